From an optimization exercise on the open Yosys and OpenROAD flow, aimed at small area; shortcuts taken in it are not production practice.
At most, simulation tests tie the RTL to the original design; equivalence was not proved.
Order is by start time. A run may have started before the one above it ended, and the first run may already hold edits.
Not every run is shown, and edits may drop behaviour that the tests do not exercise.
No functional check of the RTL was part of runs 2 and 3.
No activity file was given, so power comes from the tool's default toggle rates.

<file path="flow/config.mk">
export PLATFORM = sky130hd
export DESIGN_NAME = ck16_decode
export DESIGN_NICKNAME = ck16_decode
export VERILOG_FILES = /design/flow/design.v
export SDC_FILE = /design/flow/constraint.sdc
export NUM_CORES = 4
export LEC_CHECK = 0
export ABC_AREA = 1
export CAP_MARGIN = 20
export CORE_MARGIN = 2
export CORE_UTILIZATION = 70
export PLACE_DENSITY = 0.8
export SLEW_MARGIN = 20
</file>
<file path="flow/constraint.sdc">
create_clock -name core_clock -period 10.0 [get_ports {clk}]
set_input_delay 2.0000 -clock core_clock [delete_from_list [all_inputs] [get_ports {clk}]]
set_output_delay 2.0000 -clock core_clock [all_outputs]
set_load 0.01 [all_outputs]
</file>
<file path="flow/design.v">
module ck16_decode (
    input  wire        clk,
    input  wire        rst,
    input  wire        start,
    input  wire [10:0] win_len,
    input  wire        csum_strict,
    input  wire        end_check,
    output reg         busy,
    output reg         done,
    output wire        mem_rd_en,
    output wire [9:0]  mem_rd_addr,
    input  wire [7:0]  mem_rd_data,
    output reg  [3:0]  result,
    output wire        valid,
    output reg  [7:0]  flags,    
    output wire [7:0]  rec_ncells,
    output reg  [15:0] rec_vmin,
    output reg  [15:0] rec_vmax,
    output wire [15:0] rec_vdelta,
    output wire [31:0] rec_tmos,
    output wire [31:0] rec_tp1,
    output wire [31:0] rec_tp2,
    output reg  [15:0] rec_vpack,
    output wire [31:0] rec_ipack,
    output reg  [7:0]  rec_soc,
    output reg  [5:0]  rec_fixvalid,
    output wire [7:0]  rec_nextra,
    output wire [16:0] rec_cellhdr,
    output wire [16:0] fr_len,
    output wire [31:0] fr_csum,
    output wire [15:0] fr_pend,
    output wire [15:0] fr_xoff,
    output wire [15:0] fr_eoff,
    input  wire [4:0]  cell_sel,
    output wire [23:0] cell_word,
    input  wire [3:0]  xe_sel,
    output wire [31:0] xe_hdr,
    output wire [31:0] xe_value
);
    localparam [3:0] R_OK         = 4'd1;
    localparam [3:0] R_SHORT      = 4'd2;
    localparam [3:0] R_BAD_START  = 4'd3;
    localparam [3:0] R_INCOMPLETE = 4'd4;
    localparam [3:0] R_CSUM_FATAL = 4'd5;
    localparam [3:0] R_NO_PAYLOAD = 4'd6;
    localparam [3:0] R_BAD_END    = 4'd7;
    localparam [3:0] R_NO_CELLS   = 4'd8;
    localparam [4:0] S_IDLE   = 5'd0,
                     S_HDR    = 5'd1,
                     S_LENCHK = 5'd2,
                     S_CSUM   = 5'd3,
                     S_ST1    = 5'd4,
                     S_ST2    = 5'd5,
                     S_END    = 5'd6,
                     S_CB1    = 5'd7,
                     S_CB2    = 5'd8,
                     S_CLOOP  = 5'd9,
                     S_CRD    = 5'd10,
                     S_CWR    = 5'd11,
                     S_FIX    = 5'd12,
                     S_FLOOP  = 5'd13,
                     S_FTAG   = 5'd14,
                     S_FV     = 5'd15,
                     S_XLOOP  = 5'd16,
                     S_XTAG   = 5'd17,
                     S_XDUP   = 5'd18,
                     S_XTXT   = 5'd19,
                     S_XLRD   = 5'd20,
                     S_XLWR   = 5'd21,
                     S_XEND   = 5'd22,
                     S_DONE   = 5'd23;
    function [5:0] fct_lookup;   
        input [7:0] t;
        begin
            case (t)
                8'h86:   fct_lookup = {1'b1, 5'd0};
                8'h9D:   fct_lookup = {1'b1, 5'd1};
                8'hA9:   fct_lookup = {1'b1, 5'd2};
                8'hAB:   fct_lookup = {1'b1, 5'd3};
                8'hAC:   fct_lookup = {1'b1, 5'd4};
                8'hAE:   fct_lookup = {1'b1, 5'd5};
                8'hAF:   fct_lookup = {1'b1, 5'd6};
                8'hC0:   fct_lookup = {1'b1, 5'd7};
                8'h87:   fct_lookup = {1'b1, 5'd8};
                8'h8A:   fct_lookup = {1'b1, 5'd9};
                8'h8B:   fct_lookup = {1'b1, 5'd10};
                8'h8C:   fct_lookup = {1'b1, 5'd11};
                8'h8E:   fct_lookup = {1'b1, 5'd12};
                8'h8F:   fct_lookup = {1'b1, 5'd13};
                8'h90:   fct_lookup = {1'b1, 5'd14};
                8'h91:   fct_lookup = {1'b1, 5'd15};
                8'h92:   fct_lookup = {1'b1, 5'd16};
                8'h93:   fct_lookup = {1'b1, 5'd17};
                8'h94:   fct_lookup = {1'b1, 5'd18};
                8'h95:   fct_lookup = {1'b1, 5'd19};
                8'h96:   fct_lookup = {1'b1, 5'd20};
                8'h97:   fct_lookup = {1'b1, 5'd21};
                8'hAD:   fct_lookup = {1'b1, 5'd22};
                8'hB0:   fct_lookup = {1'b1, 5'd23};
                8'h89:   fct_lookup = {1'b1, 5'd24};
                8'hAA:   fct_lookup = {1'b1, 5'd25};
                8'hB5:   fct_lookup = {1'b1, 5'd26};
                8'hB6:   fct_lookup = {1'b1, 5'd27};
                8'hB2:   fct_lookup = {1'b1, 5'd28};
                8'hB4:   fct_lookup = {1'b1, 5'd29};
                8'hB7:   fct_lookup = {1'b1, 5'd30};
                8'hBA:   fct_lookup = {1'b1, 5'd31};
                default: fct_lookup = 6'd0;
            endcase
        end
    endfunction
    function [7:0] fct_code;
        input [4:0] id;
        begin
            case (id)
                5'd0:  fct_code = 8'h86;
                5'd1:  fct_code = 8'h9D;
                5'd2:  fct_code = 8'hA9;
                5'd3:  fct_code = 8'hAB;
                5'd4:  fct_code = 8'hAC;
                5'd5:  fct_code = 8'hAE;
                5'd6:  fct_code = 8'hAF;
                5'd7:  fct_code = 8'hC0;
                5'd8:  fct_code = 8'h87;
                5'd9:  fct_code = 8'h8A;
                5'd10: fct_code = 8'h8B;
                5'd11: fct_code = 8'h8C;
                5'd12: fct_code = 8'h8E;
                5'd13: fct_code = 8'h8F;
                5'd14: fct_code = 8'h90;
                5'd15: fct_code = 8'h91;
                5'd16: fct_code = 8'h92;
                5'd17: fct_code = 8'h93;
                5'd18: fct_code = 8'h94;
                5'd19: fct_code = 8'h95;
                5'd20: fct_code = 8'h96;
                5'd21: fct_code = 8'h97;
                5'd22: fct_code = 8'hAD;
                5'd23: fct_code = 8'hB0;
                5'd24: fct_code = 8'h89;
                5'd25: fct_code = 8'hAA;
                5'd26: fct_code = 8'hB5;
                5'd27: fct_code = 8'hB6;
                5'd28: fct_code = 8'hB2;
                5'd29: fct_code = 8'hB4;
                5'd30: fct_code = 8'hB7;
                default: fct_code = 8'hBA;
            endcase
        end
    endfunction
    function [4:0] fct_width;
        input [4:0] id;
        begin
            if (id[4:3] == 2'b00)
                fct_width = 5'd1;
            else if (id[4:3] != 2'b11)
                fct_width = 5'd2;
            else if (id[2] == 1'b0)
                fct_width = 5'd4;
            else case (id[1:0])
                2'd0:    fct_width = 5'd10;
                2'd1:    fct_width = 5'd8;
                2'd2:    fct_width = 5'd15;
                default: fct_width = 5'd24;
            endcase
        end
    endfunction
    function [17:0] add18;
        input [17:0] a;
        input [17:0] b;
        input        ci;
        integer j;
        reg c;
        begin
            c = ci;
            for (j = 0; j < 18; j = j + 1) begin
                add18[j] = a[j] ^ b[j] ^ c;
                c = (a[j] & b[j]) | (c & (a[j] ^ b[j]));
            end
        end
    endfunction
    function lt18;   
        input [17:0] a;
        input [17:0] b;
        integer j;
        reg l;
        begin
            l = 1'b0;
            for (j = 0; j < 18; j = j + 1)
                l = (~a[j] & b[j]) | (~(a[j] ^ b[j]) & l);
            lt18 = l;
        end
    endfunction
    reg [4:0]  state;
    reg        pend;           
    reg [4:0]  k;              
    reg [10:0] off;            
    reg        strict_q;
    reg        endchk_q;
    reg [7:0]  tmp;
    reg [15:0] lenf;
    reg [15:0] acc;
    reg [15:0] stcs;
    reg [15:0] cellhdr;
    reg [4:0]  ncell;
    reg [2:0]  fk;
    reg [16:0] tmos_q, tp1_q, tp2_q, ipack_q;
    reg [8:0]  xoff_q;
    reg [4:0]  nx;
    reg [4:0]  xid;
    reg        hit;
    reg [1:0]  xl;
    reg [4:0]  xlen;
    reg        xprint;
    reg [3:0]  tl0, tl1, tl2;
    reg [4:0]  tl3;
    reg [4:0]  cc;             
    reg [3:0]  xc;             
    reg [24*24-1:0] cring;
    reg [16*21-1:0] xring;
    reg [8*16-1:0]  uring;
    integer i;
    wire idle = (state == S_IDLE);
    wire [7:0] rd = mem_rd_data;
    wire reads = (state == S_HDR)  || (state == S_CSUM) || (state == S_ST1) ||
                 (state == S_ST2)  || (state == S_END)  || (state == S_CB1) ||
                 (state == S_CB2)  || (state == S_CRD)  || (state == S_FTAG) ||
                 (state == S_FV)   || (state == S_XTAG) || (state == S_XTXT) ||
                 ((state == S_XLRD) && (k != 5'd0));
    wire [10:0] base = (state == S_HDR) ? 11'd0 : off;
    assign mem_rd_en   = reads && !pend;
    wire [17:0] addr_s = add18({8'd0, base[9:0]}, {13'd0, k}, 1'b0);
    assign mem_rd_addr = addr_s[9:0];
    wire [17:0] kinc_s = add18({13'd0, k}, 18'd1, 1'b0);
    wire [4:0]  kinc   = kinc_s[4:0];
    wire [17:0] e_s  = add18({7'd0, lenf[10:0]}, 18'd2, 1'b0);
    wire [4:0]  xw;
    wire [1:0]  fw;
    reg  [4:0]  cmpc;
    always @* begin
        case (state)
            S_LENCHK: cmpc = 5'd0;
            S_CSUM:   cmpc = 5'd5;
            S_CLOOP:  cmpc = 5'd2;
            S_FLOOP:  cmpc = {3'd0, fw};
            S_XDUP:   cmpc = xw;
            default:  cmpc = 5'd9;
        endcase
    end
    wire [17:0] x_s = add18({7'd0, off}, {13'd0, cmpc}, 1'b0);
    wire        ltE = lt18({6'd0, x_s[11:0]}, {6'd0, e_s[11:0]});
    reg  [4:0]  step;
    always @* begin
        case (state)
            S_CWR:   step = 5'd2;
            S_FV:    step = {3'd0, fw};
            S_XDUP,
            S_XLWR:  step = xw;
            default: step = 5'd0;
        endcase
    end
    wire [17:0] oadv_s = add18({7'd0, off}, {13'd0, step}, 1'b1);
    wire [10:0] oadv   = oadv_s[10:0];
    wire [17:0] cc_s  = add18({13'd0, cc}, 18'd1, 1'b0);
    wire [4:0]  cc_nx = (cc == 5'd23) ? 5'd0 : cc_s[4:0];
    wire [15:0] wb = idle ? 16'd0 : {tmp, rd};
    wire        lshort = lt18({2'd0, lenf}, 18'd260);
    wire        is_tmp = (fk != 3'd4);
    wire [16:0] fx     = (!is_tmp && lshort) ? {2'b0, tmp[6:0], rd} : {1'b0, tmp, rd};
    wire [16:0] fkc    = is_tmp ? 17'd100 : (lshort ? 17'd0 : 17'd10000);
    wire        fneg   = is_tmp ? lt18(18'd100, {2'd0, tmp, rd}) : (lshort ? !tmp[7] : 1'b1);
    wire [17:0] fsub   = add18({1'b0, fkc}, ~{1'b0, fx}, 1'b1);
    wire [16:0] fdec   = fneg ? fsub[16:0] : fx;
    wire [16:0] fbus   = idle ? 17'd0 : fdec;
    assign      fw     = (fk == 3'd5) ? 2'd1 : 2'd2;
    wire [23:0] c_tail = cring[23*24 +: 24];
    wire        cwe    = (state == S_CWR) && (cc_nx == ncell);
    wire [15:0] mv     = {c_tail[15:8], tmp};
    wire        vmax_z = (rec_vmax == 16'd0);
    wire [20:0] x_tail = xring[15*21 +: 21];
    wire [15:0] u_tail = uring[7*16 +: 16];
    assign      xw     = fct_width(xid);
    wire        xtext  = (xid[4:2] == 3'b111);
    wire        xwide  = (xid[4:3] == 2'b11);
    wire [17:0] xc_s   = add18({14'd0, xc}, 18'd1, 1'b0);
    wire [3:0]  xc1    = xc_s[3:0];
    wire        xwe    = (state == S_XLWR) && !xl[1] && (xc1 == nx[3:0]);
    wire        uwe    = (state == S_XLWR) &&  xl[1] && (xc1[2:0] == xid[2:0]);
    wire        jvalid = lt18({14'd0, xc1}, {13'd0, nx});
    wire        hitnow = hit || (jvalid && (x_tail[20:16] == xid));
    wire [5:0]  lk     = fct_lookup(rd);
    wire        prt    = (rd >= 8'h20) && (rd <= 8'h7E);
    wire [17:0] xlen_s = add18({13'd0, xlen}, 18'd0, xprint && prt);
    wire [4:0]  xlen_n = xlen_s[4:0];
    wire [17:0] nc1_s  = add18({13'd0, ncell}, 18'd1, 1'b0);
    wire [17:0] nc3_s  = add18({12'd0, nc1_s[4:0], 1'b0}, {13'd0, nc1_s[4:0]}, 1'b0);   
    wire        cdone  = lt18({10'd0, cellhdr[15:8]}, nc3_s);
    wire [17:0] bc13_s = add18({10'd0, cellhdr[15:8]}, 18'd13, 1'b0);
    wire [17:0] nx1_s  = add18({13'd0, nx}, 18'd1, 1'b0);
    wire [17:0] fk1_s  = add18({15'd0, fk}, 18'd1, 1'b0);
    wire [17:0] acc_s  = add18({2'd0, acc}, {10'd0, rd}, 1'b0);
    wire [17:0] xw3_s  = add18({13'd0, xw}, ~18'd3, 1'b1);
    always @(posedge clk) begin
        if (rst) begin
            cc <= 5'd0;
            xc <= 4'd0;
        end else begin
            cc <= cc_nx;
            xc <= xc1;
        end
        cring <= {cring[0 +: 23*24],
                  (cwe && k == 5'd0) ? tmp : c_tail[23:16],
                  (cwe && k == 5'd1) ? tmp : c_tail[15:8],
                  (cwe && k == 5'd2) ? tmp : c_tail[7:0]};
        xring <= {xring[0 +: 15*21],
                  (xwe && xl[0]) ? xid : x_tail[20:16],
                  (xwe && xl[0]) ? tmp : x_tail[15:8],
                  (xwe && !xl[0]) ? tmp : x_tail[7:0]};
        uring <= {uring[0 +: 7*16],
                  (uwe && xl[0]) ? tmp : u_tail[15:8],
                  (uwe && !xl[0]) ? tmp : u_tail[7:0]};
    end
    always @(posedge clk) begin
        if (rst) begin
            state <= S_IDLE;
            pend  <= 1'b0;
            busy  <= 1'b0;
            done  <= 1'b0;
        end else if (idle) begin
            if (start) begin
                busy     <= 1'b1;
                done     <= 1'b0;
                strict_q <= csum_strict;
                endchk_q <= end_check;
                pend     <= 1'b0;
                off      <= win_len;
                k        <= 5'd0;
                result       <= 4'd0;
                flags        <= 8'd0;
                ncell        <= 5'd0;
                nx           <= 5'd0;
                rec_vmin     <= 16'd5000;
                rec_vmax     <= wb;
                tmos_q       <= fbus;
                tp1_q        <= fbus;
                tp2_q        <= fbus;
                ipack_q      <= fbus;
                rec_vpack    <= wb;
                rec_soc      <= wb[7:0];
                rec_fixvalid <= 6'd0;
                cellhdr      <= wb;
                lenf         <= wb;
                stcs         <= wb;
                acc          <= wb;
                xoff_q       <= wb[8:0];
                if (lt18({7'd0, win_len}, 18'd20)) begin
                    result <= R_SHORT;
                    state  <= S_DONE;
                end else begin
                    state <= S_HDR;
                end
            end
        end else if (reads && !pend) begin
            pend <= 1'b1;
        end else begin
            pend <= 1'b0;
            case (state)
                S_HDR: begin
                    k <= kinc;
                    case (k[1:0])
                        2'd0: if (rd != 8'h4E) begin result <= R_BAD_START; state <= S_DONE; end
                        2'd1: if (rd != 8'h57) begin result <= R_BAD_START; state <= S_DONE; end
                        2'd2: tmp <= rd;
                        default: begin
                            lenf  <= wb;
                            state <= S_LENCHK;
                        end
                    endcase
                end
                S_LENCHK: begin
                    if (lenf[15:11] != 5'd0 || ltE) begin
                        result <= R_INCOMPLETE;
                        state  <= S_DONE;
                    end else begin
                        off <= 11'd0;
                        if (lenf[10:2] != 9'd0 || lenf[1:0] == 2'd3) begin
                            k     <= 5'd0;
                            state <= S_CSUM;
                        end else begin
                            k     <= {3'd0, lenf[1:0]};    
                            state <= S_ST1;
                        end
                    end
                end
                S_CSUM: begin
                    acc <= acc_s[15:0];
                    if (!ltE) begin
                        k     <= 5'd3;
                        state <= S_ST1;
                    end else begin
                        off <= oadv;
                    end
                end
                S_ST1: begin
                    tmp   <= rd;
                    k     <= kinc;
                    state <= S_ST2;
                end
                S_ST2: begin
                    stcs <= wb;
                    if ({tmp, rd} != acc)
                        flags[0] <= 1'b1;
                    if ({tmp, rd} != acc && strict_q) begin
                        result <= R_CSUM_FATAL;
                        state  <= S_DONE;
                    end else if (lt18({7'd0, lenf[10:0]}, 18'd19)) begin
                        result <= R_NO_PAYLOAD;
                        state  <= S_DONE;
                    end else if (endchk_q) begin
                        k     <= 5'd0;
                        state <= S_END;
                    end else begin
                        off   <= 11'd11;
                        k     <= 5'd1;
                        state <= S_CB1;
                    end
                end
                S_END: begin
                    if (rd != 8'h68) begin
                        result <= R_BAD_END;
                        state  <= S_DONE;
                    end else begin
                        off   <= 11'd11;
                        k     <= 5'd1;
                        state <= S_CB1;
                    end
                end
                S_CB1: begin
                    tmp   <= rd;              
                    k     <= 5'd0;
                    state <= S_CB2;
                end
                S_CB2: begin
                    cellhdr <= wb;            
                    if (rd != 8'h79)
                        flags[1] <= 1'b1;
                    off   <= 11'd13;
                    state <= S_CLOOP;
                end
                S_CLOOP: begin
                    k <= 5'd0;
                    if (cdone) begin
                        state <= S_FIX;
                    end else if (ncell == 5'd24) begin
                        flags[2] <= 1'b1;
                        state    <= S_FIX;
                    end else if (!ltE) begin
                        flags[3] <= 1'b1;
                        state    <= S_FIX;
                    end else begin
                        state <= S_CRD;
                    end
                end
                S_CRD: begin
                    tmp   <= rd;
                    state <= S_CWR;
                end
                S_CWR: begin
                    if (cwe) begin
                        if (k == 5'd2) begin
                            if (lt18({2'd0, rec_vmax}, {2'd0, mv}))
                                rec_vmax <= mv;
                            if (mv != 16'd0 && (vmax_z || lt18({2'd0, mv}, {2'd0, rec_vmin})))
                                rec_vmin <= mv;
                            ncell <= nc1_s[4:0];
                            off   <= oadv;
                            state <= S_CLOOP;
                        end else begin
                            k     <= kinc;
                            state <= S_CRD;
                        end
                    end
                end
                S_FIX: begin
                    off <= bc13_s[10:0];
                    if (ncell != 5'd0 && vmax_z)
                        rec_vmin <= 16'd0;
                    fk    <= 3'd0;
                    state <= S_FLOOP;
                end
                S_FLOOP: begin
                    k <= 5'd0;
                    if (fk == 3'd6) begin
                        xoff_q <= off[8:0];
                        state  <= S_XLOOP;
                    end else if (ltE) begin
                        state <= S_FTAG;
                    end else begin
                        fk <= fk1_s[2:0];
                    end
                end
                S_FTAG: begin
                    if (rd == {5'b10000, fk}) begin
                        k     <= 5'd1;
                        state <= S_FV;
                    end else begin
                        fk    <= fk1_s[2:0];
                        state <= S_FLOOP;
                    end
                end
                S_FV: begin
                    if (fk != 3'd5 && k == 5'd1) begin
                        tmp <= rd;
                        k   <= 5'd2;
                    end else begin
                        case (fk)
                            3'd0: tmos_q    <= fbus;
                            3'd1: tp1_q     <= fbus;
                            3'd2: tp2_q     <= fbus;
                            3'd3: rec_vpack <= wb;
                            3'd4: ipack_q   <= fbus;
                            default: rec_soc <= wb[7:0];
                        endcase
                        rec_fixvalid[fk] <= 1'b1;
                        off   <= oadv;
                        fk    <= fk1_s[2:0];
                        state <= S_FLOOP;
                    end
                end
                S_XLOOP: begin
                    k <= 5'd0;
                    if (ltE && !nx[4])
                        state <= S_XTAG;
                    else
                        state <= S_XEND;
                end
                S_XTAG: begin
                    if (!lk[5]) begin
                        flags[6] <= 1'b1;
                        off      <= oadv;
                        state    <= S_XLOOP;
                    end else begin
                        xid   <= lk[4:0];
                        hit   <= 1'b0;
                        state <= S_XDUP;
                    end
                end
                S_XDUP: begin
                    hit <= hitnow;
                    k   <= kinc;
                    if (k[3:0] == 4'd15) begin
                        if (hitnow) begin
                            flags[7] <= 1'b1;
                            off      <= oadv;
                            state    <= S_XLOOP;
                        end else if (!ltE) begin
                            flags[5] <= 1'b1;
                            state    <= S_XEND;
                        end else if (xtext) begin
                            k      <= 5'd1;
                            xlen   <= 5'd0;
                            xprint <= 1'b1;
                            state  <= S_XTXT;
                        end else begin
                            xl    <= xwide ? 2'd3 : 2'd1;
                            k     <= xwide ? 5'd1 : {4'd0, xw[1]};
                            state <= S_XLRD;
                        end
                    end
                end
                S_XTXT: begin
                    xlen <= xlen_n;
                    if (!prt)
                        xprint <= 1'b0;
                    if (k == xw) begin
                        case (xid[1:0])
                            2'd0: tl0 <= xlen_n[3:0];
                            2'd1: tl1 <= xlen_n[3:0];
                            2'd2: tl2 <= xlen_n[3:0];
                            default: tl3 <= xlen_n;
                        endcase
                        xl    <= 2'd3;
                        k     <= xw3_s[4:0];
                        state <= S_XLRD;
                    end else begin
                        k <= kinc;
                    end
                end
                S_XLRD: begin
                    tmp   <= (k == 5'd0) ? 8'd0 : rd;
                    state <= S_XLWR;
                end
                S_XLWR: begin
                    if (xwe || uwe) begin
                        if (xl == 2'd0) begin
                            nx    <= nx1_s[4:0];
                            off   <= oadv;
                            state <= S_XLOOP;
                        end else begin
                            xl    <= {xl[1] & xl[0], ~xl[0]};
                            k     <= kinc;
                            state <= S_XLRD;
                        end
                    end
                end
                S_XEND: begin
                    if (nx[4] && ltE)
                        flags[4] <= 1'b1;
                    result <= (ncell != 5'd0) ? R_OK : R_NO_CELLS;
                    state  <= S_DONE;
                end
                S_DONE: begin
                    busy  <= 1'b0;
                    done  <= 1'b1;
                    state <= S_IDLE;
                end
                default: state <= S_IDLE;
            endcase
        end
    end
    wire reached3 = (result[3:1] != 3'b001);                            
    wire reached5 = (result == R_OK) || (result == R_BAD_END) || (result == R_NO_CELLS);
    wire reached7 = (result == R_OK) || (result == R_NO_CELLS);
    assign valid       = (result == R_OK);
    assign rec_ncells  = {3'd0, ncell};
    assign rec_nextra  = {3'd0, nx};
    wire [17:0] vd_s   = add18({2'd0, rec_vmax}, ~{2'd0, rec_vmin}, 1'b1);
    wire [17:0] pe_s   = add18({8'd0, lenf[9:0]}, ~18'd7, 1'b1);
    assign rec_vdelta  = vmax_z ? 16'd0 : vd_s[15:0];
    assign rec_tmos    = {{15{tmos_q[16]}}, tmos_q};
    assign rec_tp1     = {{15{tp1_q[16]}}, tp1_q};
    assign rec_tp2     = {{15{tp2_q[16]}}, tp2_q};
    assign rec_ipack   = {{15{ipack_q[16]}}, ipack_q};
    assign rec_cellhdr = {reached7, cellhdr};
    assign fr_len      = {reached3, lenf};
    assign fr_csum     = {stcs, acc};
    assign fr_pend     = reached5 ? {6'd0, pe_s[9:0]} : 16'd0;
    assign fr_xoff     = {7'd0, xoff_q};
    assign fr_eoff     = reached7 ? {5'd0, off} : 16'd0;
    wire [17:0] cdiff = add18({13'd0, cc}, ~{13'd0, cell_sel}, 1'b1);
    wire [17:0] cfix  = add18({13'd0, cdiff[4:0]}, 18'd24, 1'b0);
    wire [4:0]  cp    = cdiff[5] ? cfix[4:0] : cdiff[4:0];
    reg [16*24-1:0] cm1;
    reg [8*24-1:0]  cm2;
    reg [4*24-1:0]  cm3;
    reg [2*24-1:0]  cm4;
    reg [8*24-1:0]  ch1;
    reg [4*24-1:0]  ch2;
    reg [2*24-1:0]  ch3;
    reg [23:0]      cmux;
    always @* begin
        for (i = 0; i < 8; i = i + 1)
            cm1[i*24 +: 24] = cp[0] ? cring[(2*i+1)*24 +: 24] : cring[(2*i)*24 +: 24];
        for (i = 0; i < 4; i = i + 1)
            cm2[i*24 +: 24] = cp[1] ? cm1[(2*i+1)*24 +: 24] : cm1[(2*i)*24 +: 24];
        for (i = 0; i < 2; i = i + 1)
            cm3[i*24 +: 24] = cp[2] ? cm2[(2*i+1)*24 +: 24] : cm2[(2*i)*24 +: 24];
        cm4[23:0] = cp[3] ? cm3[47:24] : cm3[23:0];
        for (i = 0; i < 4; i = i + 1)
            ch1[i*24 +: 24] = cp[0] ? cring[(16+2*i+1)*24 +: 24] : cring[(16+2*i)*24 +: 24];
        for (i = 0; i < 2; i = i + 1)
            ch2[i*24 +: 24] = cp[1] ? ch1[(2*i+1)*24 +: 24] : ch1[(2*i)*24 +: 24];
        ch3[23:0] = cp[2] ? ch2[47:24] : ch2[23:0];
        cmux = cp[4] ? ch3[23:0] : cm4[23:0];
        cm1[16*24-1:8*24] = {8*24{1'b0}};
        cm2[8*24-1:4*24]  = {4*24{1'b0}};
        cm3[4*24-1:2*24]  = {2*24{1'b0}};
        cm4[2*24-1:24]    = 24'd0;
        ch1[8*24-1:4*24]  = {4*24{1'b0}};
        ch2[4*24-1:2*24]  = {2*24{1'b0}};
        ch3[2*24-1:24]    = 24'd0;
    end
    assign cell_word = lt18({13'd0, cell_sel}, {13'd0, ncell}) ? cmux : 24'd0;
    wire [17:0] xp_s = add18({14'd0, xc}, ~{14'd0, xe_sel}, 1'b1);
    wire [3:0]  xp   = xp_s[3:0];
    reg  [8*21-1:0] xm1;
    reg  [4*21-1:0] xm2;
    reg  [2*21-1:0] xm3;
    reg  [20:0]     xm;
    always @* begin
        for (i = 0; i < 8; i = i + 1)
            xm1[i*21 +: 21] = xp[0] ? xring[(2*i+1)*21 +: 21] : xring[(2*i)*21 +: 21];
        for (i = 0; i < 4; i = i + 1)
            xm2[i*21 +: 21] = xp[1] ? xm1[(2*i+1)*21 +: 21] : xm1[(2*i)*21 +: 21];
        for (i = 0; i < 2; i = i + 1)
            xm3[i*21 +: 21] = xp[2] ? xm2[(2*i+1)*21 +: 21] : xm2[(2*i)*21 +: 21];
        xm = xp[3] ? xm3[41:21] : xm3[20:0];
    end
    wire [4:0]  rid  = xm[20:16];
    wire [17:0] up_s = add18({15'd0, xc[2:0]}, ~{15'd0, rid[2:0]}, 1'b1);
    wire [2:0]  up   = up_s[2:0];
    reg  [4*16-1:0] um1;
    reg  [2*16-1:0] um2;
    reg  [15:0]     um;
    always @* begin
        for (i = 0; i < 4; i = i + 1)
            um1[i*16 +: 16] = up[0] ? uring[(2*i+1)*16 +: 16] : uring[(2*i)*16 +: 16];
        for (i = 0; i < 2; i = i + 1)
            um2[i*16 +: 16] = up[1] ? um1[(2*i+1)*16 +: 16] : um1[(2*i)*16 +: 16];
        um = up[2] ? um2[31:16] : um2[15:0];
    end
    wire        xv    = lt18({14'd0, xe_sel}, {13'd0, nx});
    wire        rtext = (rid[4:2] == 3'b111);
    wire        rwide = (rid[4:3] == 2'b11);
    reg  [4:0]  rtl;
    always @* begin
        case (rid[1:0])
            2'd0:    rtl = {1'b0, tl0};
            2'd1:    rtl = {1'b0, tl1};
            2'd2:    rtl = {1'b0, tl2};
            default: rtl = tl3;
        endcase
    end
    assign xe_hdr   = xv ? {3'd0, rtext ? rtl : 5'd0, 3'd0, fct_width(rid), 7'd0, rtext, fct_code(rid)} : 32'd0;
    assign xe_value = xv ? {rwide ? um : 16'd0, xm[15:0]} : 32'd0;
endmodule
</file>
<file path="flow/run.sh">
#!/bin/bash
# synth_recipe.tcl (not shown) runs the flow's synth.tcl, then flattens the netlist and writes it again
# the make line also repeats each setting of config.mk as NAME=value (left out here)
make -C /OpenROAD-flow-scripts/flow DESIGN_CONFIG=/design/flow/config.mk WORK_HOME=/design/flow/orfs CLKGATE_MAP_FILE= SYNTH_SCRIPT=/design/flow/synth_recipe.tcl finish
</file>
==> summary.md, run 1 <==
| Metric | Value |
|---|---|
| Outcome | timing/DRC/antenna clean |
| Post-synth EDFFs | about 290 |
| Critical path's most frequent cell | fa_1 |
| R2R Path Start | state[1]$_SDFFE_PP0P_ |
| Cell area power density | around 280 nW/µm² |
| Yosys top cell area share | a little over two fifths |
| First DRT Iteration DRCs | 4537 |
| Gpl congestion | between 1 and 1.5 |
| Num CTS Buffers | 130 |
| Vias | approximately 40000 |
| Largest net degree at the start of global routing | 189 |
| Crit start category | register |
| Gr usage total | 39.3% |
| Post-route minimum period | 9650 ps |
| Crit path max fanout | 3 |
| Setup_tns | 0 ps |
| # setup viols final | 0 |
| Final total power | 0.0165 W |
| Post-synth top flop | dfxtp_1 |
| Share of cells above drive strength 1 | around 6.2% |
| Synthesized cell area | 49700 µm² |
| Mapped Cells | 5107 |
| FF-to-FF setup slack | approximately 3300 ps |
| Core area | 70100 µm² |
| Share of synthesized registers carrying an async set or reset | 0% |
| Clk buf depth | 3 |
| Critical R2R Capture | k[1]$_SDFFCE_PP0P_ |
| Post-synthesis sequential area ratio | around three fifths |
| Die Span Y | around 270 µm |
| Slew Limit Headroom | 14.1% |
| Layout Cells excl Fill | 6472 |
| Upper clock frequency limit | 0.104 GHz |
| Area leader, netlist | dfxtp_1 |
| Row cnt | 97 |
| CP required | 8000 ps |
| Slew @ Worst Pin | 1290 ps |
| HPWL after detailed placement | 92.5 mm |
| Initial core utilization | a little under three quarters |
| # H-tree levels | 4 |
| Routed Antenna Nets | 0 |
| Max Cap Violations | 0 |
| Slew Limit Fails | 0 |
| RSZ-0062 raised after global routing | false |
| CTS tree | built |
| Synth-to-layout area growth | 18.1% |
| DRC Markers | 0 |
| Routed vias/inst | 6.11 |
| Post-Place Cell Area | 54300 µm² |
| Total grt overflow | 0 |
| Initial antenna violation count | 9 |
| Num Clock Sinks | 1342 |
| Post-layout util | 83.7% |
| 1st-pass router iterations | 7 |
| Drt wl/cell | 22.6 µm |
| Post-Syn Area per Cell | 9.74 µm² |
| Worst clock skew | 50.9 ps |
| Yosys reg bits | 1342 |
| HP Start | cring[417]$_DFF_P_ |
| DP Cell Count | 6232 |
| WS Path Type | reg -> out |
| Vias in the first global route | approximately 39000 |
| Register-to-Register Path Depth | 32 |
| Crit path cell chain | inv_1 -> ha_1 -> inv_1 -> fa_1 -> fa_1 -> fa_1 -> fa_1 -> fa_1 -> fa_1 -> fa_1 -> fa_1 -> fa_1 -> fa_1 -> fa_1 -> fa_1 -> inv_1 -> fa_1 -> fa_1 -> nor2_1 -> clkdlybuf4s50_1 |
| Endpoints failing hold | 0 |
| I/O Pins | 483 |
| Hold buffers post-CTS | 0 |
| Final period util | 96.5% |
| Clock transition at the registers of the reported paths | approximately 60 ps |
| Chip Width | 271 µm |
| Die Area | 73200 µm² |
| Worst Hold Path Cells | 0 |
| Lkg Pwr | 23.8 nW |
| Latest clock arrival within the worst-skew pair | 740 ps |
| Crit path DAT | 7650 ps |
| Root buf cell | clkbuf_16 |
| Peak supply drop | around 0.23 mV |
| Hold Path Class | reg -> reg |
| Critical path's slowest cell | clkdlybuf4s50_1 |
| CP peak stage delay | 580 ps |
| PortBufs | approximately 450 |
| Nets | 5681 |
| Commonest cells post-synth | 1057 x dfxtp_1, 983 x nand2_1, 526 x a21oi_1, 434 x inv_1, 334 x nor2_1 |
| Yosys Warn Count | 1 |
| WHS Endpoint | cring[441]$_DFF_P_ |
| Cts repair resizes | 0 |
| Netlist cell types | 64 |
| Final WL | 146 mm |
| Design Area, Final | about 60000 µm² |
| Most common cell in the synthesized netlist | dfxtp_1 |
| CP endpoint kind | output pin |
| Post-CTS Setup Inserts | 0 |
| Largest cells by area after synthesis | dfxtp_1 43%, edfxtp_1 17%, nand2_1 7.4% |
| First-pass GRT wire length | 225 mm |
==> registers in the layout (all words and copies together), names as in the netlist, 16 cells and up <==
register   cells
cring        576
xring        336
uring        128
ipack_q       17
tmos_q        17
tp1_q         17
tp2_q         17
acc           16
cellhdr       16
lenf          16
rec_vmax      16
rec_vmin      16
rec_vpack     16
stcs          16
==> metrics by stage <==
step           hold WS, ps  setup slack (ps)
2_1_floorplan          326              1960
3_3_place_gp           328               565
3_5_place_dp           331               479
4_1_cts                315               344
5_1_grt                315              68.6
6_report               317               349
==> where the power goes <==
part / switching, W / internal (W)
Clock: 0.00214 / 0.00284
Sequential: 0.000293 / 0.00602
Combinational: 0.00330 / 0.00193
Total: 0.00573 / 0.0108
==> worst max path at each step <==
stage | start | cells after the start | end
final | rec_vmax[0]$_DFFE_PP_ | 20 | rec_vdelta[14]
after global routing | xe_sel[0] | 19 | xe_value[30]
after CTS | rec_vmax[0]$_DFFE_PP_ | 20 | rec_vdelta[14]
after detailed placement | xe_sel[0] | 19 | xe_value[30]
after global placement | xe_sel[0] | 19 | xe_value[30]
after floorplan | rec_vmax[0]$_DFFE_PP_ | 19 | rec_vdelta[14]
==> kinds of logic (layout without fill, tap and decap cells) <==
logic type	count (synthesis)	count (layout)	share of synthesized area (%)
AND/OR/NAND/NOR	1566	1566	12.8
flip-flops	1342	1342	59.8
AO/OA/AOI/OAI	1132	1132	13.7
buffers and inverters	814	1198	6.92
adder cells (fa/ha/maj)	223	223	6.37
XOR/XNOR	29	29	0.511
other	1	42	0.00754
==> metal layers <==
| metal | global-route usage (%) | vias to the layer above | wire (µm) |
|---|---|---|---|
| met5 | 0 | - | 25 |
| met4 | 19.6 | 4 | 7560 |
| met3 | 8.71 | 520 | 13900 |
| met2 | 64.3 | 2274 | 69300 |
| met1 | 49.5 | 19000 | 55600 |
| li1 | - | 17700 | - |
==> final cells by class <==
class | count | area, µm²
Inverter | 464 | 1760
Tap cell | 940 | 1180
Timing Repair Buffer | 500 | 4890
Multi-Input combinational cell | 2987 | 16800
Fill cell | 3825 | 11400
Antenna cell | 5 | 12.5
Clock buffer | 175 | 3670
Clock inverter | 59 | 701
Sequential cell | 1342 | 29700
==> worst max-delay path, delay by kind of cell, from the launching register on <==
family        cells  cell delay, ps
fa+ha+maj        15            5580
buf+inv           4             840
flops             1             380
simple gates      1             140
==> placed cells by master (no fill, tap or decap), types with 16 or more instances in the layout <==
cell,n
a22oi_1,98
a211oi_1,19
ha_1,171
o21ai_0,234
fa_1,47
buf_4,53
nor3_1,64
a21oi_1,519
clkbuf_8,16
conb_1,37
nand3_1,115
o311ai_0,38
edfxtp_1,285
inv_1,431
a221oi_1,64
clkbuf_16,134
dfxtp_1,1057
o22ai_1,24
nand2_1,983
o221ai_1,16
clkbuf_1,25
clkinv_2,29
o211ai_1,27
inv_2,22
clkdlybuf4s50_1,445
nor4_1,18
nor2_1,330
==> inputs of run 2 (changes only) <==
--- a/flow/design.v
+++ b/flow/design.v
@@ -235,18 +235,32 @@
     wire [4:0]  kinc   = kinc_s[4:0];
-    wire [17:0] e_s  = add18({7'd0, lenf[10:0]}, 18'd2, 1'b0);
     wire [4:0]  xw;
     wire [1:0]  fw;
-    reg  [4:0]  cmpc;
+    reg  [10:0] cmpc;
+    reg  [10:0] xwm2;          
+    always @* begin
+        if (xid[4:3] == 2'b00)
+            xwm2 = 11'h7FF;
+        else if (xid[4:3] != 2'b11)
+            xwm2 = 11'd0;
+        else if (xid[2] == 1'b0)
+            xwm2 = 11'd2;
+        else case (xid[1:0])
+            2'd0:    xwm2 = 11'd8;
+            2'd1:    xwm2 = 11'd6;
+            2'd2:    xwm2 = 11'd13;
+            default: xwm2 = 11'd22;
+        endcase
+    end
     always @* begin
         case (state)
-            S_LENCHK: cmpc = 5'd0;
-            S_CSUM:   cmpc = 5'd5;
-            S_CLOOP:  cmpc = 5'd2;
-            S_FLOOP:  cmpc = {3'd0, fw};
-            S_XDUP:   cmpc = xw;
-            default:  cmpc = 5'd9;
+            S_LENCHK: cmpc = 11'h7FE;                   
+            S_CSUM:   cmpc = 11'd3;
+            S_CLOOP:  cmpc = 11'd0;
+            S_FLOOP:  cmpc = fw[1] ? 11'd0 : 11'h7FF;
+            S_XDUP:   cmpc = xwm2;
+            default:  cmpc = 11'd7;
         endcase
     end
-    wire [17:0] x_s = add18({7'd0, off}, {13'd0, cmpc}, 1'b0);
-    wire        ltE = lt18({6'd0, x_s[11:0]}, {6'd0, e_s[11:0]});
+    wire [17:0] x_s = add18({7'd0, off}, {7'd0, cmpc}, 1'b0);
+    wire        ltE = lt18({7'd0, x_s[10:0]}, {7'd0, lenf[10:0]});
     reg  [4:0]  step;
@@ -277,3 +291,3 @@
     wire        cwe    = (state == S_CWR) && (cc_nx == ncell);
-    wire [15:0] mv     = {c_tail[15:8], tmp};
+    wire [15:0] mv     = {c_tail[7:0], tmp};
     wire        vmax_z = (rec_vmax == 16'd0);
@@ -310,13 +324,9 @@
         end
-        cring <= {cring[0 +: 23*24],
-                  (cwe && k == 5'd0) ? tmp : c_tail[23:16],
-                  (cwe && k == 5'd1) ? tmp : c_tail[15:8],
-                  (cwe && k == 5'd2) ? tmp : c_tail[7:0]};
+        pend <= !rst && reads && !pend;
+        hit  <= (state == S_XDUP) && hitnow && (k[3:0] != 4'd15);
+        cring <= {cring[0 +: 23*24], cwe ? {c_tail[15:0], tmp} : c_tail};
         xring <= {xring[0 +: 15*21],
                   (xwe && xl[0]) ? xid : x_tail[20:16],
-                  (xwe && xl[0]) ? tmp : x_tail[15:8],
-                  (xwe && !xl[0]) ? tmp : x_tail[7:0]};
-        uring <= {uring[0 +: 7*16],
-                  (uwe && xl[0]) ? tmp : u_tail[15:8],
-                  (uwe && !xl[0]) ? tmp : u_tail[7:0]};
+                  xwe ? {x_tail[7:0], tmp} : x_tail[15:0]};
+        uring <= {uring[0 +: 7*16], uwe ? {u_tail[7:0], tmp} : u_tail};
     end
@@ -325,3 +335,2 @@
             state <= S_IDLE;
-            pend  <= 1'b0;
             busy  <= 1'b0;
@@ -334,3 +343,2 @@
                 endchk_q <= end_check;
-                pend     <= 1'b0;
                 off      <= win_len;
@@ -363,5 +371,3 @@
         end else if (reads && !pend) begin
-            pend <= 1'b1;
         end else begin
-            pend <= 1'b0;
             case (state)
@@ -543,3 +549,2 @@
                         xid   <= lk[4:0];
-                        hit   <= 1'b0;
                         state <= S_XDUP;
@@ -548,3 +553,2 @@
                 S_XDUP: begin
-                    hit <= hitnow;
                     k   <= kinc;
@@ -642,31 +646,7 @@
     wire [4:0]  cp    = cdiff[5] ? cfix[4:0] : cdiff[4:0];
-    reg [16*24-1:0] cm1;
-    reg [8*24-1:0]  cm2;
-    reg [4*24-1:0]  cm3;
-    reg [2*24-1:0]  cm4;
-    reg [8*24-1:0]  ch1;
-    reg [4*24-1:0]  ch2;
-    reg [2*24-1:0]  ch3;
-    reg [23:0]      cmux;
+    reg [23:0] cmux;
     always @* begin
-        for (i = 0; i < 8; i = i + 1)
-            cm1[i*24 +: 24] = cp[0] ? cring[(2*i+1)*24 +: 24] : cring[(2*i)*24 +: 24];
-        for (i = 0; i < 4; i = i + 1)
-            cm2[i*24 +: 24] = cp[1] ? cm1[(2*i+1)*24 +: 24] : cm1[(2*i)*24 +: 24];
-        for (i = 0; i < 2; i = i + 1)
-            cm3[i*24 +: 24] = cp[2] ? cm2[(2*i+1)*24 +: 24] : cm2[(2*i)*24 +: 24];
-        cm4[23:0] = cp[3] ? cm3[47:24] : cm3[23:0];
-        for (i = 0; i < 4; i = i + 1)
-            ch1[i*24 +: 24] = cp[0] ? cring[(16+2*i+1)*24 +: 24] : cring[(16+2*i)*24 +: 24];
-        for (i = 0; i < 2; i = i + 1)
-            ch2[i*24 +: 24] = cp[1] ? ch1[(2*i+1)*24 +: 24] : ch1[(2*i)*24 +: 24];
-        ch3[23:0] = cp[2] ? ch2[47:24] : ch2[23:0];
-        cmux = cp[4] ? ch3[23:0] : cm4[23:0];
-        cm1[16*24-1:8*24] = {8*24{1'b0}};
-        cm2[8*24-1:4*24]  = {4*24{1'b0}};
-        cm3[4*24-1:2*24]  = {2*24{1'b0}};
-        cm4[2*24-1:24]    = 24'd0;
-        ch1[8*24-1:4*24]  = {4*24{1'b0}};
-        ch2[4*24-1:2*24]  = {2*24{1'b0}};
-        ch3[2*24-1:24]    = 24'd0;
+        cmux = 24'd0;
+        for (i = 0; i < 24; i = i + 1)
+            cmux = cmux | ({24{cp == i[4:0]}} & cring[i*24 +: 24]);
     end
@@ -675,14 +655,7 @@
     wire [3:0]  xp   = xp_s[3:0];
-    reg  [8*21-1:0] xm1;
-    reg  [4*21-1:0] xm2;
-    reg  [2*21-1:0] xm3;
-    reg  [20:0]     xm;
+    reg  [20:0] xm;
     always @* begin
-        for (i = 0; i < 8; i = i + 1)
-            xm1[i*21 +: 21] = xp[0] ? xring[(2*i+1)*21 +: 21] : xring[(2*i)*21 +: 21];
-        for (i = 0; i < 4; i = i + 1)
-            xm2[i*21 +: 21] = xp[1] ? xm1[(2*i+1)*21 +: 21] : xm1[(2*i)*21 +: 21];
-        for (i = 0; i < 2; i = i + 1)
-            xm3[i*21 +: 21] = xp[2] ? xm2[(2*i+1)*21 +: 21] : xm2[(2*i)*21 +: 21];
-        xm = xp[3] ? xm3[41:21] : xm3[20:0];
+        xm = 21'd0;
+        for (i = 0; i < 16; i = i + 1)
+            xm = xm | ({21{xp == i[3:0]}} & xring[i*21 +: 21]);
     end
@@ -691,11 +664,7 @@
     wire [2:0]  up   = up_s[2:0];
-    reg  [4*16-1:0] um1;
-    reg  [2*16-1:0] um2;
-    reg  [15:0]     um;
+    reg  [15:0] um;
     always @* begin
-        for (i = 0; i < 4; i = i + 1)
-            um1[i*16 +: 16] = up[0] ? uring[(2*i+1)*16 +: 16] : uring[(2*i)*16 +: 16];
-        for (i = 0; i < 2; i = i + 1)
-            um2[i*16 +: 16] = up[1] ? um1[(2*i+1)*16 +: 16] : um1[(2*i)*16 +: 16];
-        um = up[2] ? um2[31:16] : um2[15:0];
+        um = 16'd0;
+        for (i = 0; i < 8; i = i + 1)
+            um = um | ({16{up == i[2:0]}} & uring[i*16 +: 16]);
     end
==> flow/flow/run.sh (new file) <==
#!/bin/bash
# Standard ORFS layout with two changes: the port buffers are the smallest
# buffer (buf_1), and CTS uses the given clock buffers and sink clusters
# without dummy balancing loads. Full tool output goes to flow_make.log
# here; ORFS's per-step logs stay under orfs/logs.
set -euo pipefail
bash standard.sh \
  "BUFFER_PORTS_ARGS=-buffer_cell sky130_fd_sc_hd__buf_1" \
  "CTS_ARGS=-sink_clustering_enable -repair_clock_nets -dont_use_dummy_load -buf_list {sky130_fd_sc_hd__clkbuf_8} -sink_clustering_size 14 -sink_clustering_max_diameter 50" \
  finish > flow_make.log 2>&1
==> flow/standard.sh (new file) <==
#!/bin/bash
# synth_recipe.tcl (not shown) runs the flow's synth.tcl, then flattens the netlist and writes it again
# the make line also repeats each setting of config.mk as NAME=value (left out here)
make -C /OpenROAD-flow-scripts/flow DESIGN_CONFIG=/design/flow/config.mk WORK_HOME=/design/flow/orfs CLKGATE_MAP_FILE= SYNTH_SCRIPT=/design/flow/synth_recipe.tcl "${@:-finish}"
--- a/flow/config.mk
+++ b/flow/config.mk
@@ -7,7 +7,6 @@
 export LEC_CHECK = 0
-export ABC_AREA = 1
 export CAP_MARGIN = 20
 export CORE_MARGIN = 2
-export CORE_UTILIZATION = 70
-export PLACE_DENSITY = 0.8
+export CORE_UTILIZATION = 65
+export PLACE_DENSITY = 0.75
 export SLEW_MARGIN = 20
removed: flow/run.sh
==> run 2 against run 1 <==
Sequential power shrank 1%. Largest cell class unchanged. Still clean on timing, DRC and antenna. Clock skew grew 73 ps. Critical endpoint is now xe_value[29]. Critical path depth did not move.
==> summary.md, run 2 <==
| Metric | Value |
|---|---|
| Commonest non-fill, non-tap cell in the layout | dfxtp_1 |
| Outcome | timing/DRC/antenna clean |
| Root buf cell | clkbuf_8 |
| Slew @ Worst Pin | 1180 ps |
| DRC Markers | 0 |
| Vias in the first global route | 32100 |
| First DRT Iteration DRCs | 4024 |
| I/O Pins | 483 |
| Most frequent cells in the layout | 1058 x dfxtp_1, 445 x buf_1, 284 x edfxtp_1 |
| Peak supply drop | 0.173 mV |
| Post-synthesis sequential area ratio | between 60 and 70% |
| Area leader, netlist | dfxtp_1 |
| Cell area power density | 233 nW/µm² |
| Worst clock skew | 124 ps |
| Row cnt | 98 |
| Part of the power in combinational logic | roughly a quarter |
| Die Area | 74800 µm² |
| Setup_tns | 0 ps |
| Nets | approximately 4600 |
| Switching power | 0.00402 W |
| Routed Antenna Nets | 0 |
| Slew Limit Fails | 0 |
| # H-tree levels | 3 |
| Core area | 71700 µm² |
| Num CTS Buffers | 118 |
| CTS tree | built |
| Crit path DAT | 7640 ps |
| Synth-to-layout area growth | 8.81% |
| Netlist cell types | 86 |
| Clk buf depth | 3 |
| Most common cell in the synthesized netlist | dfxtp_1 |
| Post-route minimum period | 9640 ps |
| Largest Register | cring |
| # setup viols final | 0 |
| Worst hold slack | 300 ps |
| Initial core utilization | 65.8% |
| First-pass GRT wire length | ~200 mm |
| Chip Width | 274 µm |
| Clock transition at the registers of the reported paths | 90 ps |
| Synthesized cell area | 47200 µm² |
| Post-CTS Setup Inserts | 0 |
| Share of synthesized registers carrying an async set or reset | 0% |
| Post-synth top flop | dfxtp_1 |
| CP endpoint kind | output pin |
| Routed vias/inst | 6.36 |
| Drt wl/cell | 25.6 µm |
| Final WL | approximately 130 mm |
| Commonest cells post-synth | 1058 x dfxtp_1, 284 x edfxtp_1, 225 x nor2_1, 183 x nand2_1, 182 x a22oi_1 |
| Final period util | 96.4% |
| Lkg Pwr | around 19 nW |
| Max Cap Violations | 0 |
| Flop pwr share | 52.2% |
| Gpl congestion | around 0.98 |
| PortBufs | between 400 and 500 |
| Endpoints failing hold | 0 |
| Int Pwr | 0.00795 W |
| Largest net degree at the start of global routing | 58 |
| Yosys Warn Count | 1 |
| Share of cells above drive strength 1 | under 10% |
| Total grt overflow | 0 |
| Slew Limit Headroom | 21.4% |
| Crit path max fanout | 22 |
| Hold Path Class | reg -> reg |
| Number of flip-flops in the largest register | 576 |
| CP required | 8000 ps |
| Largest cells by area after synthesis | dfxtp_1 45%, edfxtp_1 18%, ha_1 4.1% |
| Post-Syn Area per Cell | 12.1 µm² |
| Latest clock arrival within the worst-skew pair | 780 ps |
| Yosys reg bits | 1342 |
| Upper clock frequency limit | between 0.1 and 0.15 GHz |
| Vias | 33400 |
| Sw Ratio | about a third |
| Num Clock Sinks | ~1300 |
| Initial antenna violation count | 1 |
| 1st-pass router iterations | 6 |
| Fraction of power consumed by the clock network | 22.4% |
| Mapped Cells | just under 4000 |
| Die Span Y | 274 µm |
| Gr usage total | between 30% and 40% |
| Post-synth EDFFs | 284 |
| Yosys top cell area share | around 45% |
| Crit start category | input port |
| WS Path Type | in -> out |
| Largest regs | cring: 576 flops, xring: 336 flops, uring: 128 flops |
| HPWL after detailed placement | 91.7 mm |
| RSZ-0062 raised after global routing | false |
run 2: worst paths after layout:
kind,from,endpoint,slack [ps],cells past startpoint
worst max-delay path,xe_sel[0],xe_value[29],360,20
worst min-delay path,cring[6]$_DFF_P_,cring[30]$_DFF_P_,300,0
worst min register to register,cring[6]$_DFF_P_,cring[30]$_DFF_P_,300,0
worst max register to register,fk[0]$_SDFFCE_PN0P_,flags[3]$_DFFE_PP_,1100,25
run 2: metrics by stage:
stage                     util [%]  total power (W)  setup WS [ps]  instance area [µm²]  instances
after floorplan                  -          0.00811           1300                47400       3954
after global placement        69.3          0.00925            558                49700       5138
after detailed placement      69.3          0.00932            335                49700       5139
after CTS                     71.6           0.0119            316                51300       5257
after global routing          71.6           0.0125           49.5                51400       5260
final                         71.6           0.0120            365                51400       5261
run 2: repair_timing:
action                     4_1_cts  5_1_grt
hold buffers                     0        0
hold endpoints to repair         0        0
setup endpoints to repair        0        1
resized for setup                0        1
run 2: power by group through the flow:
stage | sequential (W) | clock (W) | combinational, W
2_1_floorplan | 0.00633 | 0 | 0.00178
3_5_place_dp | 0.00637 | 0 | 0.00295
3_3_place_gp | 0.00636 | 0 | 0.00289
6_report | 0.00625 | 0.00268 | 0.00303
5_1_grt | 0.00628 | 0.00289 | 0.00328
4_1_cts | 0.00624 | 0.00271 | 0.00297
run 2: cell type report:
type                       count  area (µm²)
clock buffer                 118        1620
multi-input combinational   2131       15800
antenna                        2        5.00
tap                          950        1190
inverter                     180         676
timing repair buffer         538        2380
fill                        5165       20400
sequential                  1342       29700
run 2: cells by family (layout without fill, tap and decap cells):
logic type	after synthesis	in the layout	synth area share, %
flip-flops	1342	1342	62.9
AND/OR/NAND/NOR	911	911	9.72
AO/OA/AOI/OAI	836	836	13.1
buffers and inverters	481	836	4.66
adder cells (fa/ha/maj)	211	211	6.47
multiplexers	84	84	2.13
XOR/XNOR	52	52	1.03
other	1	39	0.00794
run 2: critical path, stage by stage:
cell       delay, ps
buf_1            150
ha_1             170
inv_1             50
fa_1             380
fa_1             750
nor2b_1          900
nand3_1          210
o2111ai_1        250
a2111oi_0        120
and4_1           250
inv_1            190
ha_2             220
fa_1             510
buf_4            260
nor2b_1          540
nand2_1          140
o211ai_1         110
o21ai_0          100
a21oi_1          150
buf_1            170
run 2: layer usage:
metal,global-route usage (%),routed length (µm),vias up
met4,11.1,4250,0
met2,53.1,58900,1951
li1,-,-,14800
met3,8.87,15400,287
met5,0,0,-
met1,51.0,56200,16400
==> inputs of run 3 (changes only) <==
--- a/flow/flow/run.sh
+++ b/flow/flow/run.sh
@@ -8,3 +8,3 @@
   "BUFFER_PORTS_ARGS=-buffer_cell sky130_fd_sc_hd__buf_1" \
-  "CTS_ARGS=-sink_clustering_enable -repair_clock_nets -dont_use_dummy_load -buf_list {sky130_fd_sc_hd__clkbuf_8} -sink_clustering_size 14 -sink_clustering_max_diameter 50" \
+  "CTS_ARGS=-sink_clustering_enable -repair_clock_nets -dont_use_dummy_load -buf_list {sky130_fd_sc_hd__clkbuf_16} -sink_clustering_size 30 -sink_clustering_max_diameter 80" \
   finish > flow_make.log 2>&1
==> run 3 against run 2 <==
Still clean on timing, DRC and antenna. Global-route usage decreased by 0.26 points. Power fell by 1.1%. Sequential power barely moved. Hold slack better by 26 ps. Utilization fell by 0.36 points. Critical endpoint unchanged. Largest cell class unchanged. Largest power group unchanged.
==> summary.md, run 3 <==
| Metric | Value |
|---|---|
| Slew Limit Fails | 0 |
| Lkg Pwr | 19.2 nW |
| FF-to-FF setup slack | 1070 ps |
| Num Clock Sinks | 1342 |
| # H-tree levels | 2 |
| Setup WS pre-CTS | 335 ps |
| Critical R2R Capture | flags[3]$_DFFE_PP_ |
| Area leader, netlist | dfxtp_1 |
| Upper clock frequency limit | 0.104 GHz |
| Peak supply drop | between 0.2 and 0.3 mV |
| Largest net degree at the start of global routing | 58 |
| Initial core utilization | 65.8% |
| Setup_tns | 0 ps |
| Total grt overflow | 0 |
| Initial antenna violation count | 0 |
| Routed vias/inst | between 6 and 7 |
| Setup crit end | xe_value[29] |
| CP required | 8000 ps |
| # setup viols final | 0 |
| Largest cells by area after synthesis | dfxtp_1 45%, edfxtp_1 18%, ha_1 4.1% |
| Routed Antenna Nets | 0 |
| I/O Pins | 483 |
| Number of flip-flops in the largest register | approximately 580 |
| Num CTS Buffers | 55 |
| Synth-to-layout area growth | 8.25% |
| RSZ-0062 raised after global routing | false |
| Synthesized cell area | 47200 µm² |
| Vias | 33100 |
| Yosys Warn Count | 1 |
| Hold buffers post-CTS | 0 |
| Cell area power density | 232 nW/µm² |
| Nets | ~4500 |
| Worst clock skew | 119 ps |
| Cts repair resizes | 0 |
| Drt wl/cell | 25.9 µm |
| Fillers | a little over 5000 |
| Post-Syn Area per Cell | between 10 and 15 µm² |
| DRC Markers | 0 |
| Crit. Startpoint | xe_sel[0] |
| Vias in the first global route | 31600 |
| Final period util | 96.5% |
| Hold Path Class | reg -> reg |
| Crit start category | input port |
| Worst hold slack | 326 ps |
| Register-to-Register Path Depth | 23 |
| Clk buf depth | 3 |
| Root buf cell | clkbuf_16 |
| Largest Register | cring |
| R2R Path Start | state[2]$_SDFFE_PP0P_ |
| First-pass GRT wire length | 199 mm |
| Max Cap Violations | 0 |
| Share of synthesized registers carrying an async set or reset | 0% |
| Final WL | 134 mm |
| Commonest non-fill, non-tap cell in the layout | dfxtp_1 |
| Slew @ Worst Pin | 1180 ps |
| Post-route minimum period | ~9600 ps |
| Most common cell in the synthesized netlist | dfxtp_1 |
| Post-synth EDFFs | 284 |
| WS Path Type | in -> out |
| Largest regs | cring: 576 flops, xring: 336 flops, uring: 128 flops |
| Final total power | between 0.01 and 0.015 W |
| Crit path max fanout | 22 |
| Post-synth top flop | dfxtp_1 |
| Die Span Y | 274 µm |
| Core area | 71700 µm² |
| HPWL after detailed placement | about 92 mm |
| Final WS setup | 351 ps |
| Gpl congestion | approximately 0.98 |
| First DRT Iteration DRCs | 4089 |
| Crit path DAT | about 7700 ps |
| Yosys reg bits | 1342 |
| 1st-pass router iterations | 6 |
| Row cnt | 98 |
| Die Area | between 70000 and 80000 µm² |
| Share of cells above drive strength 1 | between 6 and 7% |
| CTS tree | built |
| Yosys top cell area share | 44.9% |
| Netlist cell types | 86 |
| CP endpoint kind | output pin |
| Most frequent cells in the layout | 1058 x dfxtp_1, 445 x buf_1, 284 x edfxtp_1 |
| Gr usage total | a little over a third |
| Post-CTS Setup Inserts | 0 |
| Clock transition at the registers of the reported paths | 100 ps |
| PortBufs | 445 |
| Slew Limit Headroom | 21.0% |
| Chip Width | 274 µm |
| Latest clock arrival within the worst-skew pair | around 700 ps |
| Outcome | timing/DRC/antenna clean |
| Mapped Cells | between 3000 and 4000 |
| Endpoints failing hold | 0 |
| Commonest cells post-synth | 1058 x dfxtp_1, 284 x edfxtp_1, 225 x nor2_1, 183 x nand2_1, 182 x a22oi_1 |
| Post-layout util | a little under three quarters |
| Post-synthesis sequential area ratio | between 60% and 70% |
==> run 3: cell types whose count changed in the layout (fill, tap and decap cells not counted) <==
| cell | change |
|---|---|
| clkbuf_16 | +55 |
| clkbuf_8 | -118 |
| diode_2 | -1 |
| buf_6 | +1 |
| buf_8 | -1 |
| buf_4 | -1 |
==> run 3: worst min-delay path by stage <==
stage / from / end / slack [ps] / cells past startpoint
final: cring[125]$_DFF_P_ / cring[149]$_DFF_P_ / 330 / 0
after global routing: cring[125]$_DFF_P_ / cring[149]$_DFF_P_ / 320 / 0
after CTS: cring[125]$_DFF_P_ / cring[149]$_DFF_P_ / 320 / 0
after floorplan: uring[94]$_DFF_P_ / uring[110]$_DFF_P_ / 320 / 0
after detailed placement: uring[46]$_DFF_P_ / uring[62]$_DFF_P_ / 330 / 0
after global placement: uring[97]$_DFF_P_ / uring[113]$_DFF_P_ / 330 / 0
==> run 3: cells by family (layout without fill, tap and decap cells) <==
kind of cell	count (synthesis)	count (layout)	synth area share [%]
compound gates	836	836	13.1
xor+xnor	52	52	1.03
fa+ha+maj	211	211	6.47
buf+inv	481	772	4.66
flops	1342	1342	62.9
mux	84	84	2.13
other cells	1	38	0.00794
simple gates	911	911	9.72
==> run 3: per-layer routing <==
layer / up-vias / part of all wire [%] / global-route usage (%)
li1: 14700 / - / -
met3: 249 / 11 / 7.89
met4: 0 / 3.1 / 10.3
met1: 16300 / 42 / 51.3
met2: 1885 / 44 / 53.0
met5: - / 0 / 0
==> run 3: power by group <==
| part | internal [W] | total [W] | switching (W) |
|---|---|---|---|
| Clock | 0.000985 | 0.00254 | 0.00156 |
| Combinational | 0.000934 | 0.00304 | 0.00210 |
| Sequential | 0.00597 | 0.00625 | 0.000281 |
==> run 3: area by class of cell <==
| type | count | area, µm² | area share (%) |
|---|---|---|---|
| repair buffers | 537 | 2370 | 4.64 |
| diodes | 1 | 2.50 | 0.00490 |
| multi-input cells | 2131 | 15800 | 30.9 |
| clock buffers | 55 | 1380 | 2.69 |
| inverters | 180 | 676 | 1.32 |
| flip-flops and latches | 1342 | 29700 | 58.1 |
| well taps | 950 | 1190 | 2.33 |
==> run 3: worst max-delay path: stages <==
cell and delay, ps:
buf_1 140, ha_1 160, inv_1 50, fa_1 380, fa_1 750, nor2b_1 890, nand3_1 230, o2111ai_1 240
a2111oi_0 120, and4_1 250, inv_1 200, ha_2 230, fa_1 510, buf_4 270, nor2b_1 540, nand2_1 140
o211ai_1 110, o21ai_0 100, a21oi_1 150, buf_1 170
==> run 3: per-stage QoR <==
step | area [µm²] | cells
2_1_floorplan | 47400 | 3954
6_report | 51100 | 5196
3_5_place_dp | 49700 | 5139
5_1_grt | 51100 | 5195
3_3_place_gp | 49700 | 5138
4_1_cts | 51100 | 5194
==> inputs of run 4 (changes only) <==
--- a/flow/design.v
+++ b/flow/design.v
@@ -189,3 +189,3 @@
             for (j = 0; j < 18; j = j + 1)
-                l = (~a[j] & b[j]) | (~(a[j] ^ b[j]) & l);
+                l = (~a[j] & b[j]) | (~a[j] & l) | (b[j] & l);    
             lt18 = l;
==> run 4 against run 3 <==
Critical endpoint is now xe_value[18]. Highest routed layer is now met5. Via count rose by 0.74%. Register-to-register slack improved by 210 ps. Global-route usage rose by 0.16 points. Hold slack got worse by 7.3 ps. First-iteration DRC count fell by 2.4%. Power fell by 1.4%. Sequential power barely moved. Combinational power fell by 5%. Clock-buffer cell count fell by 1. Routed wire length rose by 0.62%. Still clean.
==> summary.md, run 4 <==
| Metric | Value |
|---|---|
| Final total power | 0.0117 W |
| Max Cap Violations | 0 |
| FF-to-FF setup slack | around 1300 ps |
| Yosys reg bits | 1342 |
| Clock transition at the registers of the reported paths | 110 ps |
| Post-synth top flop | dfxtp_1 |
| Post-route minimum period | 9460 ps |
| CTS tree | built |
| Netlist cell types | 92 |
| Cell area power density | 229 nW/µm² |
| Crit path max fanout | a little over 40 |
| Gr usage total | roughly 35% |
| Compound-Gate Fraction of Synth Area | 13.6% |
| Root buf cell | clkbuf_16 |
| Nets | 4426 |
| # setup viols final | 0 |
| Most common cell in the synthesized netlist | dfxtp_1 |
| Post-synthesis sequential area ratio | between 60% and 70% |
| Critical path's slowest cell | nor4_4 |
| Mapped Cells | a little under 4000 |
| Critical R2R Capture | k[4]$_SDFFCE_PP0P_ |
| Largest net degree at the start of global routing | a little under 60 |
| Post-synth EDFFs | 284 |
| R2R Path Start | state[0]$_SDFFE_PP0P_ |
| Slew @ Worst Pin | between 1000 and 1500 ps |
| WS Path Type | in -> out |
| RSZ-0062 raised after global routing | false |
| Cts repair resizes | 0 |
| Yosys top cell area share | 45.0% |
| # H-tree levels | 2 |
| Crit. Startpoint | xe_sel[0] |
| Endpoints failing hold | 0 |
| First DRT Iteration DRCs | between 3000 and 4000 |
| Largest Register | cring |
| Post-Syn Area per Cell | 12.0 µm² |
| PortBufs | ~450 |
| Reg area | 29700 µm² |
| Yosys Warn Count | 1 |
| Setup_tns | 0 ps |
| Initial antenna violation count | 13 |
| Num Clock Sinks | between 1000 and 1500 |
| Number of flip-flops in the largest register | 576 |
| I/O Pins | 483 |
| Post-CTS Setup Inserts | 0 |
| Crit start category | input port |
| Multiplexer area fraction after synthesis | roughly 2.1% |
| Largest regs | cring: 576 flops, xring: 336 flops, uring: 128 flops |
| Post-Place Cell Area | between 40000 and 50000 µm² |
| Share of cells above drive strength 1 | 6.61% |
| Outcome | timing/DRC/antenna clean |
| Core area | 71600 µm² |
| Routed Antenna Nets | 0 |
| Slew Limit Headroom | a little under a quarter |
| DRC Markers | 0 |
| Final period util | 94.6% |
| Clk buf depth | 3 |
| CP required | roughly 8000 ps |
| Simple-gate share of the synthesized area | between 10% and 20% |
| Crit path DAT | 7460 ps |
| Final WL | 135 mm |
| Peak supply drop | 0.199 mV |
| Hold Path Class | reg -> reg |
| Synth-to-layout area growth | 8.02% |
| Latest clock arrival within the worst-skew pair | 660 ps |
| Share of synthesized registers carrying an async set or reset | 0% |
| Synthesized cell area | roughly 47000 µm² |
| Commonest non-fill, non-tap cell in the layout | dfxtp_1 |
| Chip Width | 273 µm |
| Vias in the first global route | 32400 |
| CP peak stage delay | 550 ps |
| Most frequent cells in the layout | 1058 x dfxtp_1, 445 x buf_1, 284 x edfxtp_1 |
| Largest cells by area after synthesis | dfxtp_1 45%, edfxtp_1 18%, a22oi_1 3.2% |
| CP endpoint kind | output pin |
| Layout Cells excl Fill | 5185 |
| Die Area | 74600 µm² |
| Row cnt | slightly below 100 |
| Upper clock frequency limit | 0.106 GHz |
| Xor/xnor cell area share of the yosys netlist | 1.03% |
| DP Cell Count | 5127 |
| Total grt overflow | 0 |
| Critical path's most frequent cell | fa_1 |
| Setup crit end | xe_value[18] |
| Main combinational cell family by area after synthesis | compound AO/OA/AOI/OAI gates |
| Register-to-Register Path Depth | 25 |
| Worst Hold Path Cells | 0 |
| Num CTS Buffers | 54 |
| Synthesized-area fraction occupied by adder cells | 5.27% |
| Area leader, netlist | dfxtp_1 |
| Initial core utilization | 65.8% |
| Hold buffers post-CTS | 0 |
| Worst clock skew | around 95 ps |
| Lkg Pwr | 18.5 nW |
| Vias | 33400 |
| Routed vias/inst | around 6.4 |
| Drt wl/cell | ~26 µm |
| First-pass GRT wire length | 201 mm |
| Slew Limit Fails | 0 |
| Multi-input logic area | 15700 µm² |
| Die Span Y | 273 µm |
| Commonest cells post-synth | 1058 x dfxtp_1, 284 x edfxtp_1, 227 x nor2_1, 198 x a22oi_1, 191 x nand2_1 |
| HPWL after detailed placement | 92.3 mm |
| Crit path cell chain | buf_1 -> ha_1 -> inv_1 -> fa_1 -> fa_1 -> xnor3_1 -> nand3_1 -> o2111ai_1 -> nor4_4 -> inv_1 -> fa_1 -> xor2_1 -> xnor2_4 -> buf_4 -> mux2i_1 -> a32oi_1 -> and3_1 -> buf_1 |
| Fillers | 5222 |
| 1st-pass router iterations | 9 |
| Gpl congestion | 1.03 |
| Design Area, Final | 50900 µm² |
## run 4: changes by cell type after synthesis, sizes merged, moves of 17 or more
cell and change:
ha -53, a31oi +21, buf +19, inv -25, o21ai -31, nand4 +17
## run 4: metrics by stage
step | util, % | worst slack (ps) | hold WS (ps)
6_report | 71.0 | 542 | 319
5_1_grt | 71.0 | 211 | 329
4_1_cts | 71.0 | 591 | 323
3_5_place_dp | 69.1 | 598 | 336
3_3_place_gp | 69.1 | 739 | 331
2_1_floorplan | - | 978 | 323
## run 4: critical path, delay by kind of cell
family	cells	cell delay [ps]
fa+ha+maj	4	1460
mux	1	260
buf+inv	5	1080
simple gates	3	1150
xor+xnor	3	1220
compound gates	2	260
## run 4: final cells by class
class                      count  share of cell area (%)
timing repair buffer         537                    4.66
multi-input combinational   2144                    30.8
clock buffer                  54                    2.66
tap                          950                    2.34
inverter                     156                    1.15
antenna                        2                 0.00984
sequential                  1342                    58.4
## run 4: metal layers
metal | GRT usage [%] | up-vias | share of wire [%]
met1 | 48.4 | 16500 | 41
met5 | 0 | - | 0.035
li1 | - | 14800 | -
met4 | 15.0 | 8 | 4.5
met2 | 55.4 | 1774 | 45
met3 | 6.73 | 335 | 9.2
## run 4: worst min path at each step
stage,start,to,slack (ps)
3_3_place_gp,uring[13]$_DFF_P_,uring[29]$_DFF_P_,330
5_1_grt,cring[146]$_DFF_P_,cring[170]$_DFF_P_,330
6_report,cring[146]$_DFF_P_,cring[170]$_DFF_P_,320
2_1_floorplan,uring[38]$_DFF_P_,uring[54]$_DFF_P_,320
4_1_cts,cring[146]$_DFF_P_,cring[170]$_DFF_P_,320
3_5_place_dp,uring[83]$_DFF_P_,uring[99]$_DFF_P_,340
## run 4: kinds of logic (layout without fill, tap and decap cells)
family | Yosys count | after routing
AOI/OAI and AO/OA | 852 | 852
xor gates and xnor gates | 51 | 51
adders and majority gates | 167 | 167
buffers and inverters | 467 | 747
DFF | 1342 | 1342
muxes | 89 | 89
other | 1 | 39
and+or+nand+nor | 948 | 948
## run 4: power breakdown
| group | switching, W | internal (W) |
|---|---|---|
| clock | 0.00155 | 0.000970 |
| sequential | 0.000274 | 0.00597 |
| combinational | 0.00203 | 0.000867 |
| total | 0.00386 | 0.00781 |
==> inputs of run 5 (changes only) <==
--- a/flow/config.mk
+++ b/flow/config.mk
@@ -7,3 +7,3 @@
 export LEC_CHECK = 0
-export CAP_MARGIN = 20
+export CAP_MARGIN = 5
 export CORE_MARGIN = 2
@@ -11,2 +11,2 @@
 export PLACE_DENSITY = 0.75
-export SLEW_MARGIN = 20
+export SLEW_MARGIN = 5
==> run 5 against run 4 <==
Combinational power barely moved. Power barely moved. Via count rose by 0.22%. Global-route usage did not move. Sequential share of layout area barely moved. Area after synthesis did not move. Clock-buffer cell count did not move. Hold slack improved by 1.5 ps. Synthesized cell count did not move. Critical path depth did not move. Die area did not move. Critical endpoint unchanged. Highest routed layer unchanged.
==> summary.md, run 5 <==
| Metric | Value |
|---|---|
| Chip Width | about 270 µm |
| Num Clock Sinks | 1342 |
| Crit start category | input port |
| Final WL | 135 mm |
| Layout Cells excl Fill | 5184 |
| Number of flip-flops in the largest register | 576 |
| Netlist cell types | 92 |
| Lkg Pwr | roughly 18 nW |
| First-pass GRT wire length | 201 mm |
| Largest Register | cring |
| Initial antenna violation count | 13 |
| Nets | about 4400 |
| Yosys Warn Count | 1 |
| Outcome | timing/DRC/antenna clean |
| Setup_tns | 0 ps |
| First DRT Iteration DRCs | 4001 |
| Core area | 71600 µm² |
| Yosys reg bits | about 1300 |
| Post-layout util | between 70% and 80% |
| Post-Place Cell Area | a little under 50000 µm² |
| Mapped Cells | 3917 |
| Post-synthesis sequential area ratio | a little over three fifths |
| Int Pwr | 0.00780 W |
| Synthesized cell area | 47100 µm² |
| DP Cell Count | 5127 |
| PortBufs | 445 |
| Slew Limit Fails | 0 |
| Initial core utilization | 65.8% |
| Switching power | around 0.0039 W |
| Die Span Y | 273 µm |
| # H-tree levels | 2 |
| Largest cells by area after synthesis | dfxtp_1 45%, edfxtp_1 18%, a22oi_1 3.2% |
| Routed Antenna Nets | 0 |
| Commonest non-fill, non-tap cell in the layout | dfxtp_1 |
| # setup viols final | 0 |
| Area leader, netlist | dfxtp_1 |
| I/O Pins | ~480 |
| Gpl congestion | 1.03 |
| Design Area, Final | 50800 µm² |
| Worst clock skew | 98.0 ps |
| Endpoints failing hold | 0 |
| Crit path max fanout | 41 |
| Post-synth top flop | dfxtp_1 |
| Yosys top cell area share | 45.0% |
| Slew Limit Headroom | about 16% |
| Largest net degree at the start of global routing | 59 |
| CP required | ~8000 ps |
| Sw Ratio | 33.1% |
| DRC Markers | 0 |
| Commonest cells post-synth | 1058 x dfxtp_1, 284 x edfxtp_1, 227 x nor2_1, 198 x a22oi_1, 191 x nand2_1 |
| Clk buf depth | 3 |
| Vias | 33500 |
| Clock transition at the registers of the reported paths | about 100 ps |
| Largest regs | cring: 576 flops, xring: 336 flops, uring: 128 flops |
| Row cnt | 98 |
| Final total power | 0.0117 W |
| Peak supply drop | between 0.15 and 0.2 mV |
| HPWL after detailed placement | 92.3 mm |
| Flop pwr share | approximately 54% |
| Post-route minimum period | 9470 ps |
| Post-CTS Setup Inserts | 0 |
| Post-synth EDFFs | approximately 280 |
| Cell area power density | 229 nW/µm² |
| CTS tree | built |
| Share of cells above drive strength 1 | under 10% |
| Most frequent cells in the layout | 1058 x dfxtp_1, 445 x buf_1, 284 x edfxtp_1 |
| Final period util | 94.7% |
| 1st-pass router iterations | 10 |
| Hold Path Class | reg -> reg |
| Vias in the first global route | 32400 |
| Share of synthesized registers carrying an async set or reset | 0% |
| Drt wl/cell | 26.1 µm |
| Die Area | 74600 µm² |
| Hold buffers post-CTS | 0 |
| RSZ-0062 raised after global routing | false |
| Total grt overflow | 0 |
| CP endpoint kind | output pin |
| Gr usage total | 35.4% |
| WS Path Type | in -> out |
| Routed vias/inst | roughly 6.5 |
| Root buf cell | clkbuf_16 |
| Post-Syn Area per Cell | roughly 12 µm² |
| Cts repair resizes | 0 |
| Slew @ Worst Pin | 1250 ps |
| Num CTS Buffers | 54 |
| Most common cell in the synthesized netlist | dfxtp_1 |
| Part of the power in combinational logic | 24.8% |
| Upper clock frequency limit | roughly 0.11 GHz |
| Synth-to-layout area growth | 7.96% |
| Crit path DAT | approximately 7500 ps |
| Max Cap Violations | 0 |
| Latest clock arrival within the worst-skew pair | 660 ps |
| Fraction of power consumed by the clock network | 21.6% |
==> run 5: changes by cell type in the layout (fill, tap and decap cells not counted), sizes merged <==
cell and change:
buf -2, diode +1
==> run 5: power by group through the flow <==
stage / logic, W / registers, W / clock network, W
after floorplan: 0.00170 / 0.00634 / 0
after global placement: 0.00277 / 0.00635 / 0
after detailed placement: 0.00280 / 0.00636 / 0
after CTS: 0.00282 / 0.00624 / 0.00254
after global routing: 0.00309 / 0.00627 / 0.00272
final: 0.00289 / 0.00624 / 0.00252
==> run 5: per-stage QoR <==
step                setup WS (ps)  hold slack [ps]
global route                  211              329
global placement              739              331
detailed placement            598              336
finish                        531              320
floorplan                     978              323
CTS                           591              323
==> run 5: critical path, stage by stage <==
cell and delay [ps]:
buf_1 100, ha_1 140, inv_1 50, fa_1 380, fa_1 430, xnor3_1 420
nand3_1 340, o2111ai_1 210, nor4_4 550, inv_1 300, fa_1 510, xor2_1 510
xnor2_4 290, buf_4 520, mux2i_1 260, a32oi_1 60, and3_1 250, buf_1 130
==> run 5: worst paths after layout <==
| check | cells past startpoint | slack (ps) | startpoint | endpoint |
|---|---|---|---|---|
| min reg2reg | 0 | 320 | cring[146]$_DFF_P_ | cring[170]$_DFF_P_ |
| min | 0 | 320 | cring[146]$_DFF_P_ | cring[170]$_DFF_P_ |
| max reg2reg | 22 | 1240 | xid[3]$_DFFE_PP_ | fk[0]$_SDFFCE_PN0P_ |
| max | 18 | 530 | xe_sel[0] | xe_value[18] |
==> run 5: cell families (layout without fill, tap and decap cells) <==
group	count (synthesis)	count (layout)	share of synthesized area, %
xor+xnor	51	51	1.03
other cells	1	40	0.00796
mux	89	89	2.11
buf+inv	467	745	4.60
fa+ha+maj	167	167	5.27
simple gates	948	948	10.3
flops	1342	1342	63.1
compound gates	852	852	13.6
==> run 5: cell type report <==
type,count,area (µm²)
sequential,1342,29700
fill,5222,20800
multi-input combinational,2144,15700
timing repair buffer,535,2350
clock buffer,54,1350
tap,950,1190
inverter,156,586
antenna,3,7.51
==> run 5: per-layer routing <==
metal	share of wire [%]	GRT usage [%]	wire, µm	vias up
met1	40	48.4	54700	16500
met3	9.4	6.73	12700	338
met2	46	55.4	61600	1836
met5	0.035	0	47	-
met4	4.6	15.0	6200	8
li1	-	-	-	14800
==> inputs of run 6 (changes only) <==
--- a/flow/flow/run.sh
+++ b/flow/flow/run.sh
@@ -8,3 +8,3 @@
   "BUFFER_PORTS_ARGS=-buffer_cell sky130_fd_sc_hd__buf_1" \
-  "CTS_ARGS=-sink_clustering_enable -repair_clock_nets -dont_use_dummy_load -buf_list {sky130_fd_sc_hd__clkbuf_16} -sink_clustering_size 30 -sink_clustering_max_diameter 80" \
+  "CTS_ARGS=-sink_clustering_enable -repair_clock_nets -dont_use_dummy_load -buf_list {sky130_fd_sc_hd__clkbuf_8} -sink_clustering_size 20 -sink_clustering_max_diameter 60" \
   finish > flow_make.log 2>&1
==> run 6 against run 5 <==
Still clean on timing, DRC and antenna. Synthesized cell count unchanged. Hold slack worse by 32 ps. Combinational power about the same. Cell count up 0.64%.
==> summary.md, run 6 <==
| Metric | Value |
|---|---|
| Post-synthesis sequential area ratio | 63.1% |
| Yosys Warn Count | 1 |
| CP endpoint kind | output pin |
| RSZ-0062 raised after global routing | false |
| Lkg Pwr | ~18 nW |
| 1st-pass router iterations | 8 |
| Die Span Y | around 270 µm |
| Final WS setup | ~550 ps |
| Setup WS pre-CTS | 598 ps |
| Hold Path Class | reg -> reg |
| Row cnt | around 100 |
| Vias in the first global route | 32600 |
| Setup_tns | 0 ps |
| Commonest cells post-synth | 1058 x dfxtp_1, 284 x edfxtp_1, 227 x nor2_1, 198 x a22oi_1, 191 x nand2_1 |
| PortBufs | 445 |
| First DRT Iteration DRCs | 3915 |
| Gpl congestion | just over 1 |
| Largest net degree at the start of global routing | 59 |
| Post-CTS Setup Inserts | 0 |
| I/O Pins | 483 |
| Design Area, Final | about 51000 µm² |
| Num CTS Buffers | 87 |
| Final total power | 0.0115 W |
| Latest clock arrival within the worst-skew pair | between 700 and 800 ps |
| Die Area | 74600 µm² |
| Post-layout util | 70.8% |
| Slew Limit Fails | 0 |
| Synthesized cell area | 47100 µm² |
| Initial core utilization | 65.8% |
| Crit path max fanout | just over 40 |
| Drt wl/cell | 26.0 µm |
| Largest cells by area after synthesis | dfxtp_1 45%, edfxtp_1 18%, a22oi_1 3.2% |
| Crit start category | input port |
| Initial antenna violation count | 8 |
| Hold buffers post-CTS | 0 |
| Cell area power density | 227 nW/µm² |
| Share of cells above drive strength 1 | 7.29% |
| Routed vias/inst | 6.44 |
| Vias | around 34000 |
| Nets | 4457 |
| Post-route minimum period | between 9000 and 10000 ps |
| Clock transition at the registers of the reported paths | 110 ps |
| Gr usage total | 35.5% |
| Slew Limit Headroom | a little under a fifth |
| Yosys top cell area share | 45.0% |
| CTS tree | built |
| Post-synth top flop | dfxtp_1 |
| Post-Syn Area per Cell | approximately 12 µm² |
| Worst clock skew | between 100 and 150 ps |
| Endpoints failing hold | 0 |
| Mapped Cells | 3917 |
| Num Clock Sinks | 1342 |
| Commonest non-fill, non-tap cell in the layout | dfxtp_1 |
| Post-synth EDFFs | 284 |
| Final WL | 136 mm |
| Post-Place Cell Area | 49500 µm² |
| DRC Markers | 0 |
| Final period util | 94.5% |
| Slew @ Worst Pin | ~1200 ps |
| Upper clock frequency limit | 0.106 GHz |
| Number of flip-flops in the largest register | roughly 580 |
| Crit path DAT | 7450 ps |
| Max Cap Violations | 0 |
| Most common cell in the synthesized netlist | dfxtp_1 |
| Synth-to-layout area growth | 7.64% |
| WS Path Type | in -> out |
| CP required | 8000 ps |
| Root buf cell | clkbuf_8 |
| Routed Antenna Nets | 0 |
| Fillers | ~5300 |
| Core area | 71600 µm² |
| Netlist cell types | 92 |
| # setup viols final | 0 |
| Clk buf depth | 3 |
| HPWL after detailed placement | 92.3 mm |
| Largest regs | cring: 576 flops, xring: 336 flops, uring: 128 flops |
| Outcome | timing/DRC/antenna clean |
| Yosys reg bits | 1342 |
| # H-tree levels | 3 |
| First-pass GRT wire length | 201 mm |
| Chip Width | 273 µm |
| Total grt overflow | 0 |
| Share of synthesized registers carrying an async set or reset | 0% |
| Largest Register | cring |
| Cts repair resizes | 0 |
| Area leader, netlist | dfxtp_1 |
| Peak supply drop | between 0.15 and 0.2 mV |
| Most frequent cells in the layout | 1058 x dfxtp_1, 445 x buf_1, 284 x edfxtp_1 |
run 6: cell counts after synthesis:
Identical to the previous run, type by type.
run 6: worst max-delay path, cell delays in order:
cell	delay, ps
buf_1	100
ha_1	150
inv_1	50
fa_1	380
fa_1	420
xor3_1	430
nand3_1	310
o2111ai_1	200
nor4_4	570
inv_1	300
fa_1	510
xor2_1	510
xnor2_4	280
buf_4	510
mux2i_1	260
a32oi_1	60
and3_1	250
buf_1	130
run 6: logic make-up after synthesis:
kind of cell	synth area share, %
compound gates	13.6
xor+xnor	1.03
fa+ha+maj	5.27
buf+inv	4.60
flops	63.1
mux	2.11
other cells	0.00796
simple gates	10.3
run 6: stage by stage:
step	hold WS (ps)	cells
3_3_place_gp	331	5127
6_report	288	5217
5_1_grt	285	5215
2_1_floorplan	323	3953
4_1_cts	285	5214
3_5_place_dp	336	5127
run 6: power by group:
group	internal, W	switching [W]	leakage (nW)
combinational	0.000864	0.00203	6.68
sequential	0.00597	0.000275	11.1
clock	0.000784	0.00158	0.626
total	0.00762	0.00389	18.4
run 6: layout make-up:
cell class                      instances  area (µm²)  area share (%)
Sequential cell                      1342       29700            58.6
Multi-Input combinational cell       2144       15700            30.9
Timing Repair Buffer                  535        2350            4.63
Clock buffer                           87        1200            2.36
Tap cell                              950        1190            2.34
Inverter                              156         586            1.16
Antenna cell                            3        7.51          0.0148
run 6: final timing paths:
| path | startpoint | to | slack (ps) | depth (start not counted) |
|---|---|---|---|---|
| setup / recovery | xe_sel[0] | xe_value[18] | 550 | 18 |
| hold / removal | cring[196]$_DFF_P_ | cring[220]$_DFF_P_ | 290 | 0 |
| setup reg to reg | xid[3]$_DFFE_PP_ | fk[1]$_SDFFCE_PN0P_ | 1200 | 22 |
| hold reg to reg | cring[196]$_DFF_P_ | cring[220]$_DFF_P_ | 290 | 0 |
run 6: layer usage:
metal	up-vias	wire, µm	global-route usage [%]
li1	14900	-	-
met1	16500	55600	48.6
met2	1840	61000	55.2
met3	353	12600	7.50
met4	4	6400	15.2
met5	-	26	0
==> inputs of run 7 (changes only) <==
--- a/flow/config.mk
+++ b/flow/config.mk
@@ -7,6 +7,6 @@
 export LEC_CHECK = 0
-export CAP_MARGIN = 5
+export CAP_MARGIN = 0
 export CORE_MARGIN = 2
-export CORE_UTILIZATION = 65
-export PLACE_DENSITY = 0.75
-export SLEW_MARGIN = 5
+export CORE_UTILIZATION = 55
+export PLACE_DENSITY = 0.7
+export SLEW_MARGIN = 0
==> run 7 against run 6 <==
Largest cell class unchanged. Critical path depth fell by 2. Sequential share of layout area fell by 0.39 points. Via count fell by 1.6%. Non-clock buffer count fell by 4. Global-route usage fell by 4.6 points. Sequential power barely moved. Combinational power barely moved.
==> summary.md, run 7 <==
| Metric | Value |
|---|---|
| I/O Pins | approximately 480 |
| Nets | 4456 |
| Routed Antenna Nets | 0 |
| Switching power | 0.00392 W |
| Slew Limit Headroom | 19.5% |
| Part of the power in combinational logic | 25.2% |
| Latest clock arrival within the worst-skew pair | 780 ps |
| Register-to-Register Path Depth | 24 |
| HP Start | xring[59]$_DFF_P_ |
| Area leader, netlist | dfxtp_1 |
| Flop pwr share | 54.0% |
| Vias | 33100 |
| Fillers | 6981 |
| Post-synth top flop | dfxtp_1 |
| Chip Width | between 200 and 300 µm |
| Worst Hold Path Cells | 0 |
| CP endpoint kind | output pin |
| # setup viols final | 0 |
| Crit path DAT | 7400 ps |
| Netlist cell types | 92 |
| Yosys top cell area share | between 40% and 50% |
| Initial core utilization | 55.4% |
| Mapped Cells | 3917 |
| R2R Path Start | state[0]$_SDFFE_PP0P_ |
| Outcome | timing/DRC/antenna clean |
| Largest regs | cring: 576 flops, xring: 336 flops, uring: 128 flops |
| Largest Register | cring |
| Post-synthesis sequential area ratio | 63.1% |
| WHS Endpoint | xring[80]$_DFF_P_ |
| DP Cell Count | 5317 |
| FF-to-FF setup slack | 1320 ps |
| Core area | 85000 µm² |
| Num CTS Buffers | 90 |
| Share of cells above drive strength 1 | 7.25% |
| Synthesized cell area | roughly 47000 µm² |
| Final WL | 139 mm |
| Crit. Startpoint | xe_sel[0] |
| Largest net degree at the start of global routing | 54 |
| Most frequent cells in the layout | 1058 x dfxtp_1, 445 x buf_1, 284 x edfxtp_1 |
| Int Pwr | 0.00766 W |
| Largest cells by area after synthesis | dfxtp_1 45%, edfxtp_1 18%, a22oi_1 3.2% |
| First DRT Iteration DRCs | 3459 |
| Num Clock Sinks | between 1000 and 1500 |
| Final period util | between 90 and 100% |
| Cts repair resizes | 0 |
| Total grt overflow | 0 |
| Most common cell in the synthesized netlist | dfxtp_1 |
| Die Area | between 80000 and 90000 µm² |
| DRC Markers | 0 |
| CTS tree | built |
| HPWL after detailed placement | 94.3 mm |
| # H-tree levels | 3 |
| First-pass GRT wire length | around 200 mm |
| Row cnt | 107 |
| Post-Syn Area per Cell | 12.0 µm² |
| Post-route minimum period | 9400 ps |
| Post-synth EDFFs | 284 |
| Lkg Pwr | roughly 18 nW |
| Routed vias/inst | 6.11 |
| Clock transition at the registers of the reported paths | 110 ps |
| Gr usage total | a little under a third |
| Share of synthesized registers carrying an async set or reset | 0% |
| Endpoints failing hold | 0 |
| Upper clock frequency limit | ~0.11 GHz |
| Die Span Y | 297 µm |
| Hold Path Class | reg -> reg |
| Root buf cell | clkbuf_8 |
| WS Path Type | in -> out |
| 1st-pass router iterations | 6 |
| Commonest cells post-synth | 1058 x dfxtp_1, 284 x edfxtp_1, 227 x nor2_1, 198 x a22oi_1, 191 x nand2_1 |
| Synth-to-layout area growth | 8.36% |
| Drt wl/cell | 25.6 µm |
| Yosys reg bits | 1342 |
| Hold buffers post-CTS | 0 |
| Fraction of power consumed by the clock network | 20.8% |
| Gpl congestion | 1.01 |
| Max Cap Violations | 0 |
| Slew Limit Fails | 0 |
| Setup_tns | 0 ps |
| Yosys Warn Count | 1 |
| Post-CTS Setup Inserts | 0 |
| Commonest non-fill, non-tap cell in the layout | dfxtp_1 |
| PortBufs | 445 |
| CP required | ~8000 ps |
| Initial antenna violation count | 10 |
| Cell area power density | approximately 230 nW/µm² |
| Vias in the first global route | 31900 |
| Clk buf depth | 3 |
| Sw Ratio | 33.8% |
| Post-layout util | 60.0% |
| Worst hold slack | about 280 ps |
| Critical R2R Capture | xprint$_DFFE_PP_ |
| Slew @ Worst Pin | ~1200 ps |
| Crit start category | input port |
| Peak supply drop | 0.160 mV |
| Worst clock skew | 101 ps |
| Number of flip-flops in the largest register | 576 |
| Layout Cells excl Fill | between 5000 and 6000 |
| RSZ-0062 raised after global routing | false |
| Crit path max fanout | 23 |
## run 7: cell counts after synthesis
No cell type changed its count.
## run 7: power groups by stage
stage	registers [W]	logic (W)	clock network, W
2_1_floorplan	0.00634	0.00170	0
3_3_place_gp	0.00637	0.00282	0
3_5_place_dp	0.00637	0.00285	0
4_1_cts	0.00625	0.00287	0.00244
5_1_grt	0.00628	0.00314	0.00262
6_report	0.00626	0.00292	0.00241
## run 7: critical path, stage by stage
cell and delay, ps:
buf_1 120, ha_1 150, inv_1 40, fa_1 370
fa_1 410, xnor3_1 520, nand3_1 360, o2111ai_1 190
nor4_4 540, inv_1 300, fa_1 840, nor2b_1 830
a221o_1 280, nand2_1 60, a21oi_1 190, buf_1 180
## run 7: per-layer routing
metal  share of wire, %  wire [µm]  vias up  GRT usage (%)
li1                   -          -    14900              -
met1                 41      56800    16300           41.7
met2                 46      63500     1600           48.5
met3                9.0      12600      332           6.50
met4                4.2       5830        8           13.3
met5              0.035         48        -              0
## run 7: area by class of cell
class	instances	area, µm²	share of cell area [%]
inverter	156	586	1.15
antenna	5	12.5	0.0245
clock buffer	90	1240	2.43
multi-input combinational	2144	15700	30.8
tap	1144	1430	2.80
sequential	1342	29700	58.2
timing repair buffer	531	2340	4.59
## run 7: cell families (layout without fill, tap and decap cells)
kind of cell	Yosys count	in the layout	synth area share, %
buf+inv	467	777	4.60
other cells	1	42	0.00796
compound gates	852	852	13.6
fa+ha+maj	167	167	5.27
mux	89	89	2.11
simple gates	948	948	10.3
flops	1342	1342	63.1
xor+xnor	51	51	1.03
## run 7: stage by stage
step / setup WS, ps / total power [W] / area (µm²)
after CTS: 629 / 0.0116 / 51000
after floorplan: 978 / 0.00804 / 47200
after global routing: 254 / 0.0120 / 51000
final: 596 / 0.0116 / 51000
after detailed placement: 633 / 0.00922 / 49800
after global placement: 774 / 0.00918 / 49800
## run 7: worst max path at each step
stage          slack (ps)           end
2_1_floorplan         980  xe_value[29]
4_1_cts               630  xe_value[26]
6_report              600  xe_value[26]
5_1_grt               250  xe_value[28]
3_3_place_gp          770  xe_value[26]
3_5_place_dp          630  xe_value[26]
==> inputs of run 8 (changes only) <==
--- a/flow/design.v
+++ b/flow/design.v
@@ -14,3 +14,3 @@
     output wire        valid,
-    output reg  [7:0]  flags,    
+    output wire [7:0]  flags,    
     output wire [7:0]  rec_ncells,
@@ -200,2 +200,4 @@
     reg [7:0]  tmp;
+    reg [7:2]  flags_q;
+    reg [8:0]  xoff_q;
     reg [15:0] lenf;
@@ -207,3 +209,2 @@
     reg [16:0] tmos_q, tp1_q, tp2_q, ipack_q;
-    reg [8:0]  xoff_q;
     reg [4:0]  nx;
@@ -346,3 +347,4 @@
                 result       <= 4'd0;
-                flags        <= 8'd0;
+                flags_q      <= 6'd0;
+                xoff_q       <= wb[8:0];
                 ncell        <= 5'd0;
@@ -362,3 +364,2 @@
                 acc          <= wb;
-                xoff_q       <= wb[8:0];
                 if (lt18({7'd0, win_len}, 18'd20)) begin
@@ -416,4 +417,2 @@
                     stcs <= wb;
-                    if ({tmp, rd} != acc)
-                        flags[0] <= 1'b1;
                     if ({tmp, rd} != acc && strict_q) begin
@@ -450,4 +449,2 @@
                     cellhdr <= wb;            
-                    if (rd != 8'h79)
-                        flags[1] <= 1'b1;
                     off   <= 11'd13;
@@ -460,6 +457,6 @@
                     end else if (ncell == 5'd24) begin
-                        flags[2] <= 1'b1;
+                        flags_q[2] <= 1'b1;
                         state    <= S_FIX;
                     end else if (!ltE) begin
-                        flags[3] <= 1'b1;
+                        flags_q[3] <= 1'b1;
                         state    <= S_FIX;
@@ -544,3 +541,3 @@
                     if (!lk[5]) begin
-                        flags[6] <= 1'b1;
+                        flags_q[6] <= 1'b1;
                         off      <= oadv;
@@ -556,3 +553,3 @@
                         if (hitnow) begin
-                            flags[7] <= 1'b1;
+                            flags_q[7] <= 1'b1;
                             off      <= oadv;
@@ -560,3 +557,3 @@
                         end else if (!ltE) begin
-                            flags[5] <= 1'b1;
+                            flags_q[5] <= 1'b1;
                             state    <= S_XEND;
@@ -611,3 +608,3 @@
                     if (nx[4] && ltE)
-                        flags[4] <= 1'b1;
+                        flags_q[4] <= 1'b1;
                     result <= (ncell != 5'd0) ? R_OK : R_NO_CELLS;
@@ -628,2 +625,3 @@
     assign valid       = (result == R_OK);
+    assign flags       = {flags_q, reached7 && (cellhdr[7:0] != 8'h79), stcs != acc};
     assign rec_ncells  = {3'd0, ncell};
--- a/flow/flow/run.sh
+++ b/flow/flow/run.sh
@@ -8,3 +8,3 @@
   "BUFFER_PORTS_ARGS=-buffer_cell sky130_fd_sc_hd__buf_1" \
-  "CTS_ARGS=-sink_clustering_enable -repair_clock_nets -dont_use_dummy_load -buf_list {sky130_fd_sc_hd__clkbuf_8} -sink_clustering_size 20 -sink_clustering_max_diameter 60" \
+  "CTS_ARGS=-sink_clustering_enable -repair_clock_nets -dont_use_dummy_load -buf_list {sky130_fd_sc_hd__clkbuf_16} -sink_clustering_size 30 -sink_clustering_max_diameter 80" \
   finish > flow_make.log 2>&1
--- a/flow/config.mk
+++ b/flow/config.mk
@@ -7,6 +7,6 @@
 export LEC_CHECK = 0
-export CAP_MARGIN = 0
+export CAP_MARGIN = 5
 export CORE_MARGIN = 2
-export CORE_UTILIZATION = 55
-export PLACE_DENSITY = 0.7
-export SLEW_MARGIN = 0
+export CORE_UTILIZATION = 65
+export PLACE_DENSITY = 0.75
+export SLEW_MARGIN = 5
==> run 8 against run 7 <==
Sequential share of layout area rose by 0.42 points. Clock skew fell by 28 ps. Fmax fell by 2.5%. Hold slack improved by 30 ps. Clock power rose by 5%. Setup slack got worse by 240 ps. First-iteration DRC count rose by 13%. Combinational power fell by 7%. Still clean. Area after synthesis fell by 0.37%. Critical path depth rose by 3. Non-clock buffer count fell by 9. Routed wire length fell by 4.3%.
==> summary.md, run 8 <==
| Metric | Value |
|---|---|
| Most common cell in the synthesized netlist | dfxtp_1 |
| PortBufs | 445 |
| Post-synth top flop | dfxtp_1 |
| # H-tree levels | 2 |
| # setup viols final | 0 |
| Die Area | 74300 µm² |
| Crit path max fanout | 25 |
| Setup_tns | 0 ps |
| Share of synthesized registers carrying an async set or reset | 0% |
| Number of flip-flops in the largest register | 576 |
| Post-synthesis sequential area ratio | a little over three fifths |
| Synthesized cell area | 46900 µm² |
| Post-synth EDFFs | about 280 |
| Gpl congestion | 1.02 |
| Slew Limit Headroom | 16.0% |
| Upper clock frequency limit | 0.104 GHz |
| Drt wl/cell | 26.0 µm |
| Cell area power density | 227 nW/µm² |
| Post-CTS Setup Inserts | 0 |
| Part of the power in combinational logic | 23.7% |
| Outcome | timing/DRC/antenna clean |
| RSZ-0062 raised after global routing | false |
| Slew Limit Fails | 0 |
| Die Span Y | 273 µm |
| Switching power | 0.00374 W |
| Largest regs | cring: 576 flops, xring: 336 flops, uring: 128 flops |
| First DRT Iteration DRCs | 3907 |
| CP peak stage delay | 1000 ps |
| Num CTS Buffers | 54 |
| Critical path's most frequent cell | fa_1 |
| Sw Ratio | 32.6% |
| First-pass GRT wire length | 196 mm |
| Hold buffers post-CTS | 0 |
| 1st-pass router iterations | 8 |
| I/O Pins | 483 |
| Largest cells by area after synthesis | dfxtp_1 45%, edfxtp_1 18%, a22oi_1 4.5% |
| Synth-to-layout area growth | 7.77% |
| CP required | 8000 ps |
| Initial core utilization | 65.6% |
| Latest clock arrival within the worst-skew pair | ~660 ps |
| Peak supply drop | roughly 0.20 mV |
| Final WL | 133 mm |
| Chip Width | approximately 270 µm |
| DRC Markers | 0 |
| Share of cells above drive strength 1 | 6.63% |
| Yosys top cell area share | a little under half |
| Diode count | 0 |
| Initial antenna violation count | 3 |
| Yosys Warn Count | 1 |
| Most frequent cells in the layout | 1058 x dfxtp_1, 445 x buf_1, 282 x a22oi_1, 282 x edfxtp_1, 223 x nor2_1 |
| Gr usage total | 34.8% |
| Int Pwr | ~0.0077 W |
| Hold Path Class | reg -> reg |
| Commonest non-fill, non-tap cell in the layout | dfxtp_1 |
| Total grt overflow | 0 |
| Row cnt | 98 |
| Vias | 32700 |
| Cts repair resizes | 0 |
| Area leader, netlist | dfxtp_1 |
| Mapped Cells | 3849 |
| Critical path's slowest cell | xnor2_1 |
| Lkg Pwr | 18.7 nW |
| Routed Antenna Nets | 0 |
| Clk buf depth | 3 |
| Netlist cell types | slightly above 90 |
| Clock transition at the registers of the reported paths | about 120 ps |
| Post-Syn Area per Cell | 12.2 µm² |
| Worst hold slack | roughly 310 ps |
| CP endpoint kind | output pin |
| Crit path DAT | approximately 7600 ps |
| Fraction of power consumed by the clock network | 22.0% |
| Endpoints failing hold | 0 |
| Final period util | roughly 96% |
| Crit path cell chain | buf_1 -> ha_1 -> inv_1 -> fa_1 -> fa_1 -> xor3_2 -> and3_1 -> buf_4 -> a22o_1 -> a221oi_1 -> nand4_1 -> fa_1 -> xnor2_1 -> xnor2_1 -> buf_4 -> and3_1 -> o21ai_1 -> a21oi_1 -> buf_1 |
| Yosys reg bits | ~1300 |
| Nets | ~4400 |
| Core area | 71500 µm² |
| Flop pwr share | 54.4% |
| Num Clock Sinks | approximately 1300 |
| Max Cap Violations | 0 |
| Crit start category | input port |
| Largest Register | cring |
| WS Path Type | in -> out |
| Root buf cell | clkbuf_16 |
| Commonest cells post-synth | 1058 x dfxtp_1, 282 x a22oi_1, 282 x edfxtp_1, 245 x nor2_1, 171 x nand2_1 |
| Worst path bufs/invs | 5 |
| Family with the most delay on the worst path | XOR/XNOR gates |
| Slew @ Worst Pin | 1250 ps |
| Worst clock skew | 73.2 ps |
| HPWL after detailed placement | 90.0 mm |
| Post-route minimum period | 9640 ps |
| Vias in the first global route | 31600 |
| Largest net degree at the start of global routing | 87 |
| Routed vias/inst | 6.39 |
| CTS tree | built |
## run 8: kinds of logic (layout without fill, tap and decap cells)
| family | after synthesis | after routing | synth area share, % |
|---|---|---|---|
| buffers and inverters | 431 | 710 | 4.31 |
| multiplexers | 106 | 106 | 3.11 |
| XOR/XNOR | 69 | 69 | 1.35 |
| flip-flops | 1340 | 1340 | 63.2 |
| other | 1 | 37 | 0.00799 |
| adder cells (fa/ha/maj) | 170 | 170 | 5.35 |
| AO/OA/AOI/OAI | 810 | 810 | 12.6 |
| AND/OR/NAND/NOR | 922 | 922 | 10.1 |
## run 8: per-layer routing
| layer | track usage [%] | vias up | share of wire, % | wire length, µm |
|---|---|---|---|---|
| met1 | 49.2 | 16100 | 41 | 55000 |
| met3 | 6.30 | 322 | 9.5 | 12700 |
| met2 | 53.7 | 1802 | 45 | 59700 |
| li1 | - | 14500 | - | - |
| met4 | 13.7 | 2 | 4.1 | 5410 |
| met5 | 0 | - | 0.0083 | 11 |
## run 8: worst paths after layout
path,startpoint,endpoint,slack (ps),cells after the start
worst min-delay path,cring[463]$_DFF_P_,cring[487]$_DFF_P_,310,0
worst max register to register,fk[0]$_SDFFCE_PN0P_,fk[0]$_SDFFCE_PN0P_,1940,22
worst max-delay path,xe_sel[0],xe_value[19],360,19
worst min register to register,cring[463]$_DFF_P_,cring[487]$_DFF_P_,310,0
## run 8: final cells by class
cell class,instances,area [µm²]
sequential,1340,29600
fill,5139,20900
multi-input combinational,2114,15600
timing repair buffer,522,2250
clock buffer,54,1350
tap,950,1190
inverter,134,503
## run 8: stage by stage
| stage | setup slack (ps) | cell area, µm² | util (%) | instances | total power (W) |
|---|---|---|---|---|---|
| 4_1_cts | 392 | 50600 | 70.7 | 5114 | 0.0114 |
| 3_3_place_gp | 460 | 49200 | 68.8 | 5060 | 0.00897 |
| 5_1_grt | 24.9 | 50600 | 70.7 | 5114 | 0.0119 |
| 2_1_floorplan | 1500 | 47100 | - | 3885 | 0.00795 |
| 3_5_place_dp | 337 | 49200 | 68.8 | 5060 | 0.00900 |
| 6_report | 357 | 50600 | 70.7 | 5114 | 0.0115 |
## run 8: worst reg2reg max path, cell delays in order, from the launching register on
cell and delay (ps):
edfxtp_1 520, ha_1 400, nand3_1 220, nand3_1 90
o21ai_0 120, nand2_1 140, ha_1 220, fa_1 370
fa_1 380, fa_1 380, fa_1 390, fa_1 380
fa_1 380, fa_1 390, fa_1 370, inv_1 80
fa_1 420, nand2_1 100, o2111ai_1 150, nor3b_1 300
a21oi_1 120, maj3_1 590, a2111oi_1 1150
## run 8: power by group through the flow
stage	Sequential (W)	Clock [W]	Combinational (W)
floorplan	0.00631	0	0.00164
global placement	0.00636	0	0.00261
detailed placement	0.00636	0	0.00264
CTS	0.00624	0.00254	0.00266
global route	0.00627	0.00270	0.00292
finish	0.00625	0.00252	0.00272
==> inputs of run 9 (changes only) <==
--- a/flow/flow/run.sh
+++ b/flow/flow/run.sh
@@ -8,3 +8,3 @@
   "BUFFER_PORTS_ARGS=-buffer_cell sky130_fd_sc_hd__buf_1" \
-  "CTS_ARGS=-sink_clustering_enable -repair_clock_nets -dont_use_dummy_load -buf_list {sky130_fd_sc_hd__clkbuf_16} -sink_clustering_size 30 -sink_clustering_max_diameter 80" \
+  "CTS_ARGS=-sink_clustering_enable -repair_clock_nets -dont_use_dummy_load -buf_list {sky130_fd_sc_hd__clkbuf_8} -sink_clustering_size 18 -sink_clustering_max_diameter 52" \
   finish > flow_make.log 2>&1
==> run 9 against run 8 <==
Fmax grew 3.2%. Non-clock buffer count unchanged. Clock power barely moved. Synthesized cell count did not move. First-iteration DRC count unchanged. Hold slack lost 4.7 ps. Area after synthesis unchanged. Die area is the same. Combinational power barely moved. Register-to-register slack got worse by 40 ps. Cell count rose by 0.98%. Critical endpoint unchanged. Largest power group unchanged.
==> summary.md, run 9 <==
| Metric | Value |
|---|---|
| Worst hold slack | 310 ps |
| Initial antenna violation count | 6 |
| HP Start | cring[354]$_DFF_P_ |
| Endpoints failing hold | 0 |
| Hold Path Class | reg -> reg |
| Peak supply drop | 0.186 mV |
| Num Clock Sinks | 1340 |
| Synth-to-layout area growth | 7.93% |
| Gpl congestion | 1.02 |
| Post-synthesis sequential area ratio | 63.2% |
| Vias in the first global route | 31600 |
| Most frequent cells in the layout | 1058 x dfxtp_1, 445 x buf_1, 282 x a22oi_1, 282 x edfxtp_1, 223 x nor2_1 |
| Netlist cell types | 91 |
| Drt wl/cell | 25.7 µm |
| Routed vias/inst | about 6.4 |
| Largest cells by area after synthesis | dfxtp_1 45%, edfxtp_1 18%, a22oi_1 4.5% |
| Largest regs | cring: 576 flops, xring: 336 flops, uring: 128 flops |
| R2R Path Start | xid[0]$_DFFE_PP_ |
| Multi-input logic area | ~16000 µm² |
| Setup_tns | 0 ps |
| Critical R2R Capture | k[1]$_SDFFCE_PP0P_ |
| Number of flip-flops in the largest register | between 500 and 600 |
| WHS Endpoint | cring[378]$_DFF_P_ |
| Slew @ Worst Pin | between 1000 and 1500 ps |
| Slew Limit Headroom | 22.5% |
| # H-tree levels | 3 |
| Post-synth EDFFs | 282 |
| Row cnt | between 90 and 100 |
| Yosys reg bits | around 1300 |
| First-pass GRT wire length | approximately 200 mm |
| Largest Register | cring |
| Area leader, netlist | dfxtp_1 |
| Total grt overflow | 0 |
| Commonest cells post-synth | 1058 x dfxtp_1, 282 x a22oi_1, 282 x edfxtp_1, 245 x nor2_1, 171 x nand2_1 |
| Root buf cell | clkbuf_8 |
| Latest clock arrival within the worst-skew pair | 770 ps |
| Nets | 4406 |
| I/O Pins | between 400 and 500 |
| Mapped Cells | a little under 4000 |
| Largest net degree at the start of global routing | between 80 and 90 |
| Final period util | about 93% |
| WS Path Type | in -> out |
| FF-to-FF setup slack | 1900 ps |
| Slew Limit Fails | 0 |
| Commonest non-fill, non-tap cell in the layout | dfxtp_1 |
| Post-Syn Area per Cell | 12.2 µm² |
| # setup viols final | 0 |
| Yosys top cell area share | 45.1% |
| Crit. Startpoint | xe_sel[0] |
| Synthesized cell area | roughly 47000 µm² |
| Gr usage total | 34.9% |
| Register-to-Register Path Depth | 23 |
| Most common cell in the synthesized netlist | dfxtp_1 |
| Vias | between 30000 and 40000 |
| PortBufs | 445 |
| Die Span Y | about 270 µm |
| DRC Markers | 0 |
| CP required | 8000 ps |
| Post-route minimum period | 9340 ps |
| Chip Width | 273 µm |
| Initial core utilization | 65.6% |
| RSZ-0062 raised after global routing | false |
| Core area | 71500 µm² |
| Routed Antenna Nets | 0 |
| Worst clock skew | 120 ps |
| Critical path's most frequent cell | fa_1 |
| Reg area | 29600 µm² |
| Max Cap Violations | 0 |
| Crit start category | input port |
| Outcome | timing/DRC/antenna clean |
| Crit path DAT | around 7300 ps |
| CTS tree | built |
| Die Area | approximately 74000 µm² |
| First DRT Iteration DRCs | 3907 |
| Clk buf depth | 3 |
| Final WL | approximately 130 mm |
| Post-synth top flop | dfxtp_1 |
| Hold buffers post-CTS | 0 |
| Share of synthesized registers carrying an async set or reset | 0% |
| Crit path max fanout | 25 |
| Num CTS Buffers | 103 |
| Share of cells above drive strength 1 | 7.74% |
| CP peak stage delay | between 600 and 700 ps |
| CP endpoint kind | output pin |
| Cell area power density | 227 nW/µm² |
| Post-layout util | a little under three quarters |
| Critical path's slowest cell | xnor2_2 |
| Crit path cell chain | buf_1 -> ha_1 -> inv_1 -> fa_1 -> fa_1 -> xor3_2 -> and3_1 -> a22o_1 -> nor4_1 -> nand2_1 -> ha_1 -> fa_1 -> xor2_1 -> xnor2_2 -> buf_4 -> and3_1 -> o21ai_1 -> a21oi_1 -> buf_1 |
| Yosys Warn Count | 1 |
| Lkg Pwr | 18.8 nW |
| HPWL after detailed placement | 90.0 mm |
| Fillers | 5153 |
| 1st-pass router iterations | 8 |
| Upper clock frequency limit | around 0.11 GHz |
| Worst Hold Path Cells | 0 |
| Clock transition at the registers of the reported paths | 100 ps |
-- run 9: cell counts after synthesis --
No cell type changed its count.
-- run 9: metrics by stage --
step / instances / setup slack [ps] / cell area [µm²] / total power (W)
6_report: 5164 / 658 / 50600 / 0.0115
5_1_grt: 5164 / 315 / 50600 / 0.0119
4_1_cts: 5163 / 378 / 50600 / 0.0114
3_5_place_dp: 5060 / 337 / 49200 / 0.00900
3_3_place_gp: 5060 / 460 / 49200 / 0.00897
2_1_floorplan: 3885 / 1500 / 47100 / 0.00795
-- run 9: kinds of logic (layout without fill, tap and decap cells) --
group,Yosys count,in the layout,synth area share [%]
AOI/OAI and AO/OA,810,810,12.6
muxes,106,106,3.11
buffers and inverters,431,759,4.31
xor gates and xnor gates,69,69,1.35
DFF,1340,1340,63.2
and+or+nand+nor,922,922,10.1
other,1,38,0.00799
adders and majority gates,170,170,5.35
-- run 9: worst max-delay path by stage --
stage	endpoint	slack [ps]	cells after the start
floorplan	xe_value[17]	1500	19
global placement	xe_value[19]	460	19
detailed placement	xe_value[19]	340	19
CTS	xe_value[19]	380	19
global route	xe_value[19]	310	19
finish	xe_value[19]	660	19
-- run 9: layer usage --
metal	up-vias	global-route usage [%]	share of wire [%]
li1	14600	-	-
met1	16200	49.2	41
met2	1823	53.0	45
met3	361	7.12	9.7
met4	6	14.9	4.5
met5	-	0	0.026
-- run 9: repair_timing --
item | 4_1_cts | 5_1_grt
setup endpoints to repair | 0 | 1
resized for setup | 0 | 1
setup buffers | 0 | 0
hold endpoints to repair | 0 | 0
-- run 9: power by group --
part           switching [W]  internal, W  leakage [nW]  total [W]
clock network        0.00159     0.000918         0.741    0.00251
logic                0.00189     0.000830          6.99    0.00272
registers           0.000299      0.00595          11.1    0.00625
-- run 9: layout make-up --
cell class                      instances  area share [%]
Timing Repair Buffer                  522            4.44
Clock buffer                          103            2.80
Tap cell                              950            2.35
Sequential cell                      1340            58.5
Multi-Input combinational cell       2114            30.9
Inverter                              134           0.993
Antenna cell                            1         0.00494
-- run 9: critical path, delay by kind of cell --
family	cells	cell delay (ps)
AND/OR/NAND/NOR	4	1040
AO/OA/AOI/OAI	3	550
adder cells (fa/ha/maj)	5	1670
buffers and inverters	4	690
XOR/XNOR	3	1400

[static timing again, ports no longer ideal]
Ports are ideal in the flow. The routed layouts listed here were re-timed in OpenROAD. Step 1: set_driving_cell puts a clkbuf_16 on clk and a buf_2 on each other input, an assumption about the parent block. Step 2 also shifts input and output timing later by t, the mid clock arrival at the registers, as if the neighbouring blocks saw the same clock. Slacks: no drivers / after step 1 / after step 2; pairs: no drivers / after step 1.
| run | t, ns | setup WS [ns] | hold slack, ns |
|---|---|---|---|
| run 1 | 0.778 | 0.349 / 0.280 / 0.402 | 0.317 / 0.317 / 0.317 |
| run 2 | 0.781 | 0.365 / 0.336 / 0.336 | 0.300 / 0.300 / 0.300 |
| run 3 | 0.706 | 0.351 / 0.321 / 0.321 | 0.326 / 0.326 / 0.326 |
| run 4 | 0.685 | 0.542 / 0.520 / 0.520 | 0.319 / 0.319 / 0.319 |
| run 5 | 0.684 | 0.531 / 0.509 / 0.509 | 0.320 / 0.320 / 0.320 |
| run 6 | 0.762 | 0.548 / 0.526 / 0.526 | 0.288 / 0.288 / 0.288 |
| run 7 | 0.792 | 0.596 / 0.570 / 0.573 | 0.284 / 0.284 / 0.284 |
| run 8 | 0.697 | 0.357 / 0.333 / 0.333 | 0.314 / 0.314 / 0.314 |
| run 9 | 0.783 | 0.658 / 0.599 / 0.634 | 0.310 / 0.310 / 0.310 |
After both steps every run listed still meets setup and hold. The setup slack of run 3, which loses most, moves by -0.030 ns with the drivers and by -0.030 ns with both steps.
